Background: an optimization exercise with open tools, aiming at small area, a short achievable clock period and few clock cycles. Do not read the settings as production practice. The RTL was checked by simulation tests, not by an equivalence proof against the original design. The runs stand in the order in which they began. Some may have run side by side, so a run need not build on the results above it, and the first need not be the original design. Not every run is shown, and edits may drop behaviour that the tests do not exercise. Power and IR drop assume default switching activity.

==> design/flow/design.v <==
module frx_cipher #(parameter STEP = 0) (
    input  wire        enc,
    input  wire        dec,
    input  wire [35:0] in,       
    output reg  [31:0] out
);
    function [3:0] key1;
        input [3:0] v;
        begin
            case (v)
                4'd0:  key1 = 4'd6;  4'd1:  key1 = 4'd3;  4'd2:  key1 = 4'd8;  4'd3:  key1 = 4'd10;
                4'd4:  key1 = 4'd0;  4'd5:  key1 = 4'd2;  4'd6:  key1 = 4'd12; 4'd7:  key1 = 4'd4;
                4'd8:  key1 = 4'd14; 4'd9:  key1 = 4'd7;  4'd10: key1 = 4'd5;  4'd11: key1 = 4'd1;
                4'd12: key1 = 4'd15; 4'd13: key1 = 4'd11; 4'd14: key1 = 4'd13; default: key1 = 4'd9;
            endcase
        end
    endfunction
    function [3:0] key0;
        input [3:0] v;
        begin
            case (v)
                4'd0:  key0 = 4'd9;  4'd1:  key0 = 4'd6;  4'd2:  key0 = 4'd3;  4'd3:  key0 = 4'd8;
                4'd4:  key0 = 4'd10; 4'd5:  key0 = 4'd0;  4'd6:  key0 = 4'd2;  4'd7:  key0 = 4'd12;
                4'd8:  key0 = 4'd4;  4'd9:  key0 = 4'd14; 4'd10: key0 = 4'd7;  4'd11: key0 = 4'd5;
                4'd12: key0 = 4'd1;  4'd13: key0 = 4'd15; 4'd14: key0 = 4'd11; default: key0 = 4'd13;
            endcase
        end
    endfunction
    function [3:0] ikey;
        input [3:0] v;
        begin
            case (v)
                4'd0:  ikey = 4'd5;  4'd1:  ikey = 4'd12; 4'd2:  ikey = 4'd6;  4'd3:  ikey = 4'd2;
                4'd4:  ikey = 4'd8;  4'd5:  ikey = 4'd11; 4'd6:  ikey = 4'd1;  4'd7:  ikey = 4'd10;
                4'd8:  ikey = 4'd3;  4'd9:  ikey = 4'd0;  4'd10: ikey = 4'd4;  4'd11: ikey = 4'd14;
                4'd12: ikey = 4'd7;  4'd13: ikey = 4'd15; 4'd14: ikey = 4'd9;  default: ikey = 4'd13;
            endcase
        end
    endfunction
    reg [3:0]  n [0:6];
    reg [3:0]  o [0:6];
    reg [27:0] x;
    reg [3:0]  v;
    integer    i;
    always @* begin
        for (i = 0; i < 7; i = i + 1) begin
            n[i] = in[4*i +: 4];
            o[i] = in[4*i +: 4];
        end
        x   = 28'd0;
        v   = 4'd0;
        out = {4'd0, in[27:0]};
        if (STEP == 0) begin
            if (enc) begin
                n[0] = in[3:0];
                n[1] = {in[13:12], (in[11:4] != 8'd0), 1'b0};
                n[2] = in[23:20];
                n[3] = in[27:24];
                n[4] = in[31:28];
                n[5] = in[35:32];
                n[6] = (in[11:4] >= 8'd2 && in[11:4] <= 8'd9) ? ((in[7:4] - 4'd2) | 4'd8) : 4'd0;
                n[0] = key1(n[0]);
                for (i = 1; i < 4; i = i + 1)
                    n[i] = key1(n[i] ^ n[i-1]);
            end else begin
                x = {in[25:0], in[27:26]};
                for (i = 0; i < 7; i = i + 1)
                    o[i] = x[4*i +: 4];
                o[6] = o[6] ^ 4'd9;
                for (i = 1; i < 6; i = i + 1)
                    n[i] = ikey(o[i]) ^ o[i-1];
                n[0] = ikey(o[0]);
                n[6] = o[6];
            end
            out = {4'd0, n[6], n[5], n[4], n[3], n[2], n[1], n[0]};
        end else if (STEP == 1) begin
            if (enc) begin
                n[4] = key1(n[4] ^ n[3]);
                n[5] = key1(n[5] ^ n[4]);
                n[0] = key0(n[0]);
                n[1] = key0(n[1] ^ n[0]);
            end else begin
                for (i = 1; i < 6; i = i + 1)
                    n[i] = (ikey(o[i]) - 4'd1) ^ o[i-1];
                n[0] = ikey(o[0]) - 4'd1;
            end
            out = {4'd0, n[6], n[5], n[4], n[3], n[2], n[1], n[0]};
        end else begin
            if (enc) begin
                for (i = 2; i < 6; i = i + 1)
                    n[i] = key0(n[i] ^ n[i-1]);
                n[6] = n[6] ^ 4'd9;
                x = {n[6], n[5], n[4], n[3], n[2], n[1], n[0]};
                out = {4'd0, x[1:0], x[27:2]};
            end else if (dec) begin
                v = {3'd0, n[1][1]} + {1'b0, n[6][2:0]} + {3'd0, n[6][3]};
                out = {n[5], n[4], n[3], n[2], 6'd0, n[1][3:2], v, n[0]};
            end
        end
    end
endmodule
module frx_top (
    input  wire        clk,
    input  wire        rst,             
    input  wire        p_valid,
    input  wire [63:0] p_word,
    output wire        p_ready,
    input  wire        h_valid,
    input  wire [63:0] h_word,
    output wire        h_ready,
    output reg         r_valid,
    output reg  [1:0]  r_status,
    output reg  [31:0] r_data
);
    localparam integer CAPACITY = 67;
    localparam [2:0] K_PASS   = 3'd0,    
                     K_ILL    = 3'd1,
                     K_RANGE  = 3'd2,
                     K_AVAIL  = 3'd3,
                     K_VALUE  = 3'd4,
                     K_BITLEN = 3'd5,
                     K_DELAY  = 3'd6,
                     K_RSTAV  = 3'd7;
    reg        rx_en;
    reg        pin_valid;
    reg [7:0]  rx_pin;
    reg [6:0]  tol_pct;
    reg [6:0]  cc;
    reg        rc;
    reg [31:0] last_time;
    reg [31:0] rx_value;
    reg [5:0]  rx_bitlen;
    reg [28:0] rx_delay;
    reg        rx_avail;
    reg        pa_v, pa_ok;
    reg [31:0] pa_t;
    reg        ha_v, ha_bar, ha_z8, ha_z28, ha_z36;
    reg [7:0]  ha_op;
    reg [35:0] ha_x;
    reg        drained;             
    wire issue = ha_v & (~ha_bar | drained);
    assign p_ready = ~(ha_v & ha_bar);
    assign h_ready = ~ha_v | ~ha_bar | drained;
    wire p_fmt = (p_word[63:56] == 8'h01) && (p_word[55:32] == 24'd0);
    wire h_z36 = (h_word[55:36] == 20'd0);
    wire h_z28 = h_z36 && (h_word[35:28] == 8'd0);
    wire h_z8  = h_z28 && (h_word[27:8] == 20'd0);
    always @(posedge clk) begin
        pa_v  <= ~rst & p_valid & p_ready;
        pa_ok <= p_fmt;
        pa_t  <= p_word[31:0];
        if (rst)
            ha_v <= 1'b0;
        else if (h_ready)
            ha_v <= h_valid;
        if (h_ready) begin
            ha_op  <= h_word[63:56];
            ha_x   <= h_word[35:0];
            ha_z36 <= h_z36;
            ha_z28 <= h_z28;
            ha_z8  <= h_z8;
            ha_bar <= (h_word[63:58] == 6'b000100);      
        end
    end
    reg        b_v, c_v, d_v, e_v, f_v;
    reg [31:0] b_d, c_d, d_d;
    reg [6:0]  c_wi, d_wi, e_wi;
    reg        c_dec, d_dec, e_dec, f_dec;
    reg [28:0] d_q;
    reg [31:0] q_d;
    reg [6:0]  q_wi;
    reg        q_dec;
    reg [27:0] q_r;
    reg        q_v;
    reg        e_c;
    reg [28:0] e_e;
    reg        f_wi0;
    reg        hb_v, hc_v, hq_v, hd_v, he_v, hf_v;
    reg [2:0]  hb_k, hc_k, hq_k, hd_k, he_k, hf_k;
    reg [31:0] hb_x, hc_x, hq_x, hd_x, he_x, hf_x;
    reg        hb_enc, hb_dec, hc_enc, hc_dec, hb_raw, hc_raw, hq_raw, hd_raw;
    reg [28:0] dly;                 
    reg [29:0] dly3;
    reg [28:0] emax;                
    reg [28:0] pend_m;              
    reg        pend_c;
    reg [31:0] code;
    reg        sfail;               
    reg [6:0]  last_wi;
    reg [35:0] m100;                
    reg [28:0] md;                  
    reg [35:0] prod;                
    reg [2:0]  mcnt;
    wire       a_n0 = ha_z8 && (ha_x[7:0] == 8'd0);
    reg  [2:0] a_k;
    reg        a_enc, a_dec, a_raw, a_cfg;
    always @* begin
        a_k   = K_PASS;
        a_enc = 1'b0;
        a_dec = 1'b0;
        a_raw = 1'b0;
        a_cfg = 1'b0;
        case (ha_op)
        8'h10: a_k = ha_z8 ? K_PASS : K_ILL;
        8'h11: a_k = a_n0  ? K_PASS : K_ILL;
        8'h12: a_k = a_n0  ? K_PASS : K_ILL;
        8'h13: a_k = !ha_z8 ? K_ILL : (ha_x[7:0] > 8'd100) ? K_RANGE : K_PASS;
        8'h20: a_k = a_n0  ? K_AVAIL  : K_ILL;
        8'h21: a_k = a_n0  ? K_RSTAV  : K_ILL;
        8'h22: a_k = a_n0  ? K_VALUE  : K_ILL;
        8'h23: a_k = a_n0  ? K_BITLEN : K_ILL;
        8'h24: a_k = a_n0  ? K_DELAY  : K_ILL;
        8'h25: begin
            a_k   = !ha_z8 ? K_ILL : (ha_x[7:0] >= 8'd67) ? K_RANGE : K_PASS;
            a_raw = 1'b1;
        end
        8'h26: begin
            a_k   = a_n0 ? K_PASS : K_ILL;
            a_cfg = 1'b1;
        end
        8'h30: begin
            a_k   = ha_z28 ? K_PASS : K_ILL;
            a_dec = 1'b1;
        end
        8'h31: begin
            a_k   = ha_z36 ? K_PASS : K_ILL;
            a_enc = 1'b1;
        end
        default: a_k = K_ILL;
        endcase
    end
    wire [31:0] cph0, cph1, cph2;
    frx_cipher #(.STEP(0)) u_c0 (.enc(ha_op[0]), .dec(~ha_op[0]), .in(ha_x), .out(cph0));
    frx_cipher #(.STEP(1)) u_c1 (.enc(hb_enc), .dec(hb_dec), .in({4'd0, hb_x}), .out(cph1));
    frx_cipher #(.STEP(2)) u_c2 (.enc(hc_enc), .dec(hc_dec), .in({4'd0, hc_x}), .out(cph2));
    wire [31:0] a_x = a_cfg            ? {8'd67, 1'b0, tol_pct, rx_pin, 6'd0, pin_valid, rx_en} :
                      a_raw            ? {25'd0, ha_x[6:0]} :
                      (a_enc | a_dec)  ? cph0 : 32'd0;
    wire bar_go  = issue & ha_bar;
    wire bar_en  = bar_go && (ha_op[1:0] == 2'd0) && ha_z8;
    wire bar_re  = bar_go && (ha_op[1:0] == 2'd1) && a_n0 && pin_valid;
    wire bar_dis = bar_go && (ha_op[1:0] == 2'd2) && a_n0;
    wire bar_tol = bar_go && (ha_op[1:0] == 2'd3) && ha_z8 && (ha_x[7:0] <= 8'd100);
    wire bar_clr = bar_en | bar_re;
    always @(posedge clk) begin
        if (rst) begin
            rx_en     <= 1'b0;
            pin_valid <= 1'b0;
            rx_pin    <= 8'd0;
            tol_pct   <= 7'd60;
        end else begin
            if (bar_en) begin
                rx_pin    <= ha_x[7:0];
                pin_valid <= 1'b1;
            end
            if (bar_clr)
                rx_en <= 1'b1;
            if (bar_dis)
                rx_en <= 1'b0;
            if (bar_tol)
                tol_pct <= ha_x[6:0];
        end
    end
    wire        a_live = pa_v & pa_ok & rx_en;
    wire [31:0] a_d    = pa_t - last_time;
    always @(posedge clk) begin
        if (rst)
            last_time <= 32'd0;
        else if (a_live)
            last_time <= pa_t;
        b_d <= a_d;
    end
    wire       b_bnd = (b_d > 32'd4000) && (b_d < 32'd6000);
    wire       b_lng = (b_d > 32'd6000);
    wire [6:0] b_wr  = (b_bnd | b_lng) ? 7'd0 : cc;
    wire       b_ovf = (b_wr == 7'd67);
    wire [6:0] b_wi  = b_ovf ? 7'd0 : b_wr;
    wire       b_rc  = b_ovf ? 1'b0 : (b_bnd ? ~rc : rc);
    wire       b_dec = b_bnd & rc & (cc >= 7'd8);
    always @(posedge clk) begin
        if (rst) begin
            cc <= 7'd0;
            rc <= 1'b0;
        end else if (bar_clr) begin
            cc <= 7'd0;
            rc <= 1'b0;
        end else if (b_v) begin
            cc <= b_wi + 7'd1;
            rc <= b_rc;
        end
        c_d   <= b_d;
        c_wi  <= b_wi;
        c_dec <= b_dec;
    end
    function [3:0] mod15;
        input [6:0] s;
        reg   [4:0] t;
        begin
            t = {2'd0, s[6:4]} + {1'b0, s[3:0]};
            mod15 = (t >= 5'd15) ? (t - 5'd15) : t[3:0];
        end
    endfunction
    wire [4:0] c_p76 = {1'b0, c_d[31:28]} + {1'b0, c_d[27:24]};
    wire [4:0] c_p54 = {1'b0, c_d[23:20]} + {1'b0, c_d[19:16]};
    wire [4:0] c_p32 = {1'b0, c_d[15:12]} + {1'b0, c_d[11:8]};
    wire [5:0] c_p74 = {1'b0, c_p76} + {1'b0, c_p54};
    wire [6:0] c_s5  = {2'd0, c_p76} + {3'd0, c_d[23:20]};
    wire [6:0] c_s3  = {1'b0, c_p74} + {3'd0, c_d[15:12]};
    wire [6:0] c_s2  = {1'b0, c_p74} + {2'd0, c_p32};
    wire [6:0] c_s1  = {1'b0, c_p74} + {2'd0, c_p32} + {3'd0, c_d[7:4]};
    always @(posedge clk) begin
        q_d   <= c_d;
        q_wi  <= c_wi;
        q_dec <= c_dec;
        q_r   <= {mod15({3'd0, c_d[31:28]}), mod15({2'd0, c_p76}), mod15(c_s5),
                  mod15({1'b0, c_p74}), mod15(c_s3), mod15(c_s2), mod15(c_s1)};
    end
    reg [31:0] q_q;
    reg [3:0]  q_rk;
    reg [4:0]  q_t;
    integer    k;
    always @* begin
        for (k = 7; k >= 0; k = k - 1) begin
            q_rk = (k == 7) ? 4'd0 : q_r[4*k +: 4];
            q_t  = {1'b0, q_rk} + {1'b0, q_d[4*k +: 4]};
            q_q[4*k +: 4] = q_rk + {3'd0, (q_t >= 5'd15)};
        end
    end
    always @(posedge clk) begin
        d_d   <= q_d;
        d_wi  <= q_wi;
        d_dec <= q_dec;
        d_q   <= q_q[28:0];
    end
    wire d_wi0 = (d_wi == 7'd0);
    reg [31:0]         bufm [0:CAPACITY-1];
    reg [CAPACITY-1:0] bval;
    genvar g;
    generate
        for (g = 0; g < CAPACITY; g = g + 1) begin : g_slot
            always @(posedge clk)
                if (d_v && d_wi == g)
                    bufm[g] <= d_d;
        end
    endgenerate
    always @(posedge clk) begin
        if (rst)
            bval <= {CAPACITY{1'b0}};
        else if (d_v)
            bval[d_wi] <= 1'b1;
    end
    always @(posedge clk) begin
        if (d_v && d_wi0) begin
            dly  <= d_q;
            dly3 <= {1'b0, d_q} + {d_q, 1'b0};
        end
    end
    wire        d_c  = {1'b0, d_d} > {3'd0, dly, 1'b0};
    wire [33:0] d_s1 = {2'd0, d_d} - {5'd0, dly};
    wire [33:0] d_t1 = {5'd0, dly} - {2'd0, d_d};
    wire [33:0] d_s3 = {2'd0, d_d} - {4'd0, dly3};
    wire [33:0] d_t3 = {4'd0, dly3} - {2'd0, d_d};
    wire [28:0] d_e1 = d_s1[33] ? d_t1[28:0] : d_s1[28:0];
    wire [28:0] d_e3 = d_s3[33] ? d_t3[28:0] :
                       (d_s3[32:29] != 4'd0) ? {29{1'b1}} : d_s3[28:0];
    always @(posedge clk) begin
        e_wi  <= d_wi;
        e_dec <= d_dec;
        e_c   <= d_c;
        e_e   <= d_c ? d_e3 : d_e1;
    end
    wire [6:0]  hd_idx = hd_x[6:0];
    wire [31:0] d_rd   = (d_v && d_wi == hd_idx) ? d_d :
                         bval[hd_idx] ? bufm[hd_idx] : 32'd0;
    wire [28:0] e_mx = (emax > e_e) ? emax : e_e;
    wire [28:0] e_pm = (pend_m > e_e) ? pend_m : e_e;
    always @(posedge clk) begin
        if (e_v && e_wi != 7'd0) begin
            last_wi <= e_wi;
            if (e_wi[0]) begin
                pend_c <= e_c;
                pend_m <= (e_wi == 7'd1) ? e_e : e_mx;
            end else begin
                emax  <= e_pm;
                code  <= (e_wi == 7'd2) ? {31'd0, pend_c} : {code[30:0], pend_c};
                sfail <= ((e_wi == 7'd2) ? 1'b0 : sfail) | (pend_c == e_c);
            end
        end
        m100  <= {1'b0, emax, 6'd0} + {2'd0, emax, 5'd0} + {5'd0, emax, 2'd0} + 36'd100;
        f_dec <= e_dec;
        f_wi0 <= (e_wi == 7'd0);
    end
    wire f_pub   = f_v & f_dec & ~sfail & (m100 <= prod);
    wire f_start = f_v & f_wi0;
    always @(posedge clk) begin
        if (f_start) begin
            md   <= dly;
            prod <= tol_pct[6] ? {7'd0, dly} : 36'd0;
            mcnt <= 3'd6;
        end else if (bar_tol) begin
            prod <= ha_x[6] ? {7'd0, md} : 36'd0;
            mcnt <= 3'd6;
        end else if (mcnt != 3'd0) begin
            prod <= {prod[34:0], 1'b0} + (tol_pct[mcnt - 3'd1] ? {7'd0, md} : 36'd0);
            mcnt <= mcnt - 3'd1;
        end
    end
    wire        rs_clr = hf_v && (hf_k == K_RSTAV);
    wire        n_av   = f_pub | rx_avail;
    wire [31:0] n_val  = f_pub ? code : rx_value;
    wire [5:0]  n_bl   = f_pub ? last_wi[6:1] : rx_bitlen;
    wire [28:0] n_dl   = f_pub ? md : rx_delay;
    always @(posedge clk) begin
        if (rst || bar_clr || rs_clr) begin
            rx_value  <= 32'd0;
            rx_bitlen <= 6'd0;
            rx_delay  <= 29'd0;
            rx_avail  <= 1'b0;
        end else begin
            rx_value  <= n_val;
            rx_bitlen <= n_bl;
            rx_delay  <= n_dl;
            rx_avail  <= n_av;
        end
    end
    always @(posedge clk) begin
        hb_k   <= a_k;
        hb_x   <= a_x;
        hb_enc <= a_enc;
        hb_dec <= a_dec;
        hb_raw <= a_raw & (a_k == K_PASS);
        hc_k   <= hb_k;
        hc_x   <= (hb_enc | hb_dec) ? cph1 : hb_x;
        hc_enc <= hb_enc;
        hc_dec <= hb_dec;
        hc_raw <= hb_raw;
        hq_k   <= hc_k;
        hq_x   <= (hc_enc | hc_dec) ? cph2 : hc_x;
        hq_raw <= hc_raw;
        hd_k   <= hq_k;
        hd_x   <= hq_x;
        hd_raw <= hq_raw;
        he_k   <= hd_k;
        he_x   <= hd_raw ? d_rd : hd_x;
        hf_k   <= he_k;
        hf_x   <= he_x;
    end
    always @(posedge clk) begin
        r_valid <= ~rst & hf_v;
        case (hf_k)
        K_PASS:   begin r_status <= 2'd0; r_data <= hf_x; end
        K_ILL:    begin r_status <= 2'd1; r_data <= 32'd0; end
        K_RANGE:  begin r_status <= 2'd2; r_data <= 32'd0; end
        K_AVAIL:  begin r_status <= 2'd0; r_data <= {31'd0, n_av}; end
        K_VALUE:  begin r_status <= 2'd0; r_data <= n_val; end
        K_BITLEN: begin r_status <= 2'd0; r_data <= {26'd0, n_bl}; end
        K_DELAY:  begin r_status <= 2'd0; r_data <= {3'd0, n_dl}; end
        default:  begin r_status <= 2'd0; r_data <= 32'd0; end
        endcase
    end
    wire n_pa = ~rst & p_valid & p_ready;
    wire n_b  = ~rst & a_live;
    wire n_hb = ~rst & issue;
    always @(posedge clk) begin
        b_v  <= n_b;
        c_v  <= ~rst & b_v;
        q_v  <= ~rst & c_v;
        d_v  <= ~rst & q_v;
        e_v  <= ~rst & d_v;
        f_v  <= ~rst & e_v;
        hb_v <= n_hb;
        hc_v <= ~rst & hb_v;
        hq_v <= ~rst & hc_v;
        hd_v <= ~rst & hq_v;
        he_v <= ~rst & hd_v;
        hf_v <= ~rst & he_v;
        drained <= rst | ~(n_pa | n_b | b_v | c_v | q_v | d_v | e_v |
                           n_hb | hb_v | hc_v | hq_v | hd_v | he_v);
    end
endmodule
==> design/flow/run.sh <==
#!/bin/bash
# synth_recipe.tcl (not shown) runs the flow's synth.tcl, then flattens the netlist and writes it again
# the make line also repeats each setting of config.mk as NAME=value (left out here)
make -C /OpenROAD-flow-scripts/flow DESIGN_CONFIG=/design/flow/config.mk WORK_HOME=/design/flow/orfs CLKGATE_MAP_FILE= SYNTH_SCRIPT=/design/flow/synth_recipe.tcl finish
==> design/flow/config.mk <==
export PLATFORM = sky130hd
export DESIGN_NAME = frx_top
export DESIGN_NICKNAME = frx_top
export VERILOG_FILES = /design/flow/design.v
export SDC_FILE = /design/flow/constraint.sdc
export NUM_CORES = 4
export LEC_CHECK = 0
export CAP_MARGIN = 20
export CORE_MARGIN = 2
export CORE_UTILIZATION = 30
export PLACE_DENSITY = 0.5
export SLEW_MARGIN = 20
==> design/flow/constraint.sdc <==
create_clock -name core_clock -period 12.0 [get_ports {clk}]
set_input_delay 2.4000 -clock core_clock [delete_from_list [all_inputs] [get_ports {clk}]]
set_output_delay 2.4000 -clock core_clock [all_outputs]
set_load 0.01 [all_outputs]
==> qor.txt, run 1 <==
status: no timing/DRC/antenna violations
height of the die: 675 um
Mean Syn Cell Area: 13.6 um2
depth of the CTS H-tree: 5
Arrival @ worst endpoint: 7.95 ns
DR DRC count: 0
clock root cell: sky130_fd_sc_hd__clkbuf_16
class of the tightest hold or removal check: reg -> reg
pin count of the biggest net entering global routing: 104
antenna violations before repair: 31
Int Pwr: 22.0 mW
via count of the first global-routing pass: 89.4k
cells taking the most area after synthesis: sky130_fd_sc_hd__edfxtp_1 (54%), sky130_fd_sc_hd__dfxtp_1 (12%), sky130_fd_sc_hd__ha_1 (5.2%)
Setup crit start kind: flop
Detailed Routing Iterations Pass 1: 8
Setup Skew: 0.0947 ns
CTS tree: done
number of standard cells in the final layout excluding fillers: 16.6k
remaining antenna violation count: 0
crit path buf inv count: 6
vias after detailed routing: 94.7k
cells along the critical path: ha_1 > inv_1 > fa_1 > xnor2_1 > fa_1 > fa_1 > inv_1 > fa_1 > inv_1 > fa_1 > xnor2_1 > inv_1 > ha_1 > o21ai_0 > nand2b_1 > xor2_1 > ha_1 > inv_1 > fa_1 > inv_1 > ha_1 > o21ai_0 > o21a_1 > mux2_2
Worst path max stage delay: 0.63 ns
total placed cells including tap cells: 15.9k
top-area cell type share of the netlist area: 0.537
total net switching power: 9.17 mW
Final setup viols: 0
num rows: 246
starting utilization of the core area: 0.301
quantity of I/O buffers inserted on ports: 168
Peak VDD IR: 394 uV
Max-slew headroom: 0.135
number of buffers added by the clock tree synthesis step: 340
maximum clock frequency: 140 MHz
P per Cell Area: 198 nW/um2
top-level port count: 169
cell leakage power: 55.2 nW
setup repair after global routing missed its margin: no
number of nets in the final layout: 11.1k
Top FF cell, synth: sky130_fd_sc_hd__edfxtp_1
critical path fanouts, max: 6
Synth Net Count: 10.7k
DRT iter0 DRCs: 14.9k
weighted congestion reported at the end of routability-driven placement: 0.885
part of the power in registers: 0.417
minimum clock period after layout: 7.15 ns
portion of the post-synthesis area used by sequential elements: 0.657
Clock transition at path regs: 0.06 ns
Post-Route Hold Slack: 0.297 ns
fin. max-slew vios: 0
Avg WL per Cell: 32.8 um
share of the cycle needed by the critical path after routing: 0.596
area enclosed by the die boundary: 456000 um2
crit end category: flop
GRT Util Overall: 0.231
post-synthesis instance area: 135000 um2
cell with the biggest individual delay on the critical path: sky130_fd_sc_hd__fa_1
clock latency at the later pin of the worst-skew pair: 0.98 ns
kind of critical path: reg -> reg
number of register bits inferred by synthesis: 3226
hold_buf cts: 0
count of distinct cell types in the synthesized netlist: 103
Syn-to-layout area delta: 16.7%
maximum count of clock buffers along a single path: 4
Worst-Margin Slew: 1.29 ns
final global-route overflow total: 0
CTS resizes: 0
post-synth top area cell: sky130_fd_sc_hd__edfxtp_1
post-CTS setup buffer count: 0
number of clock sinks seen by CTS: 3226
cell count after synthesis: 9965
final hold violation count: 0
Synth Warn #: 11
Finished Core Util: 0.351
accumulated negative setup slack: 0 ns
layout cell share with drive strength beyond 1: 0.112
Horiz. Die Dim: 675 um
Combinational Power Share: 0.237
final WL: 543000 um
placed wire-length estimate after detailed placement: 339000 um
# Max-Cap Violations: 0
EDFF count, synth: 2413
Core Footprint: 448000 um2
average vias per placed instance: 5.71
Post-synth ARST share: 0
fillcell total: 43.0k
clock share of power: 0.346
global-route wire length before repair: 737000 um
Worst EP required: 12.80 ns
Sw Ratio: 0.294
CP top delay family: adder cells
-- path summary, 6_finish.rpt --
path	from	to	slack, ns	cells past startpoint
worst max register to register	c_d[28]$_DFF_P_	q_r[1]$_DFF_P_	4.85	24
worst min-delay path	he_k[1]$_DFF_P_	hf_k[1]$_DFF_P_	0.30	0
worst max-delay path	c_d[28]$_DFF_P_	q_r[1]$_DFF_P_	4.85	24
worst min register to register	he_k[1]$_DFF_P_	hf_k[1]$_DFF_P_	0.30	0
-- cell usage after synthesis, drive strengths merged, types with 33 or more instances --
cell type	instances
a211oi	57
and3	33
a21o	182
nand3	135
dfxtp	813
o211ai	57
nand2b	52
a21oi	535
xor2	123
o31ai	35
o21ai	373
edfxtp	2413
buf	68
mux2	88
xnor2	205
nor2	596
nor3b	36
nand2	447
a22oi	398
clkbuf	393
o21a	53
nor2b	151
a221oi	339
nand4	206
ha	566
nor4	84
and2	37
or3	35
inv	391
a31oi	43
nor3	106
a22o	307
fa	59
a222oi	52
mux2i	191
a2111oi	35
-- metrics by stage --
stage | setup WS, ns | power [mW] | cell area [um2]
4_1_cts | 4.82 | 31.2 | 157000
3_3_place_gp | 4.74 | 20.4 | 146000
2_1_floorplan | 5.61 | 18.6 | 135000
5_1_grt | 4.44 | 32.5 | 158000
6_report | 4.85 | 31.2 | 158000
3_5_place_dp | 4.88 | 20.5 | 146000
-- logic make-up (layout without fill, tap and decap cells) --
group / after synthesis / in the layout / share of synthesized area
muxes: 302 / 302 / 0.0254
xor gates and xnor gates: 328 / 328 / 0.0214
other: 0 / 10 / 0
adders and majority gates: 625 / 625 / 0.0612
and+or+nand+nor: 1970 / 1970 / 0.0711
buffers and inverters: 855 / 1492 / 0.0239
DFF: 3226 / 3226 / 0.657
AOI/OAI and AO/OA: 2659 / 2659 / 0.140
-- cell usage in the layout (no fill, tap or decap), drive strengths merged, types with 29 or more instances in the layout --
master,Yosys,final
or3,35,35
nand4,206,206
mux2,88,88
buf,68,309
a22oi,398,398
nor3,106,106
a21o,182,182
o211ai,57,57
a221oi,339,339
dfxtp,813,813
bufinv,0,34
nor4,84,84
o21a,53,53
a31oi,43,43
nand2,447,447
o21bai,29,29
o21ai,373,373
edfxtp,2413,2413
fa,59,59
nand3,135,135
xor2,123,123
inv,391,412
a222oi,52,52
a211oi,57,57
and2,37,37
a21oi,535,535
nand2b,52,52
nor3b,36,36
nor2b,151,151
nor2,596,596
a2111oi,35,35
ha,566,566
a22o,307,307
xnor2,205,205
clkdlybuf4s50,0,167
clkinv,3,126
and3,33,33
clkbuf,393,432
o31ai,35,35
mux2i,191,191
-- state kept, by name, summed over array words and instances (netlist names), 34 cells and up, named ones only --
name / cells
prod: 36
bval: 67
ha_x: 36
bufm: 2144
m100: 34
-- power by group through the flow --
stage	clock (mW)	sequential, mW	combinational (mW)
final	10.8	13.0	7.39
after global placement	0	13.2	7.19
after detailed placement	0	13.2	7.23
after floorplan	0	13.2	5.43
after global routing	11.3	13.0	8.19
after CTS	10.9	13.0	7.29
-- worst register-to-register path, delay by kind of cell, from the launching register on --
| family | cells | cell delay [ns] |
|---|---|---|
| mux | 1 | 0.35 |
| buf+inv | 6 | 0.53 |
| fa+ha+maj | 10 | 4.05 |
| compound gates | 3 | 0.47 |
| flops | 1 | 0.43 |
| xor+xnor | 3 | 1.08 |
| simple gates | 1 | 0.11 |
-- layout make-up --
type                    instances  area (um2)  share of cell area
multi-input cells            5884       44300               0.281
repair buffers                476        4280              0.0272
inverters                     394        1480             0.00939
clock buffers                 432        9220              0.0585
clock inverters               190        2040              0.0129
well taps                    5952        7450              0.0473
flip-flops and latches       3226       88800               0.564
diodes                         10        25.0            0.000159
-- per-layer routing --
| layer | GRT usage | routed length, um | vias to the layer above |
|---|---|---|---|
| li1 | - | - | 39262 |
| met5 | 0 | 98 | - |
| met3 | 0.0425 | 56300 | 1071 |
| met1 | 0.314 | 219000 | 48392 |
| met2 | 0.357 | 240000 | 5918 |
| met4 | 0.101 | 28100 | 14 |
Testbench counts, summed over its fixed seeds: cycles 14,484.
==> inputs of run 2 (changes only) <==
==> design/flow/design.v (replaced) <==
module frx_cipher (
    input  wire        enc,        
    input  wire [3:0]  step,
    input  wire [35:0] in,         
    output reg  [31:0] out
);
    function [3:0] key;
        input       s;
        input [3:0] v;
        reg   [4:0] idx;
        begin
            idx = {1'b0, v} + {4'd0, ~s};
            case (idx)
                5'd0:  key = 4'd9;  5'd1:  key = 4'd6;  5'd2:  key = 4'd3;  5'd3:  key = 4'd8;
                5'd4:  key = 4'd10; 5'd5:  key = 4'd0;  5'd6:  key = 4'd2;  5'd7:  key = 4'd12;
                5'd8:  key = 4'd4;  5'd9:  key = 4'd14; 5'd10: key = 4'd7;  5'd11: key = 4'd5;
                5'd12: key = 4'd1;  5'd13: key = 4'd15; 5'd14: key = 4'd11; 5'd15: key = 4'd13;
                default: key = 4'd9;
            endcase
        end
    endfunction
    function [3:0] ikey;
        input       r;
        input [3:0] v;
        reg   [3:0] k;
        begin
            case (v)
                4'd0:  k = 4'd5;  4'd1:  k = 4'd12; 4'd2:  k = 4'd6;  4'd3:  k = 4'd2;
                4'd4:  k = 4'd8;  4'd5:  k = 4'd11; 4'd6:  k = 4'd1;  4'd7:  k = 4'd10;
                4'd8:  k = 4'd3;  4'd9:  k = 4'd0;  4'd10: k = 4'd4;  4'd11: k = 4'd14;
                4'd12: k = 4'd7;  4'd13: k = 4'd15; 4'd14: k = 4'd9;  default: k = 4'd13;
            endcase
            ikey = k - {3'd0, r};
        end
    endfunction
    reg [27:0] x;
    reg [3:0]  p0, p1, pv, b, e6;
    reg        rnd, first, last;
    always @* begin
        x     = {in[25:0], in[27:26]};             
        p0    = in[3:0];
        p1    = in[7:4];
        pv    = in[31:28];
        rnd   = (step >= 4'd7);
        first = (step == 4'd1) || (step == 4'd7);
        last  = (step == 4'd6) || (step == 4'd12);
        e6    = (in[11:4] >= 8'd2 && in[11:4] <= 8'd9) ? ((in[7:4] - 4'd2) | 4'd8) : 4'd0;
        b     = 4'd0;
        out   = in[31:0];
        if (step == 4'd0) begin
            if (enc)
                out = {4'd0, e6, in[35:32], in[31:28], in[27:24], in[23:20],
                       in[13:12], (in[11:4] != 8'd0), 1'b0, in[3:0]};
            else
                out = {4'd0, x[27:24] ^ 4'd9,
                       x[3:0], x[7:4], x[11:8], x[15:12], x[19:16], x[23:20]};
        end else begin
            if (enc) begin
                b   = key(rnd, p0 ^ (first ? 4'd0 : pv));
                out = {b, in[27:24], b, in[23:4]};
            end else begin
                b   = ikey(rnd, p0) ^ (last ? 4'd0 : p1);
                out = {in[31:24], b, in[23:4]};
            end
        end
    end
endmodule
module frx_cipher_out (
    input  wire        enc,
    input  wire [27:0] in,
    output reg  [31:0] out
);
    reg [27:0] m;
    reg [3:0]  v;
    always @* begin
        m   = {in[27:24] ^ 4'd9, in[23:0]};
        v   = {3'd0, in[17]} + {1'b0, in[26:24]} + {3'd0, in[27]};
        if (enc)
            out = {4'd0, m[1:0], m[27:2]};                     
        else
            out = {in[3:0], in[7:4], in[11:8], in[15:12], 6'd0, in[19:18], v, in[23:20]};
    end
endmodule
module frx_top (
    input  wire        clk,
    input  wire        rst,             
    input  wire        p_valid,
    input  wire [63:0] p_word,
    output wire        p_ready,
    input  wire        h_valid,
    input  wire [63:0] h_word,
    output wire        h_ready,
    output reg         r_valid,
    output reg  [1:0]  r_status,
    output reg  [31:0] r_data
);
    localparam integer CAPACITY = 67;
    localparam [2:0] K_OK     = 3'd0,    
                     K_ILL    = 3'd1,
                     K_RANGE  = 3'd2,
                     K_AVAIL  = 3'd3,
                     K_VALUE  = 3'd4,
                     K_BITLEN = 3'd5,
                     K_DELAY  = 3'd6,
                     K_RSTAV  = 3'd7;
    function [1023:0] mk_madd;
        input integer dummy;
        integer i, j;
        begin
            mk_madd = 1024'd0;
            for (i = 0; i < 16; i = i + 1)
                for (j = 0; j < 16; j = j + 1)
                    mk_madd[(i*16+j)*4 +: 4] = (i + j) % 15;
        end
    endfunction
    function [1023:0] mk_qdig;
        input integer dummy;
        integer i, j;
        begin
            mk_qdig = 1024'd0;
            for (i = 0; i < 15; i = i + 1)
                for (j = 0; j < 16; j = j + 1)
                    mk_qdig[(i*16+j)*4 +: 4] = (16*i + j) / 15;
        end
    endfunction
    localparam [1023:0] T_MADD = mk_madd(0);
    localparam [1023:0] T_QDIG = mk_qdig(0);
    function [3:0] madd;
        input [3:0] a, b;
        begin
            madd = T_MADD[{a, b, 2'b00} +: 4];
        end
    endfunction
    function [3:0] qdig;
        input [3:0] r, n;
        begin
            qdig = T_QDIG[{r, n, 2'b00} +: 4];
        end
    endfunction
    reg        rx_en;
    reg        pin_valid;
    reg [7:0]  rx_pin;
    reg [6:0]  tol_pct;
    reg [6:0]  cc;
    reg        rc;
    reg [31:0] last_time;
    reg [31:0] rx_value;
    reg [5:0]  rx_bitlen;
    reg [28:0] rx_delay;
    reg        rx_avail;
    reg        pa_v, pa_ok;
    reg [31:0] pa_t;
    reg        ha_v, ha_bar, ha_cd, ha_raw, ha_cip, ha_z8, ha_z28, ha_z36;
    reg [7:0]  ha_op;
    reg [35:0] ha_x;
    reg [3:0]  ha_cnt;
    reg        b_v, c_v, q_v, m1_v, m2_v, m3_v, g_v, f_v;
    reg [31:0] b_d, c_d, q_d;
    reg [6:0]  b_t;                         
    reg [6:0]  c_wi, q_wi, m1_wi, m2_wi, m3_wi;
    reg        c_dec, q_dec, m1_dec, m2_dec, m3_dec, g_dec, f_dec;
    reg [3:0]  c_r7, c_r6, c_r5, c_r4, c_m32, c_m321;
    reg [3:0]  q_r7, q_r6, q_r5, q_r4, q_r3, q_r2, q_r1;
    reg [33:0] m1_u;                        
    reg        m1_c;
    reg [33:0] m2_s;                        
    reg        m2_c, m3_c;
    reg [28:0] m3_e;
    reg        hb_v, hc_v, hq_v, hm1_v, hm2_v, hm3_v, hg_v, hf_v;
    reg [2:0]  hb_k, hc_k, hq_k, hm1_k, hm2_k, hm3_k, hg_k, hf_k;
    reg        hb_c, hc_c, hq_c, hm1_c, hm2_c, hm3_c, hg_c, hf_c;    
    reg        hb_r, hc_r, hq_r, hm1_r, hm2_r, hm3_r, hg_r, hf_r;    
    reg [6:0]  hb_idx, hc_idx, hq_idx;
    reg [31:0] sc;                          
    reg [31:0] sd;                          
    reg        drained;                     
    reg        sc_busy;                     
    reg        sd_busy;                     
    reg [28:0] dly;                         
    reg [28:0] emax;                        
    reg [28:0] pend_m;                      
    reg        pend_c;
    reg [31:0] code;
    reg        sfail;                       
    reg [6:0]  last_wi;
    reg [5:0]  bl_snap;                     
    reg [35:0] w25;                         
    reg        tol_ok;                      
    reg [28:0] md;                          
    reg [35:0] prod;                        
    reg [5:0]  tsh;
    reg [1:0]  mcnt;
    wire ha_wait = (ha_bar & ~drained) | (ha_raw & sd_busy) | (ha_cd & sc_busy) |
                   (ha_cip & (ha_cnt != 4'd13));
    wire issue   = ha_v & ~ha_wait;
    assign h_ready = ~ha_v | ~ha_wait;
    assign p_ready = ~(ha_v & (ha_bar | (ha_raw & sd_busy)));
    wire p_fmt = (p_word[63:56] == 8'h01) && (p_word[55:32] == 24'd0);
    wire h_z36 = (h_word[55:36] == 20'd0);
    wire h_z28 = h_z36 && (h_word[35:28] == 8'd0);
    wire h_z8  = h_z28 && (h_word[27:8] == 20'd0);
    wire [7:0] h_op = h_word[63:56];
    wire [31:0] cstep;
    frx_cipher u_cipher (.enc(ha_op[0]), .step(ha_cnt), .in(ha_x), .out(cstep));
    always @(posedge clk) begin
        pa_v  <= ~rst & p_valid & p_ready;
        pa_ok <= p_fmt;
        pa_t  <= p_word[31:0];
        if (rst)
            ha_v <= 1'b0;
        else if (h_ready)
            ha_v <= h_valid;
        if (h_ready) begin
            ha_op  <= h_op;
            ha_x   <= h_word[35:0];
            ha_z36 <= h_z36;
            ha_z28 <= h_z28;
            ha_z8  <= h_z8;
            ha_bar <= (h_op[7:2] == 6'b000100) && (h_op[1:0] != 2'd3);    
            ha_raw <= (h_op == 8'h25);
            ha_cip <= (h_op[7:1] == 7'b0011000);                           
            ha_cd  <= (h_op == 8'h26) || (h_op[7:1] == 7'b0011000);
            ha_cnt <= 4'd0;
        end else if (ha_cip && ha_cnt != 4'd13) begin
            ha_x[31:0] <= cstep;
            ha_cnt     <= ha_cnt + 4'd1;
        end
    end
    wire       a_n0 = ha_z8 && (ha_x[7:0] == 8'd0);
    reg  [2:0] a_k;
    always @* begin
        case (ha_op)
        8'h10: a_k = ha_z8 ? K_OK : K_ILL;
        8'h11: a_k = a_n0  ? K_OK : K_ILL;
        8'h12: a_k = a_n0  ? K_OK : K_ILL;
        8'h13: a_k = !ha_z8 ? K_ILL : (ha_x[7:0] > 8'd100) ? K_RANGE : K_OK;
        8'h20: a_k = a_n0  ? K_AVAIL  : K_ILL;
        8'h21: a_k = a_n0  ? K_RSTAV  : K_ILL;
        8'h22: a_k = a_n0  ? K_VALUE  : K_ILL;
        8'h23: a_k = a_n0  ? K_BITLEN : K_ILL;
        8'h24: a_k = a_n0  ? K_DELAY  : K_ILL;
        8'h25: a_k = !ha_z8 ? K_ILL : (ha_x[7:0] >= 8'd67) ? K_RANGE : K_OK;
        8'h26: a_k = a_n0  ? K_OK : K_ILL;
        8'h30: a_k = ha_z28 ? K_OK : K_ILL;
        8'h31: a_k = ha_z36 ? K_OK : K_ILL;
        default: a_k = K_ILL;
        endcase
    end
    wire a_ok = (a_k == K_OK);
    wire [31:0] cout_w;
    frx_cipher_out u_cout (.enc(ha_op[0]), .in(ha_x[27:0]), .out(cout_w));
    wire a_go    = issue & a_ok;
    wire bar_en  = a_go && (ha_op == 8'h10);
    wire bar_re  = a_go && (ha_op == 8'h11) && pin_valid;
    wire bar_dis = a_go && (ha_op == 8'h12);
    wire set_tol = a_go && (ha_op == 8'h13);
    wire bar_clr = bar_en | bar_re;
    always @(posedge clk) begin
        if (rst) begin
            rx_en     <= 1'b0;
            pin_valid <= 1'b0;
            rx_pin    <= 8'd0;
            tol_pct   <= 7'd60;
        end else begin
            if (bar_en) begin
                rx_pin    <= ha_x[7:0];
                pin_valid <= 1'b1;
            end
            if (bar_clr)
                rx_en <= 1'b1;
            if (bar_dis)
                rx_en <= 1'b0;
            if (set_tol)
                tol_pct <= ha_x[6:0];
        end
    end
    wire a_live = pa_v & pa_ok & rx_en;
    always @(posedge clk) begin
        if (rst)
            last_time <= 32'd0;
        else if (a_live)
            last_time <= pa_t;
        b_d <= pa_t - last_time;
        b_t <= tol_pct;
    end
    wire       b_bnd = (b_d > 32'd4000) && (b_d < 32'd6000);
    wire       b_lng = (b_d > 32'd6000);
    wire [6:0] b_wr  = (b_bnd | b_lng) ? 7'd0 : cc;
    wire       b_ovf = (b_wr == 7'd67);
    wire [6:0] b_wi  = b_ovf ? 7'd0 : b_wr;
    wire       b_rc  = b_ovf ? 1'b0 : (b_bnd ? ~rc : rc);
    wire       b_dec = b_bnd & rc & (cc >= 7'd8);     
    always @(posedge clk) begin
        if (rst) begin
            cc <= 7'd0;
            rc <= 1'b0;
        end else if (bar_clr) begin
            cc <= 7'd0;
            rc <= 1'b0;
        end else if (b_v) begin
            cc <= b_wi + 7'd1;
            rc <= b_rc;
        end
        c_d   <= b_d;
        c_wi  <= b_wi;
        c_dec <= b_dec;
        c_r7   <= madd(b_d[31:28], 4'd0);
        c_r6   <= b_m76;
        c_r5   <= madd(b_m76, b_d[23:20]);
        c_r4   <= madd(b_m76, b_m54);
        c_m32  <= b_m32;
        c_m321 <= madd(b_m32, b_d[7:4]);
    end
    wire [3:0] b_m76 = madd(b_d[31:28], b_d[27:24]);
    wire [3:0] b_m54 = madd(b_d[23:20], b_d[19:16]);
    wire [3:0] b_m32 = madd(b_d[15:12], b_d[11:8]);
    wire b_mstart = b_v & b_dec;
    always @(posedge clk) begin
        if (b_mstart) begin
            md   <= dly;
            prod <= b_t[6] ? {7'd0, dly} : 36'd0;
            tsh  <= b_t[5:0];
            mcnt <= 2'd3;
        end else if (mcnt != 2'd0) begin
            mcnt <= mcnt - 2'd1;
            prod <= {prod[33:0], 2'b00} + (tsh[5] ? {6'd0, md, 1'b0} : 36'd0) +
                                          (tsh[4] ? {7'd0, md} : 36'd0);
            tsh  <= {tsh[3:0], 2'b00};
        end
    end
    always @(posedge clk) begin
        q_d   <= c_d;
        q_wi  <= c_wi;
        q_dec <= c_dec;
        q_r7  <= c_r7;
        q_r6  <= c_r6;
        q_r5  <= c_r5;
        q_r4  <= c_r4;
        q_r3  <= madd(c_r4, c_d[15:12]);
        q_r2  <= madd(c_r4, c_m32);
        q_r1  <= madd(c_r4, c_m321);
    end
    wire [31:0] q_q = {qdig(4'd0, q_d[31:28]), qdig(q_r7, q_d[27:24]),
                       qdig(q_r6, q_d[23:20]), qdig(q_r5, q_d[19:16]),
                       qdig(q_r4, q_d[15:12]), qdig(q_r3, q_d[11:8]),
                       qdig(q_r2, q_d[7:4]),   qdig(q_r1, q_d[3:0])};
    wire q_wi0 = (q_wi == 7'd0);
    always @(posedge clk) begin
        if (q_v && q_wi0)
            dly <= q_q[28:0];
    end
    reg [31:0]         bufm [0:CAPACITY-1];
    reg [CAPACITY-1:0] bval;
    genvar g;
    generate
        for (g = 0; g < CAPACITY; g = g + 1) begin : g_slot
            always @(posedge clk)
                if (q_v && q_wi == g)
                    bufm[g] <= q_d;
        end
    endgenerate
    always @(posedge clk) begin
        if (rst)
            bval <= {CAPACITY{1'b0}};
        else if (q_v)
            bval[q_wi] <= 1'b1;
    end
    always @(posedge clk) begin
        m1_wi  <= q_wi;
        m1_dec <= q_dec;
        m1_u   <= {2'd0, q_d} - {4'd0, dly, 1'b0};
        m1_c   <= {1'b0, q_d} > {3'd0, dly, 1'b0};
    end
    reg [31:0] q_rd;
    reg        q_rv;
    integer    i;
    always @* begin
        q_rd = 32'd0;
        q_rv = 1'b0;
        for (i = 0; i < CAPACITY; i = i + 1) begin
            q_rd = q_rd | (bufm[i] & {32{hq_idx == i}});
            q_rv = q_rv | (bval[i] & (hq_idx == i));
        end
    end
    wire [31:0] q_raw = (q_v && q_wi == hq_idx) ? q_d : (q_rv ? q_rd : 32'd0);
    wire [33:0] m1_k = {5'd0, dly} ^ {34{m1_c}};
    wire [34:0] m1_t = {m1_u, 1'b1} + {m1_k, m1_c};
    always @(posedge clk) begin
        m2_wi  <= m1_wi;
        m2_dec <= m1_dec;
        m2_c   <= m1_c;
        m2_s   <= m1_t[34:1];
    end
    wire        m2_n  = m2_s[33];
    wire [34:0] m2_a  = {m2_s ^ {34{m2_n}}, 1'b1} + {34'd0, m2_n};
    wire [33:0] m2_ab = m2_a[34:1];
    always @(posedge clk) begin
        m3_wi  <= m2_wi;
        m3_dec <= m2_dec;
        m3_c   <= m2_c;
        m3_e   <= (m2_ab[33:29] != 5'd0) ? {29{1'b1}} : m2_ab[28:0];
    end
    wire [28:0] m3_mx = (emax > m3_e) ? emax : m3_e;
    wire [28:0] m3_pm = (pend_m > m3_e) ? pend_m : m3_e;
    always @(posedge clk) begin
        if (m3_v && m3_wi != 7'd0) begin
            last_wi <= m3_wi;
            if (m3_wi[0]) begin
                pend_c <= m3_c;
                pend_m <= (m3_wi == 7'd1) ? m3_e : m3_mx;
            end else begin
                emax  <= m3_pm;
                code  <= (m3_wi == 7'd2) ? {31'd0, pend_c} : {code[30:0], pend_c};
                sfail <= ((m3_wi == 7'd2) ? 1'b0 : sfail) | (pend_c == m3_c);
            end
        end
        if (m3_v && m3_dec)
            bl_snap <= last_wi[6:1];
        w25   <= {3'd0, emax, 4'd0} + {4'd0, emax, 3'd0} + {7'd0, emax} + 36'd25;
        g_dec <= m3_dec;
    end
    always @(posedge clk) begin
        tol_ok <= (w25 <= {2'd0, prod[35:2]});
        f_dec  <= g_dec;
    end
    wire        f_pub  = f_v & f_dec & ~sfail & tol_ok;
    wire        rs_clr = hf_v && (hf_k == K_RSTAV);
    wire        n_av   = f_pub | rx_avail;
    wire [31:0] n_val  = f_pub ? code : rx_value;
    wire [5:0]  n_bl   = f_pub ? bl_snap : rx_bitlen;
    wire [28:0] n_dl   = f_pub ? md : rx_delay;
    always @(posedge clk) begin
        if (rst || bar_clr || rs_clr) begin
            rx_value  <= 32'd0;
            rx_bitlen <= 6'd0;
            rx_delay  <= 29'd0;
            rx_avail  <= 1'b0;
        end else begin
            rx_value  <= n_val;
            rx_bitlen <= n_bl;
            rx_delay  <= n_dl;
            rx_avail  <= n_av;
        end
    end
    always @(posedge clk) begin
        hb_k   <= a_k;
        hb_c   <= ha_cd & a_ok;
        hb_r   <= ha_raw & a_ok;
        hb_idx <= ha_x[6:0];
        hc_k   <= hb_k;
        hc_c   <= hb_c;
        hc_r   <= hb_r;
        hc_idx <= hb_idx;
        hq_k   <= hc_k;
        hq_c   <= hc_c;
        hq_r   <= hc_r;
        hq_idx <= hc_idx;
        hm1_k  <= hq_k;
        hm1_c  <= hq_c;
        hm1_r  <= hq_r;
        hm2_k  <= hm1_k;
        hm2_c  <= hm1_c;
        hm2_r  <= hm1_r;
        hm3_k  <= hm2_k;
        hm3_c  <= hm2_c;
        hm3_r  <= hm2_r;
        hg_k   <= hm3_k;
        hg_c   <= hm3_c;
        hg_r   <= hm3_r;
        hf_k   <= hg_k;
        hf_c   <= hg_c;
        hf_r   <= hg_r;
        if (issue && ha_cd)
            sc <= ha_cip ? cout_w : {8'd67, 1'b0, tol_pct, rx_pin, 6'd0, pin_valid, rx_en};
        if (hq_v && hq_r)
            sd <= q_raw;
    end
    always @(posedge clk) begin
        r_valid <= ~rst & hf_v;
        case (hf_k)
        K_OK:     begin r_status <= 2'd0; r_data <= hf_c ? sc : hf_r ? sd : 32'd0; end
        K_ILL:    begin r_status <= 2'd1; r_data <= 32'd0; end
        K_RANGE:  begin r_status <= 2'd2; r_data <= 32'd0; end
        K_AVAIL:  begin r_status <= 2'd0; r_data <= {31'd0, n_av}; end
        K_VALUE:  begin r_status <= 2'd0; r_data <= n_val; end
        K_BITLEN: begin r_status <= 2'd0; r_data <= {26'd0, n_bl}; end
        K_DELAY:  begin r_status <= 2'd0; r_data <= {3'd0, n_dl}; end
        default:  begin r_status <= 2'd0; r_data <= 32'd0; end
        endcase
    end
    wire n_pa = ~rst & p_valid & p_ready;
    wire n_b  = ~rst & a_live;
    wire n_hb = ~rst & issue;
    always @(posedge clk) begin
        b_v   <= n_b;
        c_v   <= ~rst & b_v;
        q_v   <= ~rst & c_v;
        m1_v  <= ~rst & q_v;
        m2_v  <= ~rst & m1_v;
        m3_v  <= ~rst & m2_v;
        g_v   <= ~rst & m3_v;
        f_v   <= ~rst & g_v;
        hb_v  <= n_hb;
        hc_v  <= ~rst & hb_v;
        hq_v  <= ~rst & hc_v;
        hm1_v <= ~rst & hq_v;
        hm2_v <= ~rst & hm1_v;
        hm3_v <= ~rst & hm2_v;
        hg_v  <= ~rst & hm3_v;
        hf_v  <= ~rst & hg_v;
        drained <= rst | ~(n_pa | n_b | b_v | c_v | q_v | m1_v | m2_v | m3_v | g_v |
                           n_hb | hb_v | hc_v | hq_v | hm1_v | hm2_v | hm3_v | hg_v);
        sc_busy <= ~rst & ((n_hb & ha_cd) | (hb_v & hb_c) | (hc_v & hc_c) | (hq_v & hq_c) |
                           (hm1_v & hm1_c) | (hm2_v & hm2_c) | (hm3_v & hm3_c));
        sd_busy <= ~rst & ((n_hb & ha_raw) | (hb_v & hb_r) | (hc_v & hc_r) | (hq_v & hq_r));
    end
endmodule
==> design/flow/flow/run.sh (new file) <==
#!/bin/bash
# The standard layout, with timing repair aiming for 7.5 ns of setup slack
# (a 4.5 ns period) instead of 0; everything else as standard.sh.
set -euo pipefail
bash standard.sh SETUP_SLACK_MARGIN=7.5 finish > make_finish.log 2>&1
==> design/flow/standard.sh (new file) <==
#!/bin/bash
# synth_recipe.tcl (not shown) runs the flow's synth.tcl, then flattens the netlist and writes it again
# the make line also repeats each setting of config.mk as NAME=value (left out here)
make -C /OpenROAD-flow-scripts/flow DESIGN_CONFIG=/design/flow/config.mk WORK_HOME=/design/flow/orfs CLKGATE_MAP_FILE= SYNTH_SCRIPT=/design/flow/synth_recipe.tcl "${@:-finish}"
--- a/design/flow/config.mk
+++ b/design/flow/config.mk
@@ -8,5 +8,5 @@
 export CAP_MARGIN = 20
 export CORE_MARGIN = 2
-export CORE_UTILIZATION = 30
-export PLACE_DENSITY = 0.5
+export CORE_UTILIZATION = 50
+export PLACE_DENSITY = 0.6
 export SLEW_MARGIN = 20
removed: design/flow/run.sh
==> qor.txt, run 2 <==
crit end category: output port
vias after detailed routing: 99.4k (+5.0%)
Post-Route Hold Slack: 0.303 ns (+0.00615 ns)
minimum clock period after layout: 4.57 ns (-2.59 ns)
clock latency at the later pin of the worst-skew pair: 0.97 ns (about the same)
commonest cells after routing, fill and taps aside: sky130_fd_sc_hd__edfxtp_1 (2463), sky130_fd_sc_hd__dfxtp_1 (636), sky130_fd_sc_hd__nand2_1 (635)
Arrival @ worst endpoint: 2.17 ns (-5.78 ns)
Synth Warn #: 4 (-7)
Setup crit start kind: flop
Post-synth ARST share: 0 (unchanged)
setup repair after global routing missed its margin: yes
cells taking the most area after synthesis: sky130_fd_sc_hd__edfxtp_1 (54%), sky130_fd_sc_hd__dfxtp_1 (10%), sky130_fd_sc_hd__ha_1 (3.8%)
Worst EP required: 9.60 ns (-3.20 ns)
clock root cell: sky130_fd_sc_hd__clkbuf_16
number of standard cells in the final layout excluding fillers: 14.5k (-12%)
average vias per placed instance: 6.85 (+20%)
weighted congestion reported at the end of routability-driven placement: 0.931 (+5.2%)
portion of the post-synthesis area used by sequential elements: 0.646 (-0.0114)
post-synth top area cell: sky130_fd_sc_hd__edfxtp_1
maximum count of clock buffers along a single path: 4 (unchanged)
Horiz. Die Dim: 525 um (-22%)
Avg WL per Cell: 36.2 um (+10%)
EDFF count, synth: 2463 (+2.1%)
number of buffers added by the clock tree synthesis step: 330 (-2.9%)
class of the tightest hold or removal check: reg -> reg
total placed cells including tap cells: 13.8k (-13%)
layout cell share with drive strength beyond 1: 0.117 (+0.00551)
kind of critical path: reg -> out
number of clock sinks seen by CTS: 3147 (-2.4%)
Peak VDD IR: 122 uV (-69%)
most common cell after layout, fill and taps aside: sky130_fd_sc_hd__edfxtp_1
final hold violation count: 0 (unchanged)
post-synthesis instance area: 136000 um2 (+0.52%)
largest register by flop count: bufm
Top FF cell, synth: sky130_fd_sc_hd__edfxtp_1
count leader, synth: sky130_fd_sc_hd__edfxtp_1
Final setup viols: 0 (unchanged)
quantity of I/O buffers inserted on ports: 168 (unchanged)
Crit. path cell count: 9 (-63%)
P per Cell Area: 178 nW/um2 (-10%)
Most Frequent Cell on Critical Path: sky130_fd_sc_hd__nand3_4
CP top delay family: simple AND/OR/NAND/NOR gates
top-area cell type share of the netlist area: 0.545 (+0.00827)
Clock transition at path regs: 0.07 ns (about the same)
Worst path max stage delay: 0.32 ns (-0.31 ns)
top cell types by occurrence after synthesis: sky130_fd_sc_hd__edfxtp_1 (2463), sky130_fd_sc_hd__dfxtp_1 (684), sky130_fd_sc_hd__nor2_1 (646)
height of the die: 525 um (-22%)
Tot Pwr: 27.5 mW (-12%)
area enclosed by the die boundary: 276000 um2 (-39%)
depth of the CTS H-tree: 5 (unchanged)
accumulated negative setup slack: 0 ns (unchanged)
pin count of the biggest net entering global routing: 90 (-13%)
Finished Core Util: 0.572 (+0.220)
starting utilization of the core area: 0.502 (+0.201)
status: no timing/DRC/antenna violations
count of cells along the worst register-to-register path: 13 (-46%)
num rows: 191 (-22%)
Max-slew headroom: 0.126 (-0.00935)
GRT Util Overall: 0.370 (+0.139)
Min-Delay Path Depth: 0 (unchanged)
Syn-to-layout area delta: 13.9%
number of register bits inferred by synthesis: 3147 (-2.4%)
maximum clock frequency: 219 MHz (+57%)
number of nets in the final layout: 11.2k (+1.4%)
hold_buf cts: 0 (unchanged)
count of distinct cell types in the synthesized netlist: 119 (+16%)
Mean Syn Cell Area: 13.1 um2 (-3.6%)
final WL: 525000 um (-3.4%)
cell with the biggest individual delay on the critical path: sky130_fd_sc_hd__dfxtp_2
cell leakage power: 53.7 nW (-2.9%)
Worst-Margin Slew: 1.31 ns (+0.0171 ns)
DR DRC count: 0 (unchanged)
Core Footprint: 271000 um2 (-40%)
placed wire-length estimate after detailed placement: 307000 um (-9.2%)
top-level port count: 169 (unchanged)
DRT iter0 DRCs: 17.6k (+18%)
Synth Net Count: 11.0k (+2.5%)
fin. max-slew vios: 0 (unchanged)
# Max-Cap Violations: 0 (unchanged)
Detailed Routing Iterations Pass 1: 7 (-1)
global-route wire length before repair: 719000 um (-2.3%)
max FFs per register: 2144 (unchanged)
final global-route overflow total: 0 (unchanged)
cell count after synthesis: 10.4k (+4.3%)
share of the cycle needed by the critical path after routing: 0.380 (-0.216)
antenna violations before repair: 36 (+16%)
via count of the first global-routing pass: 92.0k (+3.0%)
remaining antenna violation count: 0 (unchanged)
cells along the critical path: inv_2 > ha_4 > nand3_4 > nand2_4 > nand3_4 > and2_4 > inv_4 > buf_12 > buf_6
crit path buf inv count: 4 (-2)
CTS tree: done
leading registers by flop count: bufm x2144, bval x67
Setup Skew: 0.0804 ns (-0.0142 ns)
critical path fanouts, max: 3 (-3)
## run 2: cell types whose count changed after synthesis, moves of 52 or more
| cell | delta |
|---|---|
| sky130_fd_sc_hd__o21ai_0 | +56 |
| sky130_fd_sc_hd__nand2_1 | +190 |
| sky130_fd_sc_hd__clkbuf_1 | -58 |
| sky130_fd_sc_hd__buf_2 | +172 |
| sky130_fd_sc_hd__a22o_1 | +52 |
| sky130_fd_sc_hd__ha_1 | -154 |
| sky130_fd_sc_hd__nand3_1 | +104 |
| sky130_fd_sc_hd__dfxtp_1 | -129 |
| sky130_fd_sc_hd__a21o_1 | -64 |
## run 2: routing by layer
layer,share of wire,vias up,track usage
li1,-,40819,-
met2,0.42,7829,0.533
met1,0.37,49106,0.506
met5,0.00046,-,0
met4,0.063,22,0.193
met3,0.14,1637,0.109
## run 2: power by group
part	leakage (nW)	switching (mW)	internal [mW]	total, mW
combinational	20.6	2.74	1.63	4.37
clock	5.40	4.46	6.07	10.5
sequential	27.6	0.409	12.2	12.6
total	53.7	7.60	19.9	27.5
## run 2: worst reg2reg max path, cell delays in order (launching register included)
cell,delay [ns]
sky130_fd_sc_hd__dfxtp_1,0.49
sky130_fd_sc_hd__nor2b_1,0.38
sky130_fd_sc_hd__nand3_1,0.44
sky130_fd_sc_hd__nor2_4,1.00
sky130_fd_sc_hd__buf_4,0.57
sky130_fd_sc_hd__buf_4,0.37
sky130_fd_sc_hd__a22o_1,0.19
sky130_fd_sc_hd__a221oi_1,0.06
sky130_fd_sc_hd__nand4_1,0.17
sky130_fd_sc_hd__nor3_1,0.08
sky130_fd_sc_hd__nand4_1,0.14
sky130_fd_sc_hd__nor3_1,0.10
sky130_fd_sc_hd__buf_4,0.20
sky130_fd_sc_hd__o21ai_0,0.16
## run 2: final cells by class
type / count / area, um2
Sequential cell: 3147 / 87700
Fill cell: 21540 / 116000
Timing Repair inverter: 1 / 5.00
Multi-Input combinational cell: 6249 / 45200
Antenna cell: 25 / 62.6
Timing Repair Buffer: 531 / 4660
Inverter: 374 / 1440
Clock buffer: 421 / 9080
Clock inverter: 191 / 1990
Tap cell: 3570 / 4470
## run 2: metrics by stage
stage | worst slack [ns] | cell area [um2]
after floorplan | 7.59 | 136000
after global placement | 6.86 | 143000
after detailed placement | 6.87 | 143000
after CTS | 7.28 | 154000
after global routing | 7.36 | 155000
final | 7.43 | 155000
## run 2: cell families after synthesis
family	share of synthesized area
xor gates and xnor gates	0.0168
DFF	0.646
AOI/OAI and AO/OA	0.151
buffers and inverters	0.0303
adders and majority gates	0.0488
muxes	0.0259
and+or+nand+nor	0.0810
## run 2: timing repair
action                                 4_1_cts  5_1_grt
setup buffers                               22       14
pin swaps                                    2        3
gates cloned                                 2        2
setup endpoints to repair                   79      193
endpoints found under the hold margin        0        0
resized for setup                           37       32
## run 2: final timing paths
kind | start | to | slack [ns]
min reg2reg | c_d[7]$_DFF_P_ | q_d[7]$_DFF_P_ | 0.30
min | c_d[7]$_DFF_P_ | q_d[7]$_DFF_P_ | 0.30
max reg2reg | hq_idx[1]$_DFF_P_ | sd[18]$_DFFE_PP_ | 7.45
max | ha_cnt[1]$_SDFFE_PN0P_ | h_ready | 7.43
Testbench counts for the RTL of run 2, summed over its fixed seeds: cycles 14,122.
==> inputs of run 3 (changes only) <==
--- a/design/flow/design.v
+++ b/design/flow/design.v
@@ -104,36 +104,18 @@
                      K_DELAY  = 3'd6,
                      K_RSTAV  = 3'd7;
-    function [1023:0] mk_madd;
-        input integer dummy;
-        integer i, j;
+    function [3:0] mod15;
+        input [6:0] v;
+        reg   [4:0] t;
         begin
-            mk_madd = 1024'd0;
-            for (i = 0; i < 16; i = i + 1)
-                for (j = 0; j < 16; j = j + 1)
-                    mk_madd[(i*16+j)*4 +: 4] = (i + j) % 15;
-        end
-    endfunction
-    function [1023:0] mk_qdig;
-        input integer dummy;
-        integer i, j;
-        begin
-            mk_qdig = 1024'd0;
-            for (i = 0; i < 15; i = i + 1)
-                for (j = 0; j < 16; j = j + 1)
-                    mk_qdig[(i*16+j)*4 +: 4] = (16*i + j) / 15;
-        end
-    endfunction
-    localparam [1023:0] T_MADD = mk_madd(0);
-    localparam [1023:0] T_QDIG = mk_qdig(0);
-    function [3:0] madd;
-        input [3:0] a, b;
-        begin
-            madd = T_MADD[{a, b, 2'b00} +: 4];
+            t     = {2'd0, v[6:4]} + {1'b0, v[3:0]};
+            mod15 = (t >= 5'd15) ? (t[3:0] + 4'd1) : t[3:0];
         end
     endfunction
     function [3:0] qdig;
         input [3:0] r, n;
+        reg   [4:0] t;
         begin
-            qdig = T_QDIG[{r, n, 2'b00} +: 4];
+            t    = {1'b0, r} + {1'b0, n};
+            qdig = r + {3'd0, (t >= 5'd15)};
         end
     endfunction
@@ -160,5 +142,8 @@
     reg [6:0]  c_wi, q_wi, m1_wi, m2_wi, m3_wi;
     reg        c_dec, q_dec, m1_dec, m2_dec, m3_dec, g_dec, f_dec;
-    reg [3:0]  c_r7, c_r6, c_r5, c_r4, c_m32, c_m321;
+    reg [3:0]  c_s7;                        
+    reg [4:0]  c_s6;
+    reg [5:0]  c_s5, c_s4, c_p321;
+    reg [4:0]  c_p32;
     reg [3:0]  q_r7, q_r6, q_r5, q_r4, q_r3, q_r2, q_r1;
     reg [33:0] m1_u;                        
@@ -191,9 +176,8 @@
     reg [5:0]  tsh;
     reg [1:0]  mcnt;
-    wire ha_wait = (ha_bar & ~drained) | (ha_raw & sd_busy) | (ha_cd & sc_busy) |
-                   (ha_cip & (ha_cnt != 4'd13));
-    wire issue   = ha_v & ~ha_wait;
-    assign h_ready = ~ha_v | ~ha_wait;
-    assign p_ready = ~(ha_v & (ha_bar | (ha_raw & sd_busy)));
+    reg  hr, pr;
+    assign h_ready = hr;
+    assign p_ready = pr;
+    wire issue = ha_v & hr;
     wire p_fmt = (p_word[63:56] == 8'h01) && (p_word[55:32] == 24'd0);
     wire h_z36 = (h_word[55:36] == 20'd0);
@@ -201,4 +185,21 @@
     wire h_z8  = h_z28 && (h_word[27:8] == 20'd0);
     wire [7:0] h_op = h_word[63:56];
+    wire h_bar = (h_op[7:2] == 6'b000100) && (h_op[1:0] != 2'd3);      
+    wire h_raw = (h_op == 8'h25);
+    wire h_cip = (h_op[7:1] == 7'b0011000);                             
+    wire h_cd  = (h_op == 8'h26) || h_cip;
+    wire       ha_v_n   = ~rst & (hr ? h_valid : ha_v);
+    wire       ha_bar_n = hr ? h_bar : ha_bar;
+    wire       ha_raw_n = hr ? h_raw : ha_raw;
+    wire       ha_cd_n  = hr ? h_cd  : ha_cd;
+    wire       ha_cip_n = hr ? h_cip : ha_cip;
+    wire [3:0] ha_cnt_n = hr ? 4'd0 : (ha_cip && ha_cnt != 4'd13) ? ha_cnt + 4'd1 : ha_cnt;
+    wire       drained_n, sc_busy_n, sd_busy_n;
+    wire       ha_wait_n = (ha_bar_n & ~drained_n) | (ha_raw_n & sd_busy_n) |
+                           (ha_cd_n & sc_busy_n) | (ha_cip_n & (ha_cnt_n != 4'd13));
+    always @(posedge clk) begin
+        hr <= ~ha_v_n | ~ha_wait_n;
+        pr <= ~(ha_v_n & (ha_bar_n | (ha_raw_n & sd_busy_n)));
+    end
     wire [31:0] cstep;
     frx_cipher u_cipher (.enc(ha_op[0]), .step(ha_cnt), .in(ha_x), .out(cstep));
@@ -207,9 +208,11 @@
         pa_ok <= p_fmt;
         pa_t  <= p_word[31:0];
-        if (rst)
-            ha_v <= 1'b0;
-        else if (h_ready)
-            ha_v <= h_valid;
-        if (h_ready) begin
+        ha_v   <= ha_v_n;
+        ha_bar <= ha_bar_n;
+        ha_raw <= ha_raw_n;
+        ha_cd  <= ha_cd_n;
+        ha_cip <= ha_cip_n;
+        ha_cnt <= ha_cnt_n;
+        if (hr) begin
             ha_op  <= h_op;
             ha_x   <= h_word[35:0];
@@ -217,12 +220,6 @@
             ha_z28 <= h_z28;
             ha_z8  <= h_z8;
-            ha_bar <= (h_op[7:2] == 6'b000100) && (h_op[1:0] != 2'd3);    
-            ha_raw <= (h_op == 8'h25);
-            ha_cip <= (h_op[7:1] == 7'b0011000);                           
-            ha_cd  <= (h_op == 8'h26) || (h_op[7:1] == 7'b0011000);
-            ha_cnt <= 4'd0;
         end else if (ha_cip && ha_cnt != 4'd13) begin
             ha_x[31:0] <= cstep;
-            ha_cnt     <= ha_cnt + 4'd1;
         end
     end
@@ -305,14 +302,14 @@
         c_wi  <= b_wi;
         c_dec <= b_dec;
-        c_r7   <= madd(b_d[31:28], 4'd0);
-        c_r6   <= b_m76;
-        c_r5   <= madd(b_m76, b_d[23:20]);
-        c_r4   <= madd(b_m76, b_m54);
-        c_m32  <= b_m32;
-        c_m321 <= madd(b_m32, b_d[7:4]);
-    end
-    wire [3:0] b_m76 = madd(b_d[31:28], b_d[27:24]);
-    wire [3:0] b_m54 = madd(b_d[23:20], b_d[19:16]);
-    wire [3:0] b_m32 = madd(b_d[15:12], b_d[11:8]);
+        c_s7   <= b_d[31:28];
+        c_s6   <= b_p76;
+        c_s5   <= {1'b0, b_p76} + {2'd0, b_d[23:20]};
+        c_s4   <= {1'b0, b_p76} + {1'b0, b_p54};
+        c_p32  <= b_p32;
+        c_p321 <= {1'b0, b_p32} + {2'd0, b_d[7:4]};
+    end
+    wire [4:0] b_p76 = {1'b0, b_d[31:28]} + {1'b0, b_d[27:24]};
+    wire [4:0] b_p54 = {1'b0, b_d[23:20]} + {1'b0, b_d[19:16]};
+    wire [4:0] b_p32 = {1'b0, b_d[15:12]} + {1'b0, b_d[11:8]};
     wire b_mstart = b_v & b_dec;
     always @(posedge clk) begin
@@ -333,11 +330,11 @@
         q_wi  <= c_wi;
         q_dec <= c_dec;
-        q_r7  <= c_r7;
-        q_r6  <= c_r6;
-        q_r5  <= c_r5;
-        q_r4  <= c_r4;
-        q_r3  <= madd(c_r4, c_d[15:12]);
-        q_r2  <= madd(c_r4, c_m32);
-        q_r1  <= madd(c_r4, c_m321);
+        q_r7  <= mod15({3'd0, c_s7});
+        q_r6  <= mod15({2'd0, c_s6});
+        q_r5  <= mod15({1'b0, c_s5});
+        q_r4  <= mod15({1'b0, c_s4});
+        q_r3  <= mod15({1'b0, c_s4} + {3'd0, c_d[15:12]});
+        q_r2  <= mod15({1'b0, c_s4} + {2'd0, c_p32});
+        q_r1  <= mod15({1'b0, c_s4} + {1'b0, c_p321});
     end
     wire [31:0] q_q = {qdig(4'd0, q_d[31:28]), qdig(q_r7, q_d[27:24]),
@@ -509,9 +506,12 @@
         hg_v  <= ~rst & hm3_v;
         hf_v  <= ~rst & hg_v;
-        drained <= rst | ~(n_pa | n_b | b_v | c_v | q_v | m1_v | m2_v | m3_v | g_v |
-                           n_hb | hb_v | hc_v | hq_v | hm1_v | hm2_v | hm3_v | hg_v);
-        sc_busy <= ~rst & ((n_hb & ha_cd) | (hb_v & hb_c) | (hc_v & hc_c) | (hq_v & hq_c) |
-                           (hm1_v & hm1_c) | (hm2_v & hm2_c) | (hm3_v & hm3_c));
-        sd_busy <= ~rst & ((n_hb & ha_raw) | (hb_v & hb_r) | (hc_v & hc_r) | (hq_v & hq_r));
-    end
+        drained <= drained_n;
+        sc_busy <= sc_busy_n;
+        sd_busy <= sd_busy_n;
+    end
+    assign drained_n = rst | ~(n_pa | n_b | b_v | c_v | q_v | m1_v | m2_v | m3_v | g_v |
+                               n_hb | hb_v | hc_v | hq_v | hm1_v | hm2_v | hm3_v | hg_v);
+    assign sc_busy_n = ~rst & ((n_hb & ha_cd) | (hb_v & hb_c) | (hc_v & hc_c) | (hq_v & hq_c) |
+                               (hm1_v & hm1_c) | (hm2_v & hm2_c) | (hm3_v & hm3_c));
+    assign sd_busy_n = ~rst & ((n_hb & ha_raw) | (hb_v & hb_r) | (hc_v & hc_r) | (hq_v & hq_r));
 endmodule
==> design/flow/flow/run.sh (replaced) <==
#!/bin/bash
# The standard layout, with timing repair aiming for 8.5 ns of setup slack
# (a 3.5 ns period) instead of 0; everything else as standard.sh.
set -euo pipefail
bash standard.sh SETUP_SLACK_MARGIN=8.5 finish > make_finish.log 2>&1
==> qor.txt, run 3 <==
final global-route overflow total: 0 (unchanged)
class of the tightest hold or removal check: reg -> reg
maximum clock frequency: 261 MHz (+19%)
global-route wire length before repair: 701000 um (-2.6%)
top-area cell type share of the netlist area: 0.573 (+0.0283)
met2 usage in global routing: 0.550 (+0.0164)
GRT Util Overall: 0.385 (+0.0150)
busiest grt layer: met2
part of the power in registers: 0.461 (+0.003)
layout cell share with drive strength beyond 1: 0.149 (+0.0317)
Core Footprint: 256000 um2 (-5.2%)
CTS tree: done
top-level port count: 169 (unchanged)
CP top delay family: compound AO/OA/AOI/OAI gates
met3 Resource Use GR: 0.132 (+0.0231)
EDFF count, synth: 2459 (-0.16%)
weighted congestion reported at the end of routability-driven placement: 0.937 (+0.61%)
fraction of the mapped netlist area in adder cells: 0.0516 (+0.00275)
Mean Syn Cell Area: 13.7 um2 (+4.6%)
num rows: 186 (-2.6%)
commonest cells after routing, fill and taps aside: sky130_fd_sc_hd__edfxtp_1 (2459), sky130_fd_sc_hd__a22oi_1 (928), sky130_fd_sc_hd__dfxtp_1 (635)
Worst-Margin Slew: 1.31 ns (+0.0000919 ns)
share of the cycle needed by the critical path after routing: 0.319 (-0.0617)
fin. max-slew vios: 0 (unchanged)
total placed cells including tap cells: 12.8k (-7.5%)
crit end category: flop
DR DRC count: 0 (unchanged)
Horiz. Die Dim: 512 um (-2.6%)
crit path buf inv count: 4 (unchanged)
Min-Delay Path Depth: 0 (unchanged)
most common cell after layout, fill and taps aside: sky130_fd_sc_hd__edfxtp_1
simple-gate share of the synthesized area: 0.0851 (+0.00404)
largest family of logic cells by synthesized area: compound AO/OA/AOI/OAI gates
largest register by flop count: bufm
post-synthesis share of cell area spent on xor and xnor gates: 0.0198 (+0.00301)
kind of critical path: reg -> reg
post-synthesis compound-gate area fraction: 0.129 (-0.0220)
leading registers by flop count: bufm x2144, bval x67
final WL: 521000 um (-0.76%)
maximum count of clock buffers along a single path: 4 (unchanged)
number of standard cells in the final layout excluding fillers: 13.6k (-6.0%)
count of cells along the worst register-to-register path: 16 (+3)
Synth Net Count: 10.1k (-8.6%)
post-synthesis instance area: 129000 um2 (-5.1%)
clock root cell: sky130_fd_sc_hd__clkbuf_16
Arrival @ worst endpoint: 4.64 ns (+2.47 ns)
accumulated negative setup slack: 0 ns (unchanged)
critical path fanouts, max: 5 (+2)
Worst EP required: 12.82 ns (+3.22 ns)
total net switching power: 7.24 mW (-4.8%)
Max-slew headroom: 0.126 (about the same)
clock latency at the later pin of the worst-skew pair: 1.00 ns (+0.03 ns)
final hold violation count: 0 (unchanged)
Post-Route Hold Slack: 0.307 ns (+0.00358 ns)
Setup crit start kind: flop
Crit. path cell count: 16 (+7)
Setup Skew: 0.0876 ns (+0.00715 ns)
quantity of I/O buffers inserted on ports: 168 (unchanged)
Final setup viols: 0 (unchanged)
cell with the biggest individual delay on the critical path: sky130_fd_sc_hd__fa_1
portion of the post-synthesis area used by sequential elements: 0.680 (+0.0348)
count leader, synth: sky130_fd_sc_hd__edfxtp_1
setup repair after global routing missed its margin: yes
number of register bits inferred by synthesis: 3150 (+0.095%)
Clock transition at path regs: 0.06 ns (about the same)
vias after detailed routing: 94.8k (-4.7%)
Most Frequent Cell on Critical Path: sky130_fd_sc_hd__o211ai_1
Sw Ratio: 0.265 (-0.0109)
clock share of power: 0.381 (-0.002)
remaining antenna violation count: 0 (unchanged)
cell leakage power: 53.2 nW (-0.95%)
number of clock sinks seen by CTS: 3150 (+0.095%)
number of nets in the final layout: 10.6k (-5.8%)
number of buffers added by the clock tree synthesis step: 338 (+2.4%)
# Max-Cap Violations: 0 (unchanged)
max FFs per register: 2144 (unchanged)
Worst path max stage delay: 0.53 ns (+0.21 ns)
cell count after synthesis: 9435 (-9.2%)
fillcell total: 20.0k (-7.2%)
area enclosed by the die boundary: 262000 um2 (-5.1%)
top cell types by occurrence after synthesis: sky130_fd_sc_hd__edfxtp_1 (2459), sky130_fd_sc_hd__a22oi_1 (932), sky130_fd_sc_hd__dfxtp_1 (691)
status: no timing/DRC/antenna violations
Int Pwr: 20.0 mW (+0.64%)
depth of the CTS H-tree: 5 (unchanged)
Syn-to-layout area delta: 17.3%
placed wire-length estimate after detailed placement: 303000 um (-1.4%)
antenna violations before repair: 41 (+14%)
post-synth top area cell: sky130_fd_sc_hd__edfxtp_1
minimum clock period after layout: 3.83 ns (-0.741 ns)
DRT iter0 DRCs: 18.2k (+3.4%)
Detailed Routing Iterations Pass 1: 14 (+7)
Combinational Power Share: 0.158 (about the same)
multiplexer fraction of the synthesized cell area: 0.0104 (-0.0154)
P per Cell Area: 180 nW/um2 (+1.5%)
Top FF cell, synth: sky130_fd_sc_hd__edfxtp_1
Peak VDD IR: 203 uV (+67%)
Avg WL per Cell: 38.2 um (+5.6%)
Post-synth ARST share: 0 (unchanged)
count of distinct cell types in the synthesized netlist: 93 (-22%)
met1 usage: 0.509 (+0.00335)
pin count of the biggest net entering global routing: 82 (-8.9%)
cells taking the most area after synthesis: sky130_fd_sc_hd__edfxtp_1 (57%), sky130_fd_sc_hd__dfxtp_1 (11%), sky130_fd_sc_hd__a22oi_1 (5.4%)
Synth Warn #: 4 (unchanged)
starting utilization of the core area: 0.502 (+0.000579)
height of the die: 512 um (-2.6%)
cells along the critical path: buf_6 > buf_12 > nand2_4 > fa_1 > inv_2 > ha_4 > or3_4 > nor2_4 > and3_4 > o211ai_1 > buf_4 > a2111oi_4 > nor3_2 > o31a_1 > o211ai_1 > mux2i_1
average vias per placed instance: 6.95 (+1.5%)
via count of the first global-routing pass: 86.9k (-5.5%)
==> run 3: changes by cell type in the layout (fill, tap and decap cells not counted), sizes merged, moves of 160 or more <==
cell / change
a22o: -260
a221oi: -306
a21oi: -161
buf: +160
a22oi: +515
o21ai: -199
==> run 3: logic make-up (layout without fill, tap and decap cells) <==
logic type,count (synthesis),count (layout)
DFF,3150,3150
buffers and inverters,778,1562
muxes,131,131
xor gates and xnor gates,292,292
AOI/OAI and AO/OA,2343,2344
other,0,26
and+or+nand+nor,2258,2261
adders and majority gates,483,483
==> run 3: routing by layer <==
layer,part of all wire,up-vias
met5,0.00066,-
met4,0.075,31
met3,0.16,1940
met2,0.42,8563
met1,0.35,46645
li1,-,37592
==> run 3: what timing repair did <==
action                     4_1_cts  5_1_grt
hold buffers                     0        0
resized for setup              385      199
setup buffers                  132       73
cloned                           6       12
setup endpoints to repair      771      457
pin swaps                       94       75
==> run 3: per-stage QoR <==
| step | util | setup slack (ns) | power [mW] | instance area [um2] |
|---|---|---|---|---|
| after floorplan | - | 8.50 | 15.5 | 129000 |
| after global placement | 0.532 | 7.22 | 16.6 | 136000 |
| after detailed placement | 0.532 | 7.13 | 16.7 | 136000 |
| after CTS | 0.582 | 8.13 | 27.0 | 149000 |
| after global routing | 0.589 | 8.05 | 28.1 | 151000 |
| final | 0.589 | 8.17 | 27.3 | 151000 |
==> run 3: power by group through the flow <==
stage               Combinational, mW  Sequential (mW)  Clock, mW
global placement                 3.82             12.8          0
CTS                              4.07             12.5       10.4
global route                     4.68             12.6       10.8
detailed placement               3.96             12.8          0
finish                           4.32             12.6       10.4
floorplan                        2.77             12.8          0
==> run 3: area by class of cell <==
type / count / area, um2 / share of cell area
Multi-Input combinational cell: 5511 / 41000 / 0.271
Clock inverter: 146 / 1450 / 0.00960
Tap cell: 3384 / 4230 / 0.0280
Timing Repair Buffer: 663 / 6080 / 0.0403
Timing Repair inverter: 1 / 5.00 / 0.0000331
Antenna cell: 26 / 65.1 / 0.000431
Sequential cell: 3150 / 87800 / 0.581
Inverter: 306 / 1150 / 0.00764
Clock buffer: 446 / 9360 / 0.0619
==> run 3: final timing paths <==
kind | start | end | slack (ns)
worst max register to register | tsh[4]$_DFFE_PP_ | prod[34]$_SDFFCE_PP0P_ | 8.17
worst min-delay path | c_d[10]$_DFF_P_ | q_d[10]$_DFF_P_ | 0.31
worst min register to register | c_d[10]$_DFF_P_ | q_d[10]$_DFF_P_ | 0.31
worst max-delay path | tsh[4]$_DFFE_PP_ | prod[34]$_SDFFCE_PP0P_ | 8.17
==> run 3: worst register-to-register path, delay by kind of cell (launching register included) <==
| kind | cells | cell delay (ns) |
|---|---|---|
| multiplexers | 1 | 0.21 |
| AND/OR/NAND/NOR | 5 | 0.85 |
| AO/OA/AOI/OAI | 4 | 1.11 |
| adder cells (fa/ha/maj) | 2 | 0.68 |
| buffers and inverters | 4 | 0.47 |
| flip-flops | 1 | 0.38 |
Testbench counts for the RTL of run 3, summed over its fixed seeds: cycles 14,122.
==> inputs of run 4 (changes only) <==
--- a/design/flow/design.v
+++ b/design/flow/design.v
@@ -347,6 +347,6 @@
             dly <= q_q[28:0];
     end
-    reg [31:0]         bufm [0:CAPACITY-1];
-    reg [CAPACITY-1:0] bval;
+    reg [31:0] bufm [0:CAPACITY-1];
+    reg [6:0]  bhi;
     genvar g;
     generate
@@ -359,7 +359,7 @@
     always @(posedge clk) begin
         if (rst)
-            bval <= {CAPACITY{1'b0}};
-        else if (q_v)
-            bval[q_wi] <= 1'b1;
+            bhi <= 7'd0;
+        else if (q_v && q_wi == bhi)
+            bhi <= bhi + 7'd1;
     end
     always @(posedge clk) begin
@@ -370,14 +370,11 @@
     end
     reg [31:0] q_rd;
-    reg        q_rv;
     integer    i;
     always @* begin
         q_rd = 32'd0;
-        q_rv = 1'b0;
-        for (i = 0; i < CAPACITY; i = i + 1) begin
+        for (i = 0; i < CAPACITY; i = i + 1)
             q_rd = q_rd | (bufm[i] & {32{hq_idx == i}});
-            q_rv = q_rv | (bval[i] & (hq_idx == i));
-        end
     end
+    wire q_rv = (hq_idx < bhi);
     wire [31:0] q_raw = (q_v && q_wi == hq_idx) ? q_d : (q_rv ? q_rd : 32'd0);
     wire [33:0] m1_k = {5'd0, dly} ^ {34{m1_c}};
--- a/design/flow/config.mk
+++ b/design/flow/config.mk
@@ -9,4 +9,7 @@
 export CORE_MARGIN = 2
 export CORE_UTILIZATION = 50
+export CTS_CLUSTER_DIAMETER = 60
+export CTS_CLUSTER_SIZE = 30
 export PLACE_DENSITY = 0.6
 export SLEW_MARGIN = 20
+export TNS_END_PERCENT = 10
==> qor.txt, run 4 <==
maximum count of clock buffers along a single path: 3 (-1)
Worst-Margin Slew: 1.27 ns (-0.0427 ns)
cell leakage power: 48.9 nW (-8.1%)
DRT iter0 DRCs: 16.4k (-9.8%)
Arrival @ worst endpoint: 4.47 ns (-0.17 ns)
Avg WL per Cell: 37.8 um (-0.87%)
Worst EP required: 12.61 ns (-0.21 ns)
status: no timing/DRC/antenna violations
Setup Slack @ Placement: 7.06 ns (-0.0688 ns)
final global-route overflow total: 0 (unchanged)
vias after detailed routing: 85.2k (-10%)
area enclosed by the die boundary: 253000 um2 (-3.5%)
kind of critical path: reg -> reg
Setup crit start kind: flop
remaining antenna violation count: 0 (unchanged)
CTS tree: done
post-synth top area cell: sky130_fd_sc_hd__edfxtp_1
cells taking the most area after synthesis: sky130_fd_sc_hd__edfxtp_1 (59%), sky130_fd_sc_hd__dfxtp_1 (10%), sky130_fd_sc_hd__ha_1 (4.1%)
clock root cell: sky130_fd_sc_hd__clkbuf_16
Synth Warn #: 4 (unchanged)
number of nets in the final layout: 9549 (-9.8%)
height of the die: 503 um (-1.8%)
depth of the CTS H-tree: 4 (-1)
Peak VDD IR: 237 uV (+17%)
leading registers by flop count: bufm x2144, ha_x x36, prod x36
CP top delay family: simple AND/OR/NAND/NOR gates
EDFF count, synth: 2459 (unchanged)
Synth Net Count: 9207 (-8.4%)
Detailed Routing Iterations Pass 1: 9 (-5)
top-area cell type share of the netlist area: 0.594 (+0.0208)
crit end category: flop
quantity of I/O buffers inserted on ports: 168 (unchanged)
setup repair after global routing missed its margin: yes
critical path fanouts, max: 21 (+16)
most common cell after layout, fill and taps aside: sky130_fd_sc_hd__edfxtp_1
Post-synth ARST share: 0 (unchanged)
count leader, synth: sky130_fd_sc_hd__edfxtp_1
top-level port count: 169 (unchanged)
number of register bits inferred by synthesis: 3090 (-1.9%)
Core Footprint: 248000 um2 (-3.3%)
portion of the post-synthesis area used by sequential elements: 0.696 (+0.0151)
share of the cycle needed by the critical path after routing: 0.322 (+0.00278)
accumulated negative setup slack: 0 ns (unchanged)
max FFs per register: 2144 (unchanged)
total placed cells including tap cells: 12.0k (-6.4%)
Worst path max stage delay: 0.80 ns (+0.27 ns)
Setup Skew: 0.0681 ns (-0.0195 ns)
post-synthesis instance area: 124000 um2 (-3.5%)
top cell types by occurrence after synthesis: sky130_fd_sc_hd__edfxtp_1 (2459), sky130_fd_sc_hd__dfxtp_1 (631), sky130_fd_sc_hd__nand2_1 (489)
Clock transition at path regs: 0.11 ns (+0.05 ns)
Top FF cell, synth: sky130_fd_sc_hd__edfxtp_1
Final setup viols: 0 (unchanged)
minimum clock period after layout: 3.86 ns (+0.0333 ns)
layout cell share with drive strength beyond 1: 0.129 (-0.0194)
count of distinct cell types in the synthesized netlist: 94 (+1.1%)
fin. max-slew vios: 0 (unchanged)
maximum clock frequency: 259 MHz (-0.86%)
Tot Pwr: 23.3 mW (-15%)
pin count of the biggest net entering global routing: 92 (+12%)
P per Cell Area: 166 nW/um2 (-8.2%)
Mean Syn Cell Area: 14.5 um2 (+6.0%)
largest register by flop count: bufm
Max-slew headroom: 0.154 (+0.0285)
Horiz. Die Dim: 503 um (-1.8%)
number of standard cells in the final layout excluding fillers: 12.4k (-8.8%)
number of clock sinks seen by CTS: 3090 (-1.9%)
final WL: 471000 um (-9.6%)
placed wire-length estimate after detailed placement: 277000 um (-8.6%)
global-route wire length before repair: 637000 um (-9.1%)
cell with the biggest individual delay on the critical path: sky130_fd_sc_hd__a221oi_1
cell count after synthesis: 8589 (-9.0%)
antenna violations before repair: 22 (-46%)
Syn-to-layout area delta: 13.2%
crit path buf inv count: 1 (-3)
via count of the first global-routing pass: 78.8k (-9.4%)
DR DRC count: 0 (unchanged)
average vias per placed instance: 6.85 (-1.5%)
clock latency at the later pin of the worst-skew pair: 0.93 ns (-0.07 ns)
class of the tightest hold or removal check: reg -> reg
# Max-Cap Violations: 0 (unchanged)
number of buffers added by the clock tree synthesis step: 181 (-46%)
final hold violation count: 0 (unchanged)
num rows: 183 (-1.6%)
weighted congestion reported at the end of routability-driven placement: 0.933 (-0.49%)
commonest cells after routing, fill and taps aside: sky130_fd_sc_hd__edfxtp_1 (2459), sky130_fd_sc_hd__dfxtp_1 (579), sky130_fd_sc_hd__nand2_1 (474)
starting utilization of the core area: 0.501 (-0.00105)
cells along the critical path: nor2_1 > nand3_1 > nor2_2 > buf_4 > a22o_1 > a221oi_1 > nand4_1 > nor3_1 > o21ai_0
GRT Util Overall: 0.366 (-0.0187)
worst setup slack after layout: 8.14 ns (-0.0333 ns)
[run 4: cell count changes after synthesis, sizes merged, moves of 25 or more]
| cell | change |
|---|---|
| a21oi | -54 |
| mux2 | +53 |
| nor3 | -25 |
| a22o | +197 |
| nand2 | -149 |
| clkbuf | -120 |
| a311o | -56 |
| nand3 | -175 |
| nor4 | -33 |
| a221oi | +220 |
| a22oi | -468 |
| o211ai | -68 |
| dfxtp | -60 |
| nor2 | -123 |
[run 4: report_power, final]
| group | switching, mW | internal (mW) |
|---|---|---|
| combinational | 2.04 | 1.39 |
| sequential | 0.329 | 12.0 |
| clock | 4.19 | 3.33 |
| total | 6.56 | 16.7 |
[run 4: worst register-to-register path: cells and delay by family (launching register included)]
| kind | cells | cell delay [ns] |
|---|---|---|
| AOI/OAI and AO/OA | 3 | 1.28 |
| buffers and inverters | 1 | 0.39 |
| DFF | 1 | 0.53 |
| and+or+nand+nor | 5 | 1.41 |
[run 4: routing by layer]
metal,vias to the layer above,wire (um),global-route usage
li1,34190,-,-
met1,42357,173000,0.503
met2,7042,193000,0.514
met3,1581,68800,0.109
met4,16,35700,0.221
met5,-,115,0
[run 4: cell families after synthesis]
logic type,count (synthesis),share of synthesized area
multiplexers,187,0.0159
buffers and inverters,676,0.0211
flip-flops,3090,0.696
adder cells (fa/ha/maj),486,0.0537
XOR/XNOR,309,0.0219
AO/OA/AOI/OAI,2119,0.125
AND/OR/NAND/NOR,1722,0.0670
[run 4: final timing paths]
kind / start / to / slack, ns / depth (start not counted)
max: hq_idx[0]$_DFF_P_ / sd[18]$_DFFE_PP_ / 8.14 / 9
min reg2reg: c_wi[5]$_DFF_P_ / q_wi[5]$_DFF_P_ / 0.32 / 0
max reg2reg: hq_idx[0]$_DFF_P_ / sd[18]$_DFFE_PP_ / 8.14 / 9
min: c_wi[5]$_DFF_P_ / q_wi[5]$_DFF_P_ / 0.32 / 0
[run 4: area by class of cell]
| type | count | area, um2 |
|---|---|---|
| Tap cell | 3330 | 4170 |
| Clock buffer | 193 | 4730 |
| Inverter | 312 | 1170 |
| Antenna cell | 20 | 50.0 |
| Timing Repair Buffer | 519 | 4640 |
| Multi-Input combinational cell | 4827 | 37200 |
| Fill cell | 19532 | 107000 |
| Sequential cell | 3090 | 86600 |
| Clock inverter | 144 | 2180 |
[run 4: metrics by stage]
stage          cell area, um2  hold slack [ns]   util
3_5_place_dp           132000            0.312  0.531
4_1_cts                140000            0.304  0.566
5_1_grt                141000            0.318  0.567
6_report               141000            0.319  0.567
2_1_floorplan          124000            0.310      -
3_3_place_gp           132000            0.310  0.531
[run 4: repair_timing]
item / 4_1_cts / 5_1_grt
hold buffers: 0 / 0
pin swaps: 47 / 23
gates resized for setup: 351 / 53
setup buffers: 83 / 18
endpoints found under the setup margin: 449 / 552
hold endpoints to repair: 0 / 0
gates cloned: 9 / 1
Testbench counts for the RTL of run 4, summed over its fixed seeds: cycles 14,122.
==> inputs of run 5 (changes only) <==
--- a/design/flow/design.v
+++ b/design/flow/design.v
@@ -133,5 +133,5 @@
     reg        pa_v, pa_ok;
     reg [31:0] pa_t;
-    reg        ha_v, ha_bar, ha_cd, ha_raw, ha_cip, ha_z8, ha_z28, ha_z36;
+    reg        ha_v, ha_bar, ha_cd, ha_raw, ha_cip, ha_za, ha_zb, ha_zc;
     reg [7:0]  ha_op;
     reg [35:0] ha_x;
@@ -141,5 +141,5 @@
     reg [6:0]  b_t;                         
     reg [6:0]  c_wi, q_wi, m1_wi, m2_wi, m3_wi;
-    reg        c_dec, q_dec, m1_dec, m2_dec, m3_dec, g_dec, f_dec;
+    reg        c_dec, q_dec, m1_dec, m2_dec, m3_dec, g_dec;
     reg [3:0]  c_s7;                        
     reg [4:0]  c_s6;
@@ -157,4 +157,7 @@
     reg        hb_r, hc_r, hq_r, hm1_r, hm2_r, hm3_r, hg_r, hf_r;    
     reg [6:0]  hb_idx, hc_idx, hq_idx;
+    reg [8:0]  hq_hi;                       
+    reg [7:0]  hq_lo;                       
+    reg        hq_fw;                       
     reg [31:0] sc;                          
     reg [31:0] sd;                          
@@ -171,5 +174,5 @@
     reg [5:0]  bl_snap;                     
     reg [35:0] w25;                         
-    reg        tol_ok;                      
+    reg        f_pub;                       
     reg [28:0] md;                          
     reg [35:0] prod;                        
@@ -181,7 +184,7 @@
     wire issue = ha_v & hr;
     wire p_fmt = (p_word[63:56] == 8'h01) && (p_word[55:32] == 24'd0);
-    wire h_z36 = (h_word[55:36] == 20'd0);
-    wire h_z28 = h_z36 && (h_word[35:28] == 8'd0);
-    wire h_z8  = h_z28 && (h_word[27:8] == 20'd0);
+    wire h_za  = (h_word[55:36] == 20'd0);
+    wire h_zb  = (h_word[35:28] == 8'd0);
+    wire h_zc  = (h_word[27:8] == 20'd0);
     wire [7:0] h_op = h_word[63:56];
     wire h_bar = (h_op[7:2] == 6'b000100) && (h_op[1:0] != 2'd3);      
@@ -217,12 +220,15 @@
             ha_op  <= h_op;
             ha_x   <= h_word[35:0];
-            ha_z36 <= h_z36;
-            ha_z28 <= h_z28;
-            ha_z8  <= h_z8;
+            ha_za  <= h_za;
+            ha_zb  <= h_zb;
+            ha_zc  <= h_zc;
         end else if (ha_cip && ha_cnt != 4'd13) begin
             ha_x[31:0] <= cstep;
         end
     end
-    wire       a_n0 = ha_z8 && (ha_x[7:0] == 8'd0);
+    wire       ha_z36 = ha_za;                      
+    wire       ha_z28 = ha_za & ha_zb;              
+    wire       ha_z8  = ha_za & ha_zb & ha_zc;      
+    wire       a_n0   = ha_z8 && (ha_x[7:0] == 8'd0);
     reg  [2:0] a_k;
     always @* begin
@@ -374,8 +380,8 @@
         q_rd = 32'd0;
         for (i = 0; i < CAPACITY; i = i + 1)
-            q_rd = q_rd | (bufm[i] & {32{hq_idx == i}});
+            q_rd = q_rd | (bufm[i] & {32{hq_hi[i / 8] & hq_lo[i % 8]}});
     end
     wire q_rv = (hq_idx < bhi);
-    wire [31:0] q_raw = (q_v && q_wi == hq_idx) ? q_d : (q_rv ? q_rd : 32'd0);
+    wire [31:0] q_raw = hq_fw ? q_d : (q_rv ? q_rd : 32'd0);
     wire [33:0] m1_k = {5'd0, dly} ^ {34{m1_c}};
     wire [34:0] m1_t = {m1_u, 1'b1} + {m1_k, m1_c};
@@ -415,8 +421,6 @@
     end
     always @(posedge clk) begin
-        tol_ok <= (w25 <= {2'd0, prod[35:2]});
-        f_dec  <= g_dec;
+        f_pub <= ~rst & g_v & g_dec & ~sfail & (w25 <= {2'd0, prod[35:2]});
     end
-    wire        f_pub  = f_v & f_dec & ~sfail & tol_ok;
     wire        rs_clr = hf_v && (hf_k == K_RSTAV);
     wire        n_av   = f_pub | rx_avail;
@@ -450,4 +454,7 @@
         hq_r   <= hc_r;
         hq_idx <= hc_idx;
+        hq_hi  <= 9'd1 << hc_idx[6:3];
+        hq_lo  <= 8'd1 << hc_idx[2:0];
+        hq_fw  <= c_v && (c_wi == hc_idx);
         hm1_k  <= hq_k;
         hm1_c  <= hq_c;
@@ -471,6 +478,6 @@
     end
     always @(posedge clk) begin
-        r_valid <= ~rst & hf_v;
-        case (hf_k)
+        r_valid <= ~rst & (hf_v | a_fast);
+        case (a_fast ? a_k : hf_k)
         K_OK:     begin r_status <= 2'd0; r_data <= hf_c ? sc : hf_r ? sd : 32'd0; end
         K_ILL:    begin r_status <= 2'd1; r_data <= 32'd0; end
@@ -485,5 +492,11 @@
     wire n_pa = ~rst & p_valid & p_ready;
     wire n_b  = ~rst & a_live;
-    wire n_hb = ~rst & issue;
+    wire a_rxrd  = (a_k == K_AVAIL) | (a_k == K_VALUE) | (a_k == K_BITLEN) | (a_k == K_DELAY);
+    wire a_hidle = ~(hb_v | hc_v | hq_v | hm1_v | hm2_v | hm3_v | hg_v | hf_v);
+    wire a_nopub = ~((b_v & b_dec) | (c_v & c_dec) | (q_v & q_dec) | (m1_v & m1_dec) |
+                     (m2_v & m2_dec) | (m3_v & m3_dec) | (g_v & g_dec) | f_pub |
+                     (pa_v & (b_v ? b_rc : rc)));
+    wire a_fast  = issue & a_rxrd & a_hidle & a_nopub;
+    wire n_hb = ~rst & issue & ~a_fast;
     always @(posedge clk) begin
         b_v   <= n_b;
==> design/flow/flow/run.sh (replaced) <==
#!/bin/bash
# The standard layout, with timing repair aiming for 8.5 ns of setup slack
# (a 3.5 ns period) instead of 0 and without gate cloning (a clone's load can
# end up at the max-capacitance limit after routing); everything else as
# standard.sh.
set -euo pipefail
bash standard.sh SETUP_SLACK_MARGIN=8.5 SKIP_GATE_CLONING=1 finish > make_finish.log 2>&1
==> qor.txt, run 5 <==
area enclosed by the die boundary: 255000 um2 (+1.1%)
CTS tree: done
Int Pwr: 17.1 mW (+1.9%)
number of standard cells in the final layout excluding fillers: 12.5k (+0.70%)
maximum count of clock buffers along a single path: 3 (unchanged)
endpoint of the worst register-to-register path: sd[27]$_DFFE_PP_
share of the cycle needed by the critical path after routing: 0.345 (+0.0235)
cell count after synthesis: 8745 (+1.8%)
total placed cells including tap cells: 12.1k (+0.69%)
status: no timing/DRC/antenna violations
cell with the biggest individual delay on the critical path: sky130_fd_sc_hd__nor3_1
top-area cell type share of the netlist area: 0.587 (-0.00653)
post-synthesis instance area: 126000 um2 (+1.1%)
kind of critical path: reg -> reg
critical path fanouts, max: 16 (-24%)
# Max-Cap Violations: 0 (unchanged)
vias after detailed routing: 85.6k (+0.53%)
max FFs per register: 2144 (unchanged)
Sw Ratio: 0.280 (-0.00171)
largest register by flop count: bufm
Core Footprint: 251000 um2 (+1.1%)
Worst EP required: 12.55 ns (-0.06 ns)
num rows: 184 (+0.55%)
number of clock sinks seen by CTS: 3106 (+0.52%)
maximum clock frequency: 242 MHz (-6.8%)
Setup Skew: 0.0822 ns (+0.0141 ns)
quantity of I/O buffers inserted on ports: 168 (unchanged)
clock root cell: sky130_fd_sc_hd__clkbuf_16
Worst path max stage delay: 0.52 ns (-0.28 ns)
clock latency at the later pin of the worst-skew pair: 0.94 ns (about the same)
Top FF cell, synth: sky130_fd_sc_hd__edfxtp_1
Finished Core Util: 0.566 (-0.00162)
number of buffers added by the clock tree synthesis step: 187 (+3.3%)
number of nets in the final layout: 9623 (+0.77%)
Hold Crit Start: c_d[16]$_DFF_P_
count of distinct cell types in the synthesized netlist: 95 (+1.1%)
remaining antenna violation count: 0 (unchanged)
cell leakage power: 48.7 nW (-0.38%)
most common cell after layout, fill and taps aside: sky130_fd_sc_hd__edfxtp_1
critical register-to-register path startpoint: hq_hi[2]$_SDFF_PP0_
Horiz. Die Dim: 505 um (+0.55%)
Final setup viols: 0 (unchanged)
Combinational Power Share: 0.151 (+0.004)
depth of the CTS H-tree: 4 (unchanged)
Worst-Margin Slew: 1.27 ns (-0.000157 ns)
fin. max-slew vios: 0 (unchanged)
average vias per placed instance: 6.84 (-0.17%)
Setup crit start kind: flop
top cell types by occurrence after synthesis: sky130_fd_sc_hd__edfxtp_1 (2459), sky130_fd_sc_hd__dfxtp_1 (647), sky130_fd_sc_hd__nand2_1 (423)
Synth Warn #: 4 (unchanged)
number of register bits inferred by synthesis: 3106 (+0.52%)
Peak VDD IR: 187 uV (-21%)
starting utilization of the core area: 0.501 (about the same)
Min-Delay Path Depth: 0 (unchanged)
global-route wire length before repair: 641000 um (+0.61%)
via count of the first global-routing pass: 79.3k (+0.63%)
portion of the post-synthesis area used by sequential elements: 0.690 (-0.00510)
final WL: 476000 um (+1.0%)
final hold violation count: 0 (unchanged)
post-synth top area cell: sky130_fd_sc_hd__edfxtp_1
final global-route overflow total: 0 (unchanged)
DRT iter0 DRCs: 15.5k (-5.5%)
weighted congestion reported at the end of routability-driven placement: 0.925 (-0.84%)
accumulated negative setup slack: 0 ns (unchanged)
Arrival @ worst endpoint: 4.69 ns (+0.22 ns)
commonest cells after routing, fill and taps aside: sky130_fd_sc_hd__edfxtp_1 (2459), sky130_fd_sc_hd__dfxtp_1 (605), sky130_fd_sc_hd__nand2_1 (413)
Tot Pwr: 23.7 mW (+1.6%)
crit end category: flop
end point of the worst hold path: q_d[16]$_DFF_P_
Synth Net Count: 9364 (+1.7%)
Clock transition at path regs: 0.11 ns (about the same)
Avg WL per Cell: 38.0 um (+0.34%)
placed wire-length estimate after detailed placement: 277000 um (about the same)
Max-slew headroom: 0.154 (about the same)
Post-synth ARST share: 0 (unchanged)
top-level port count: 169 (unchanged)
clock share of power: 0.325 (+0.002)
Syn-to-layout area delta: 12.9%
count leader, synth: sky130_fd_sc_hd__edfxtp_1
cells along the critical path: and2_2 > buf_4 > buf_4 > a22o_1 > a221oi_1 > nand4_1 > nor3_1 > nand4_1 > nor3_1 > o21ai_0
count of cells along the worst register-to-register path: 10 (+1)
EDFF count, synth: 2459 (unchanged)
Mean Syn Cell Area: 14.4 um2 (-0.69%)
leading registers by flop count: bufm x2144, ha_x x36, prod x36
cells taking the most area after synthesis: sky130_fd_sc_hd__edfxtp_1 (59%), sky130_fd_sc_hd__dfxtp_1 (10%), sky130_fd_sc_hd__ha_1 (4.1%)
total net switching power: 6.63 mW (+1.0%)
setup repair after global routing missed its margin: yes
layout cell share with drive strength beyond 1: 0.125 (-0.00414)
P per Cell Area: 167 nW/um2 (+0.82%)
part of the power in registers: 0.524 (-0.006)
GRT Util Overall: 0.362 (-0.00415)
antenna violations before repair: 21 (-4.5%)
class of the tightest hold or removal check: reg -> reg
flop2flop setup slack: 7.86 ns (-0.28 ns)
Detailed Routing Iterations Pass 1: 9 (unchanged)
height of the die: 505 um (+0.55%)
minimum clock period after layout: 4.14 ns (+0.282 ns)
DR DRC count: 0 (unchanged)
pin count of the biggest net entering global routing: 92 (unchanged)
hold_buf cts: 0 (unchanged)
==> run 5: changes by cell type after synthesis, sizes merged, moves of 30 or more <==
cell and delta:
a21oi -31, nor2b -30, a221oi +111, o221ai -45, and2 +70, a22o +75, o311ai +33, nand4 +44
a21o +33, nand2 -67, nor2 -49, nand3 +39, a22oi -132, clkbuf +93
==> run 5: area by class of cell <==
class | instances | area, um2
fillers | 19773 | 109000
repair buffers | 529 | 4810
multi-input cells | 4868 | 37700
diodes | 12 | 30.0
clock buffers | 204 | 4850
flip-flops and latches | 3106 | 86900
clock inverters | 143 | 2230
well taps | 3348 | 4190
inverters | 312 | 1170
==> run 5: cell families after synthesis <==
kind of cell / after synthesis / share of synthesized area
flops: 3106 / 0.690
compound gates: 2183 / 0.129
fa+ha+maj: 487 / 0.0532
xor+xnor: 310 / 0.0216
simple gates: 1707 / 0.0674
buf+inv: 771 / 0.0234
mux: 181 / 0.0151
==> run 5: worst max path at each step <==
stage	end	start	cells past startpoint
floorplan	m2_s[31]$_DFF_P_	m1_c$_DFF_P_	14
global placement	r_data[8]$_SDFF_PN0_	b_d[0]$_DFF_P_	14
detailed placement	r_data[16]$_SDFF_PN0_	b_d[0]$_DFF_P_	14
CTS	h_ready	hr$_DFF_P_	2
global route	m1_u[31]$_DFF_P_	q_d[1]$_DFF_P_	13
finish	sd[27]$_DFFE_PP_	hq_hi[2]$_SDFF_PP0_	10
==> run 5: metrics by stage <==
stage          worst slack, ns  instance area [um2]  hold WS, ns
2_1_floorplan             8.02               126000        0.310
3_5_place_dp              6.88               132000        0.312
3_3_place_gp              7.06               132000        0.311
6_report                  7.86               142000        0.318
5_1_grt                   8.02               142000        0.322
4_1_cts                   8.06               141000        0.316
==> run 5: power groups by stage <==
stage / Sequential [mW] / Clock [mW] / Combinational [mW]
4_1_cts: 12.4 / 7.71 / 3.50
3_5_place_dp: 12.7 / 0 / 3.45
2_1_floorplan: 12.6 / 0 / 2.46
6_report: 12.4 / 7.69 / 3.59
3_3_place_gp: 12.6 / 0 / 3.33
5_1_grt: 12.4 / 8.07 / 3.98
==> run 5: worst max-delay path, delay by kind of cell (launching register included) <==
family          cells  cell delay, ns
compound gates      3            0.88
flops               1            0.41
simple gates        5            1.71
buf+inv             2            0.75
==> run 5: what timing repair did <==
item                                    CTS  global route
pin swaps                                75            36
endpoints found under the setup margin  419           402
setup buffers                            71            41
gates resized for setup                 266           102
==> run 5: per-layer routing <==
layer  wire (um)  vias to the layer above  global-route usage
met1      167000                    42957               0.464
met2      214000                     6485               0.562
li1            -                    34599                   -
met5         108                        -                   0
met3       63500                     1578               0.101
met4       31800                       16               0.192
Testbench counts for the RTL of run 5, summed over its fixed seeds: cycles 14,058.
==> inputs of run 6 (changes only) <==
--- a/design/flow/design.v
+++ b/design/flow/design.v
@@ -478,6 +478,6 @@
     end
     always @(posedge clk) begin
-        r_valid <= ~rst & (hf_v | a_fast);
-        case (a_fast ? a_k : hf_k)
+        r_valid <= ~rst & hf_v;
+        case (hf_k)
         K_OK:     begin r_status <= 2'd0; r_data <= hf_c ? sc : hf_r ? sd : 32'd0; end
         K_ILL:    begin r_status <= 2'd1; r_data <= 32'd0; end
@@ -492,11 +492,5 @@
     wire n_pa = ~rst & p_valid & p_ready;
     wire n_b  = ~rst & a_live;
-    wire a_rxrd  = (a_k == K_AVAIL) | (a_k == K_VALUE) | (a_k == K_BITLEN) | (a_k == K_DELAY);
-    wire a_hidle = ~(hb_v | hc_v | hq_v | hm1_v | hm2_v | hm3_v | hg_v | hf_v);
-    wire a_nopub = ~((b_v & b_dec) | (c_v & c_dec) | (q_v & q_dec) | (m1_v & m1_dec) |
-                     (m2_v & m2_dec) | (m3_v & m3_dec) | (g_v & g_dec) | f_pub |
-                     (pa_v & (b_v ? b_rc : rc)));
-    wire a_fast  = issue & a_rxrd & a_hidle & a_nopub;
-    wire n_hb = ~rst & issue & ~a_fast;
+    wire n_hb = ~rst & issue;
     always @(posedge clk) begin
         b_v   <= n_b;
==> qor.txt, run 6 <==
layout cell share with drive strength beyond 1: 0.127 (+0.00122)
Top FF cell, synth: sky130_fd_sc_hd__edfxtp_1
clock latency at the later pin of the worst-skew pair: 0.91 ns (-0.03 ns)
hold_buf cts: 0 (unchanged)
num rows: 183 (-0.54%)
final hold violation count: 0 (unchanged)
P per Cell Area: 168 nW/um2 (+0.69%)
top-level port count: 169 (unchanged)
placed wire-length estimate after detailed placement: 271000 um (-2.3%)
Peak VDD IR: 217 uV (+16%)
DR DRC count: 0 (unchanged)
leading registers by flop count: bufm x2144, ha_x x36, prod x36
global-route wire length before repair: 630000 um (-1.7%)
most common cell after layout, fill and taps aside: sky130_fd_sc_hd__edfxtp_1
Post-Layout Inst Area: 140000 um2 (-1.2%)
Post-Route Hold Slack: 0.311 ns (-0.00619 ns)
number of standard cells in the final layout excluding fillers: 12.4k (-1.1%)
post-synthesis share of cell area spent on xor and xnor gates: 0.0225 (+0.000933)
count leader, synth: sky130_fd_sc_hd__edfxtp_1
Avg WL per Cell: 37.7 um (-0.65%)
antenna violations before repair: 27 (+29%)
post-synthesis instance area: 124000 um2 (-1.0%)
share of the cycle needed by the critical path after routing: 0.331 (-0.0144)
starting utilization of the core area: 0.502 (about the same)
simple-gate share of the synthesized area: 0.0676 (+0.000132)
maximum clock frequency: 252 MHz (+4.4%)
Int Pwr: 16.8 mW (-1.4%)
cells taking the most area after synthesis: sky130_fd_sc_hd__edfxtp_1 (59%), sky130_fd_sc_hd__dfxtp_1 (10%), sky130_fd_sc_hd__ha_1 (4.1%)
CTS tree: done
Worst EP required: 12.60 ns (+0.05 ns)
# Max-Cap Violations: 0 (unchanged)
number of register bits inferred by synthesis: 3106 (unchanged)
Syn-to-layout area delta: 12.7%
weighted congestion reported at the end of routability-driven placement: 0.904 (-2.3%)
total net switching power: 6.73 mW (+1.6%)
Core Footprint: 248000 um2 (-1.1%)
Combinational Power Share: 0.151 (about the same)
fraction of the mapped netlist area in adder cells: 0.0537 (+0.000464)
quantity of I/O buffers inserted on ports: 168 (unchanged)
via count of the first global-routing pass: 76.6k (-3.3%)
Worst-Margin Slew: 1.30 ns (+0.0327 ns)
multiplexer fraction of the synthesized cell area: 0.0140 (-0.00110)
Horiz. Die Dim: 503 um (-0.52%)
final WL: 467000 um (-1.7%)
status: no timing/DRC/antenna violations
Post-DP Area: 131000 um2 (-0.76%)
top-area cell type share of the netlist area: 0.594 (+0.00623)
Synth Warn #: 4 (unchanged)
largest register by flop count: bufm
Post-synth ARST share: 0 (unchanged)
post-synthesis compound-gate area fraction: 0.123 (-0.00620)
number of clock sinks seen by CTS: 3106 (unchanged)
maximum count of clock buffers along a single path: 3 (unchanged)
GRT Util Overall: 0.364 (+0.00136)
portion of the post-synthesis area used by sequential elements: 0.698 (+0.00732)
remaining antenna violation count: 0 (unchanged)
clock root cell: sky130_fd_sc_hd__clkbuf_16
critical path fanouts, max: 14 (-2)
number of nets in the final layout: 9493 (-1.4%)
commonest cells after routing, fill and taps aside: sky130_fd_sc_hd__edfxtp_1 (2459), sky130_fd_sc_hd__dfxtp_1 (594), sky130_fd_sc_hd__nand2_1 (444)
Arrival @ worst endpoint: 4.57 ns (-0.12 ns)
EDFF count, synth: 2459 (unchanged)
final global-route overflow total: 0 (unchanged)
crit end category: flop
kind of critical path: reg -> reg
Mean Syn Cell Area: 14.5 um2 (+1.1%)
count of distinct cell types in the synthesized netlist: 96 (+1.1%)
Setup Skew: 0.0502 ns (-0.0320 ns)
Max-slew headroom: 0.133 (-0.0218)
number of buffers added by the clock tree synthesis step: 185 (-1.1%)
depth of the CTS H-tree: 4 (unchanged)
area enclosed by the die boundary: 253000 um2 (-1.0%)
pin count of the biggest net entering global routing: 92 (unchanged)
Final setup viols: 0 (unchanged)
max FFs per register: 2144 (unchanged)
clock share of power: 0.322 (-0.003)
Detailed Routing Iterations Pass 1: 7 (-2)
minimum clock period after layout: 3.97 ns (-0.173 ns)
Clock transition at path regs: 0.12 ns (about the same)
accumulated negative setup slack: 0 ns (unchanged)
top cell types by occurrence after synthesis: sky130_fd_sc_hd__edfxtp_1 (2459), sky130_fd_sc_hd__dfxtp_1 (647), sky130_fd_sc_hd__nand2_1 (451)
post-synth top area cell: sky130_fd_sc_hd__edfxtp_1
class of the tightest hold or removal check: reg -> reg
Synth Net Count: 9174 (-2.0%)
DRT iter0 DRCs: 15.3k (-1.3%)
cell count after synthesis: 8556 (-2.2%)
height of the die: 503 um (-0.52%)
average vias per placed instance: 6.76 (-1.2%)
part of the power in registers: 0.527 (+0.003)
total placed cells including tap cells: 11.9k (-1.1%)
fin. max-slew vios: 0 (unchanged)
cell leakage power: 48.0 nW (-1.4%)
vias after detailed routing: 83.7k (-2.3%)
Setup crit start kind: flop
Sw Ratio: 0.286 (+0.00603)
largest family of logic cells by synthesized area: compound AO/OA/AOI/OAI gates
setup repair after global routing missed its margin: yes
run 6: cell families (layout without fill, tap and decap cells):
logic type	Yosys count	count (layout)
buffers and inverters	710	1188
multiplexers	166	166
other	0	22
AO/OA/AOI/OAI	2067	2067
adder cells (fa/ha/maj)	486	486
flip-flops	3106	3106
AND/OR/NAND/NOR	1701	1701
XOR/XNOR	320	320
run 6: power groups by stage:
| stage | sequential [mW] | clock (mW) | combinational, mW |
|---|---|---|---|
| 2_1_floorplan | 12.6 | 0 | 2.41 |
| 3_3_place_gp | 12.7 | 0 | 3.30 |
| 3_5_place_dp | 12.7 | 0 | 3.42 |
| 4_1_cts | 12.4 | 7.57 | 3.45 |
| 5_1_grt | 12.4 | 7.95 | 3.95 |
| 6_report | 12.4 | 7.58 | 3.57 |
run 6: critical path: stages (launching register included):
cell	delay, ns
sky130_fd_sc_hd__dfxtp_1	0.41
sky130_fd_sc_hd__and2_2	0.43
sky130_fd_sc_hd__buf_4	0.32
sky130_fd_sc_hd__buf_4	0.31
sky130_fd_sc_hd__a22o_1	0.24
sky130_fd_sc_hd__a221oi_1	0.26
sky130_fd_sc_hd__nand4_1	0.14
sky130_fd_sc_hd__or4_1	0.72
sky130_fd_sc_hd__nor4_1	0.55
sky130_fd_sc_hd__o21ai_1	0.25
run 6: worst paths after layout:
check,startpoint,end,slack [ns],cells past startpoint
setup / recovery,hq_hi[2]$_SDFF_PP0_,sd[27]$_DFFE_PP_,8.03,9
setup reg to reg,hq_hi[2]$_SDFF_PP0_,sd[27]$_DFFE_PP_,8.03,9
hold / removal,c_d[7]$_DFF_P_,q_d[7]$_DFF_P_,0.31,0
hold reg to reg,c_d[7]$_DFF_P_,q_d[7]$_DFF_P_,0.31,0
run 6: cell type report:
type / count / area [um2]
diodes: 22 / 55.1
clock buffers: 192 / 4710
clock inverters: 154 / 2290
fillers: 19529 / 108000
inverters: 313 / 1170
multi-input cells: 4740 / 36300
flip-flops and latches: 3106 / 86900
well taps: 3330 / 4170
repair buffers: 529 / 4610
run 6: timing repair:
item / 4_1_cts / 5_1_grt
setup buffers: 39 / 61
setup endpoints to repair: 532 / 690
pin swaps: 40 / 37
gates cloned: 0 / 0
gates resized for setup: 243 / 144
run 6: metrics by stage:
stage | util | power (mW) | setup slack, ns
after floorplan | - | 15.0 | 8.06
after CTS | 0.560 | 23.4 | 8.11
after detailed placement | 0.530 | 16.1 | 7.21
after global placement | 0.530 | 15.9 | 7.15
after global routing | 0.565 | 24.3 | 8.11
final | 0.565 | 23.6 | 8.03
run 6: metal layers:
metal,share of wire,global-route usage
met5,0.00053,0.00324
met1,0.37,0.505
met4,0.065,0.188
met3,0.15,0.112
met2,0.41,0.513
Testbench counts for the RTL of run 6, summed over its fixed seeds: cycles 14,122.
==> inputs of run 7 (changes only) <==
==> design/flow/flow/run.sh (replaced) <==
#!/bin/bash
# The standard layout, with timing repair aiming for 8.5 ns of setup slack
# (a 3.5 ns period) instead of 0; everything else as standard.sh.
set -euo pipefail
bash standard.sh SETUP_SLACK_MARGIN=8.5 finish > make_finish.log 2>&1
==> qor.txt, run 7 <==
kind of critical path: reg -> reg
EDFF count, synth: 2459 (unchanged)
count of distinct cell types in the synthesized netlist: 96 (unchanged)
Detailed Routing Iterations Pass 1: 8 (+1)
setup repair after global routing missed its margin: yes
commonest cells after routing, fill and taps aside: sky130_fd_sc_hd__edfxtp_1 (2459), sky130_fd_sc_hd__dfxtp_1 (594), sky130_fd_sc_hd__nand2_1 (445)
number of clock sinks seen by CTS: 3106 (unchanged)
post-synthesis instance area: 124000 um2 (unchanged)
fillcell total: 19.5k (+0.041%)
Peak VDD IR: 220 uV (+1.3%)
num rows: 183 (unchanged)
Max-slew headroom: 0.130 (-0.00257)
Final setup viols: 0 (unchanged)
final hold violation count: 0 (unchanged)
most common cell after layout, fill and taps aside: sky130_fd_sc_hd__edfxtp_1
pin count of the biggest net entering global routing: 92 (unchanged)
fin. max-slew vios: 0 (unchanged)
post-synth top area cell: sky130_fd_sc_hd__edfxtp_1
minimum clock period after layout: 3.97 ns (+0.00399 ns)
Arrival @ worst endpoint: 4.56 ns (about the same)
final global-route overflow total: 0 (unchanged)
class of the tightest hold or removal check: reg -> reg
largest register by flop count: bufm
clock latency at the later pin of the worst-skew pair: 0.93 ns (+0.02 ns)
Clock transition at path regs: 0.11 ns (about the same)
accumulated negative setup slack: 0 ns (unchanged)
share of the cycle needed by the critical path after routing: 0.331 (+0.000333)
max FFs per register: 2144 (unchanged)
top cell types by occurrence after synthesis: sky130_fd_sc_hd__edfxtp_1 (2459), sky130_fd_sc_hd__dfxtp_1 (647), sky130_fd_sc_hd__nand2_1 (451)
Tot Pwr: 23.6 mW (about the same)
Worst EP required: 12.59 ns (about the same)
leading registers by flop count: bufm x2144, ha_x x36, prod x36
GRT Util Overall: 0.364 (about the same)
Top FF cell, synth: sky130_fd_sc_hd__edfxtp_1
layout cell share with drive strength beyond 1: 0.126 (-0.000360)
via count of the first global-routing pass: 76.7k (+0.030%)
Hold Crit Start: c_d[7]$_DFF_P_
count of cells along the worst register-to-register path: 7 (-2)
P per Cell Area: 168 nW/um2 (about the same)
height of the die: 503 um (unchanged)
Mean Syn Cell Area: 14.5 um2 (unchanged)
met2 routed wirelength: 193000 um (about the same)
M1 WL: 175000 um (+0.34%)
flop2flop setup slack: 8.03 ns (about the same)
maximum clock frequency: 252 MHz (-0.10%)
Post-synth ARST share: 0 (unchanged)
number of register bits inferred by synthesis: 3106 (unchanged)
global-route wire length before repair: 630000 um (about the same)
CTS tree: done
top-area cell type share of the netlist area: 0.594 (unchanged)
cell leakage power: 48.0 nW (about the same)
final WL: 468000 um (about the same)
average vias per placed instance: 6.76 (about the same)
number of nets in the final layout: 9495 (+0.021%)
DR DRC count: 0 (unchanged)
critical path fanouts, max: 21 (+7)
weighted congestion reported at the end of routability-driven placement: 0.904 (unchanged)
antenna violations before repair: 25 (-7.4%)
DRT iter0 DRCs: 15.5k (+1.6%)
crit end category: flop
routed wl met3: 68700 um (-1.1%)
Setup Slack @ Placement: 7.21 ns (unchanged)
Setup crit start kind: flop
portion of the post-synthesis area used by sequential elements: 0.698 (unchanged)
status: no timing/DRC/antenna violations
cells taking the most area after synthesis: sky130_fd_sc_hd__edfxtp_1 (59%), sky130_fd_sc_hd__dfxtp_1 (10%), sky130_fd_sc_hd__ha_1 (4.1%)
clock root cell: sky130_fd_sc_hd__clkbuf_16
quantity of I/O buffers inserted on ports: 168 (unchanged)
depth of the CTS H-tree: 4 (unchanged)
Avg WL per Cell: 37.8 um (about the same)
worst setup slack after layout: 8.03 ns (-0.00399 ns)
Worst-Margin Slew: 1.30 ns (+0.00385 ns)
Setup Skew: 0.0568 ns (+0.00658 ns)
Finished Core Util: 0.565 (about the same)
# Max-Cap Violations: 0 (unchanged)
count leader, synth: sky130_fd_sc_hd__edfxtp_1
Synth Net Count: 9174 (unchanged)
critical register-to-register path startpoint: hq_hi[7]$_SDFF_PP0_
remaining antenna violation count: 0 (unchanged)
placed wire-length estimate after detailed placement: 271000 um (unchanged)
maximum count of clock buffers along a single path: 3 (unchanged)
Syn-to-layout area delta: 12.6% (about the same)
endpoint of the worst register-to-register path: sd[27]$_DFFE_PP_
Core Footprint: 248000 um2 (unchanged)
area enclosed by the die boundary: 253000 um2 (unchanged)
uppermost layer routed: met5
vias after detailed routing: 83.7k (+0.026%)
number of buffers added by the clock tree synthesis step: 185 (unchanged)
Horiz. Die Dim: 503 um (unchanged)
Synth Warn #: 4 (unchanged)
cell count after synthesis: 8556 (unchanged)
hold_buf cts: 0 (unchanged)
starting utilization of the core area: 0.502 (unchanged)
end point of the worst hold path: q_d[7]$_DFF_P_
Min-Delay Path Depth: 0 (unchanged)
top-level port count: 169 (unchanged)
## run 7: cell counts after synthesis
Identical to the previous run, type by type.
## run 7: kinds of logic (layout without fill, tap and decap cells)
| group | Yosys count | after routing | synth area share |
|---|---|---|---|
| AOI/OAI and AO/OA | 2067 | 2070 | 0.123 |
| buffers and inverters | 710 | 1187 | 0.0219 |
| adders and majority gates | 486 | 486 | 0.0537 |
| DFF | 3106 | 3106 | 0.698 |
| other | 0 | 23 | 0 |
| and+or+nand+nor | 1701 | 1701 | 0.0676 |
| xor gates and xnor gates | 320 | 320 | 0.0225 |
| muxes | 166 | 166 | 0.0140 |
## run 7: where the power goes
part | leakage, nW | internal (mW) | switching (mW)
clock | 3.35 | 3.25 | 4.33
sequential | 27.4 | 12.1 | 0.333
combinational | 17.3 | 1.49 | 2.07
total | 48.0 | 16.8 | 6.73
## run 7: metal layers
| metal | GRT usage | vias to the layer above |
|---|---|---|
| li1 | - | 33870 |
| met1 | 0.506 | 41707 |
| met2 | 0.514 | 6679 |
| met3 | 0.111 | 1433 |
| met4 | 0.188 | 18 |
| met5 | 0.00324 | - |
## run 7: worst max-delay path by stage
stage | from | endpoint | slack [ns] | cells past startpoint
2_1_floorplan | tsh[4]$_DFFE_PP_ | prod[30]$_SDFFCE_PP0P_ | 8.06 | 18
5_1_grt | ha_cnt[1]$_DFF_P_ | ha_x[20]$_DFFE_PP_ | 8.11 | 14
6_report | hq_hi[7]$_SDFF_PP0_ | sd[27]$_DFFE_PP_ | 8.03 | 7
4_1_cts | tsh[4]$_DFFE_PP_ | prod[30]$_SDFFCE_PP0P_ | 8.11 | 16
3_5_place_dp | tsh[4]$_DFFE_PP_ | prod[30]$_SDFFCE_PP0P_ | 7.21 | 16
3_3_place_gp | tsh[4]$_DFFE_PP_ | prod[30]$_SDFFCE_PP0P_ | 7.15 | 16
## run 7: what timing repair did
action,in CTS,in global routing
endpoints found under the setup margin,532,691
cloned,1,2
setup buffers,37,62
pin swaps,40,32
resized for setup,244,113
## run 7: stage by stage
stage          cell area (um2)  cells  hold slack, ns
6_report                140000  12389           0.308
5_1_grt                 140000  12367           0.310
4_1_cts                 139000  12302           0.310
3_5_place_dp            131000  11918           0.312
3_3_place_gp            131000  11916           0.310
2_1_floorplan           124000   8556           0.310
## run 7: layout make-up
class | count | area, um2 | area share
Sequential cell | 3106 | 86900 | 0.620
Clock inverter | 154 | 2290 | 0.0163
Tap cell | 3330 | 4170 | 0.0298
Antenna cell | 23 | 57.6 | 0.000411
Clock buffer | 192 | 4710 | 0.0336
Timing Repair Buffer | 528 | 4510 | 0.0322
Inverter | 313 | 1170 | 0.00839
Multi-Input combinational cell | 4743 | 36300 | 0.259
## run 7: worst max-delay path, cell delays in order, from the launching register on
cell and delay, ns:
sky130_fd_sc_hd__dfxtp_1 0.40, sky130_fd_sc_hd__and2_2 0.56, sky130_fd_sc_hd__buf_4 0.53, sky130_fd_sc_hd__a221oi_1 0.48
sky130_fd_sc_hd__nand4_1 0.16, sky130_fd_sc_hd__or4_1 0.71, sky130_fd_sc_hd__nor4_1 0.54, sky130_fd_sc_hd__o21ai_1 0.25

[static timing again, ports no longer ideal]
How much do the figures lean on ideal ports? The routed layouts below were timed once more, with nothing changed but the port constraints.
Step 1 (the two cells are an assumption about what drives the block):
set clk [get_ports {clk}]
set_driving_cell -lib_cell sky130_fd_sc_hd__clkbuf_16 $clk
set_driving_cell -lib_cell sky130_fd_sc_hd__buf_2 [delete_from_list [all_inputs] $clk]
Step 2 adds t to the input delays and takes it off the output delays; t is the mean of the earliest and latest rising clock arrival at the registers after step 1. Input paths then give back, and output paths get back, about the clock's delay inside the block.
a / b / c = no drivers / after step 1 / after step 2; a / b = the first two.
run	t, ns	setup WS [ns]	worst slew at a driven data input, ns
run 1	1.044	4.846 / 4.846 / 4.846	0.07
run 2	1.033	7.434 / 7.332 / 7.434	0.06
run 3	1.062	8.175 / 8.087 / 7.614	0.05
run 4	1.000	8.142 / 8.114 / 7.439	0.08
run 5	0.992	7.860 / 7.860 / 7.523	0.06
run 6	0.998	8.033 / 8.033 / 7.386	0.08
run 7	1.000	8.029 / 8.029 / 7.406	0.08
After both steps every run listed still meets setup and hold. For run 4, which loses most, drivers alone change the setup slack by -0.028 ns; drivers and shift together by -0.703 ns.
